Background: an optimization exercise with open tools, aiming at small area, a short achievable clock period and few clock cycles per item. Do not read the settings as production practice. Where RTL was checked, it was by simulation tests only, not by an equivalence proof against the original. The runs stand in the order in which they began. Some may have run side by side, so a run need not build on the results above it, and the first need not be the original design. The series may have gaps, and a smaller design here may also do less where the tests do not look. No functional check of the RTL was part of run 2.

[run.sh]
#!/bin/bash
# synth_recipe.tcl (not shown) runs the flow's synth.tcl, then flattens the netlist and writes it again
# the make line also repeats each setting of config.mk as NAME=value (left out here)
make -C /OpenROAD-flow-scripts/flow DESIGN_CONFIG=/design/flow/config.mk WORK_HOME=/design/flow/orfs CLKGATE_MAP_FILE= SYNTH_SCRIPT=/design/flow/synth_recipe.tcl finish
[config.mk]
export PLATFORM = sky130hd
export DESIGN_NAME = ibc_pkb_enc
export DESIGN_NICKNAME = ibc_pkb_enc
export VERILOG_FILES = /design/flow/design.v
export SDC_FILE = /design/flow/constraint.sdc
export NUM_CORES = 4
export LEC_CHECK = 0
export CAP_MARGIN = 20
export CORE_MARGIN = 2
export CORE_UTILIZATION = 40
export PLACE_DENSITY = 0.6
export SLEW_MARGIN = 20
[constraint.sdc]
create_clock -name core_clock -period 10.0 [get_ports {clk}]
set_input_delay 2.0000 -clock core_clock [delete_from_list [all_inputs] [get_ports {clk}]]
set_output_delay 2.0000 -clock core_clock [all_outputs]
set_load 0.01 [all_outputs]
[design.v]
module ibc_pkb_enc (
    input  wire       clk,
    input  wire       rst,         
    input  wire       in_valid,
    output wire       in_ready,
    input  wire [7:0] in_data,
    input  wire       in_last,
    output wire       out_valid,
    input  wire       out_ready,
    output reg  [7:0] out_data,
    output reg        out_last
);
    localparam [1:0] EM_NONE = 2'd0, EM_CTRL = 2'd1, EM_LIT = 2'd2, EM_RUNV = 2'd3;
    reg [7:0] buf_mem [0:127];
    reg [7:0] lit_len;             
    reg       pend;
    reg [7:0] pv;
    reg       run;
    reg [7:0] rv;
    reg [7:0] rc;                  
    reg [1:0] em;
    reg       em_is_run;           
    reg [6:0] em_idx;              
    reg       flushing;            
    wire emitting = (em != EM_NONE);
    assign in_ready  = !emitting && !flushing;
    assign out_valid = emitting;
    wire in_fire  = in_valid && in_ready;
    wire out_fire = out_valid && out_ready;
    wire tok_end = (em == EM_RUNV) || (em == EM_LIT && {1'b0, em_idx} == lit_len - 8'd1);
    wire nothing_after = em_is_run ? !pend : (!run && !pend);
    always @(*) begin
        case (em)
            EM_CTRL: out_data = em_is_run ? (8'd1 - rc) : (lit_len - 8'd1);
            EM_LIT:  out_data = buf_mem[em_idx];
            EM_RUNV: out_data = rv;
            default: out_data = 8'd0;
        endcase
        out_last = flushing && tok_end && nothing_after;
    end
    always @(posedge clk) begin
        if (rst) begin
            lit_len  <= 8'd0;
            pend     <= 1'b0;
            run      <= 1'b0;
            em       <= EM_NONE;
            em_is_run <= 1'b0;
            em_idx   <= 7'd0;
            flushing <= 1'b0;
        end else if (emitting) begin
            if (out_fire) begin
                case (em)
                    EM_CTRL: em <= em_is_run ? EM_RUNV : EM_LIT;
                    EM_LIT: begin
                        if ({1'b0, em_idx} == lit_len - 8'd1) begin
                            em      <= EM_NONE;
                            lit_len <= 8'd0;
                            em_idx  <= 7'd0;
                        end else begin
                            em_idx <= em_idx + 7'd1;
                        end
                    end
                    default: begin           
                        em  <= EM_NONE;
                        run <= 1'b0;
                    end
                endcase
            end
        end else if (flushing) begin
            if (lit_len != 8'd0) begin
                if (pend && lit_len != 8'd128) begin
                    buf_mem[lit_len[6:0]] <= pv;
                    lit_len <= lit_len + 8'd1;
                    pend    <= 1'b0;
                end else begin
                    em        <= EM_CTRL;
                    em_is_run <= 1'b0;
                end
            end else if (run) begin
                em        <= EM_CTRL;
                em_is_run <= 1'b1;
            end else if (pend) begin
                buf_mem[0] <= pv;
                lit_len    <= 8'd1;
                pend       <= 1'b0;
            end else begin
                flushing <= 1'b0;
            end
        end else if (in_fire) begin
            if (in_last)
                flushing <= 1'b1;
            if (run) begin
                if (in_data == rv) begin
                    rc <= rc + 8'd1;
                    if (rc == 8'd127) begin
                        em        <= EM_CTRL;
                        em_is_run <= 1'b1;
                    end
                end else begin
                    em        <= EM_CTRL;
                    em_is_run <= 1'b1;
                    pend      <= 1'b1;
                    pv        <= in_data;
                end
            end else if (!pend) begin
                pend <= 1'b1;
                pv   <= in_data;
            end else if (in_data == pv) begin
                run  <= 1'b1;
                rv   <= pv;
                rc   <= 8'd2;
                pend <= 1'b0;
                if (lit_len != 8'd0) begin
                    em        <= EM_CTRL;
                    em_is_run <= 1'b0;
                end
            end else begin
                buf_mem[lit_len[6:0]] <= pv;
                lit_len <= lit_len + 8'd1;
                pv      <= in_data;
                if (lit_len == 8'd127) begin
                    em        <= EM_CTRL;
                    em_is_run <= 1'b0;
                end
            end
        end
    end
endmodule
==> run summary, run 1 <==
- Status: timing/DRC/antenna clean
- Largest net degree at the start of global routing: 94
- Drt via density: a little under 6
- Clock Latency Late Sink: roughly 0.69 ns
- Period Utilization, post-route: 0.7229
- H-tree levels: 3
- Global route overflow: 0
- Syn avg cell area: a little under 20 sq um
- CTS buffer count: ~110
- FF-to-FF Start: lit_len[3]
- Drt pass-1 iters: 7
- EDFF count, synth: between 1000 and 1500
- Met3 GRT Util: 0.02797
- Setup TNS: 0 ns
- Final setup viols: 0
- Fmax achieved: roughly 140 MHz
- Die X-Extent: 332.1 um
- I/O pin cnt: 24
- # port buffers: 23
- CTS tree: done
- Vias post-DR: between 20000 and 25000
- Core Area: roughly 110000 sq um
- Busiest grt layer: met2
- Slowest CP cell: dfxtp_4
- Worst hold path type: register to register
- Synth Instances: ~2200
- Mapped Nets: roughly 2200
- Slew @ Worst Pin: between 1 and 1.5 ns
- Initial DRC Count: between 2000 and 2500
- Critical Path Sink Type: output port
- Global routing usage on met2: 0.3137
- Relative slew slack: 0.2462
- Final WL: a little over 100000 um
- Async SR Flop Fraction: 0
- Post-DP HPWL: 62540 um
- RSZ-0062 raised after global routing: no
- Cts hold-fix bufs: 0
- Max-cap viol count: 0
- Seq cells post-synth: approximately 1100
- ANT cells: 0
- RePlAce Congestion: roughly 0.83
- Worst Clk Skew: between 0.03 and 0.04 ns
- Crit-path cells: buf_12 -> nand2_1 -> o21ai_0 -> o32ai_1 -> a21oi_1 -> nor4_1 -> a2111oi_0 -> buf_4 -> clkdlybuf4s50_1
- Syn-to-layout area delta: 12.88%
- Setup Fix Bufs, Post-CTS: 0
- Grt met1 use: 0.2563
- Die Area: roughly 110000 sq um
- Clock sinks: approximately 1100
- CTS Root Buffer Type: clkbuf_16
- # rows: 120
- Maximum fanout along the worst path: between 90 and 100
- Setup CP Type: register to output port
- Share of cells above drive strength 1: 0.2112
- Post-layout minimum cycle time: a little over 7 ns
- Reg clk slew, reported paths: ~0.060 ns
- Nets: between 2000 and 2500
- Primary FF master, synth: edfxtp_1
- Distinct cells, synth: 75
- CTS resizes: 0
- Fill cells: roughly 9000
- DRC Markers: 0
- Slowest stage delay, CP: approximately 0.78 ns
- Die height: 332.1 um
- Fin. Hold Viols: 0
- Synth Cell Area: 43060 sq um
- Critical Path Source Type: register
- Vias in the first global route: around 22000
- HP Start: em[1]
- WP data arrival: between 5 and 6 ns
- Overall routing resource usage: 0.1876
- First-pass GRT wire length: around 150000 um
- Total of warnings raised by yosys: 1
- DR WL/cell: roughly 28 um
- Clock Path Buffers: 3
- Final ANT Viol Nets: 0
- Critical Path RT: roughly 8.0 ns
- Initial antenna violation count: 0
- Slew Limit Fails: 0
- Starting density of the core: 0.4028
- Sequential cell area fraction in the yosys report: 0.7439
## cells by family (layout without fill, tap and decap cells)
kind of cell	Yosys count	after routing	share of synthesized area
flops	1076	1076	0.7439
fa+ha+maj	12	12	0.003487
xor+xnor	39	39	0.007933
simple gates	388	388	0.04330
mux	319	319	0.1466
buf+inv	142	284	0.01900
compound gates	216	216	0.03577
## Yosys cell counts (4+ instances only)
cell / instances / area, sq um
nand3_1: 34 / 170.2
buf_6: 14 / 157.7
a21oi_1: 40 / 200.2
and3_1: 5 / 31.28
buf_2: 45 / 225.2
xor2_1: 20 / 175.2
a311oi_1: 9 / 78.83
nor4_1: 7 / 43.79
xnor2_1: 19 / 166.4
and2_1: 6 / 37.54
nand2_1: 59 / 221.5
or4_1: 4 / 30.03
nor2_1: 167 / 626.9
edfxtp_1: 1048 / 31470
a31oi_1: 7 / 43.79
o211ai_1: 8 / 60.06
mux4_2: 249 / 5608
nor3b_1: 5 / 37.54
o21ai_0: 34 / 170.2
o221ai_1: 13 / 113.9
a2111oi_0: 6 / 52.55
nor3_1: 28 / 140.1
a22oi_1: 38 / 285.3
a211oi_1: 15 / 112.6
or3_1: 9 / 56.30
ha_1: 12 / 150.1
o31ai_1: 6 / 45.04
inv_1: 10 / 37.54
nor2b_1: 19 / 118.9
buf_1: 6 / 22.52
nand4_1: 15 / 93.84
mux2i_1: 66 / 660.6
buf_4: 15 / 112.6
nand2b_1: 12 / 75.07
o22ai_1: 9 / 56.30
a22o_1: 6 / 52.55
clkbuf_1: 45 / 168.9
dfxtp_1: 28 / 560.5
## final timing paths
kind	depth (start not counted)	to	slack, ns
max	9	out_data[0]	2.77
min	2	em[1]	0.53
max reg2reg	7	buf_mem[27][1]	5.48
min reg2reg	2	em[1]	0.53
## per-layer routing
layer	vias up	share of wire
met4	0	0.027
li1	9144	-
met2	797	0.50
met1	11590	0.42
met3	154	0.059
met5	-	0
## placed cells by master, fill, tap and decap left out, drive strengths merged, types with 12 or more instances in the layout
cell type,netlist,layout
a211oi,15,15
mux4,249,249
a22oi,38,38
nand4,16,16
xor2,20,20
buf,85,46
nand2b,13,13
clkinv,0,37
nor3,29,29
o21ai,35,35
o221ai,13,13
nand3,34,34
clkinvlp,0,12
ha,12,12
xnor2,19,19
dfxtp,28,28
nor2b,19,19
clkdlybuf4s50,0,23
mux2i,66,66
inv,11,14
nor2,168,168
nand2,60,60
a21oi,40,40
edfxtp,1048,1048
bufinv,0,24
clkbuf,46,128
## stage by stage
stage               area (sq um)    util  setup slack [ns]  instances  hold WS, ns
floorplan                  43060       -             5.484       2192       0.4818
finish                     48600  0.4546             2.771       3737       0.5291
CTS                        48580  0.4544             2.776       3736       0.5262
global route               48600  0.4546             2.554       3737       0.5673
detailed placement         44700  0.4181             3.590       3532       0.5175
global placement           44700  0.4181             3.498       3532       0.4976
## critical path, delay by kind of cell, from the launching register on
kind,cells,cell delay [ns]
AOI/OAI and AO/OA,4,1.58
buffers and inverters,3,1.27
DFF,1,0.78
and+or+nand+nor,2,0.72
## cell type report
type	instances	area, sq um	share of cell area
clock buffer	128	2820	0.05803
clock inverter	76	1056	0.02173
inverter	11	41.29	0.0008495
multi-input combinational	974	10240	0.2107
sequential	1076	32040	0.6593
tap	1403	1755	0.03612
timing repair buffer	69	645.6	0.01328
## flip-flops by register name, indices dropped and copies added, names as in the netlist, named ones only
| register | flops |
|---|---|
| buf_mem | 1024 |
| lit_len | 8 |
| pv | 8 |
| rc | 8 |
| rv | 8 |
| em_idx | 7 |
| em | 2 |
| em_is_run | 1 |
| flushing | 1 |
| pend | 1 |
| run | 1 |
Testbench counts, summed over its fixed seeds: cycles 264,652, bytes 189,906.
Power of run 1 is not shown: the default activity estimate is doubtful for this run.
==> run 2: changes to the inputs <==
==> design.v (replaced) <==
module ibc_pkb_enc (
    input  wire       clk,
    input  wire       rst,         
    input  wire       in_valid,
    output wire       in_ready,
    input  wire [7:0] in_data,
    input  wire       in_last,
    output wire       out_valid,
    input  wire       out_ready,
    output wire [7:0] out_data,
    output wire       out_last
);
    localparam integer C  = 132;    
    localparam integer D  = 8;      
    reg       rdy;
    reg       iv;
    reg [7:0] id;
    reg       il;
    assign in_ready = rdy;
    always @(posedge clk) begin
        iv <= !rst && in_valid && rdy;
        id <= in_data;
        il <= in_last;
    end
    reg       pend;                
    reg       run;                 
    reg [7:0] pv;
    reg [7:0] rctl;                
    reg       lopen;               
    reg [6:0] lcnt;                
    reg       fl;                  
    reg        we;                 
    reg        push;               
    reg  [9:0] tok;                
    reg        n_pend, n_run, n_lopen, n_fl;
    reg  [7:0] n_pv, n_rctl;
    reg  [6:0] n_lcnt;
    wire eq = (id == pv);
    always @(*) begin
        we = 1'b0; push = 1'b0; tok = 10'd0;
        n_pend = pend; n_run = run; n_pv = pv; n_rctl = rctl;
        n_lopen = lopen; n_lcnt = lcnt; n_fl = 1'b0;
        if (fl) begin
            if (run) begin
                push = 1'b1; tok = {1'b1, 1'b1, rctl};
            end else if (pend) begin
                we = 1'b1; push = 1'b1;
                tok = {1'b0, 1'b1, lopen ? {1'b0, lcnt} + 8'd1 : 8'd0};
            end
            n_run = 1'b0; n_pend = 1'b0; n_lopen = 1'b0;
        end
        if (iv) begin
            n_fl = il;
            if (run && !fl) begin
                if (eq) begin
                    n_rctl = rctl - 8'd1;
                    if (rctl == 8'h82) begin
                        push = 1'b1; tok = {1'b1, il, 8'h81};
                        n_run = 1'b0;
                        n_fl = 1'b0;
                    end
                end else begin
                    push = 1'b1; tok = {1'b1, 1'b0, rctl};
                    n_run = 1'b0; n_pend = 1'b1; n_pv = id;
                end
            end else if (!pend || fl) begin
                n_pend = 1'b1; n_pv = id;
            end else if (eq) begin
                we = 1'b1;
                n_run = 1'b1; n_rctl = 8'hFF; n_pend = 1'b0;
                if (lopen) begin
                    push = 1'b1; tok = {1'b0, 1'b0, 1'b0, lcnt};
                    n_lopen = 1'b0;
                end
            end else begin
                we = 1'b1;
                n_pv = id;
                n_lopen = 1'b1;
                n_lcnt = lopen ? lcnt + 7'd1 : 7'd0;
                if (lopen && lcnt == 7'd126) begin
                    push = 1'b1; tok = {1'b0, 1'b0, 8'd127};
                    n_lopen = 1'b0;
                end
            end
        end
    end
    always @(posedge clk) begin
        if (rst) begin
            pend <= 1'b0; run <= 1'b0; lopen <= 1'b0; fl <= 1'b0;
        end else begin
            pend <= n_pend; run <= n_run; lopen <= n_lopen; fl <= n_fl;
        end
        pv <= n_pv; rctl <= n_rctl; lcnt <= n_lcnt;
    end
    reg [7:0] mem [0:C-1];
    reg       wen;
    reg [7:0] wdat;
    reg [7:0] wp, rp;
    reg [7:0] fcnt;                
    wire rd;                       
    always @(posedge clk) begin
        if (rst) wen <= 1'b0;
        else     wen <= we;
        wdat <= pv;
        if (wen) mem[wp] <= wdat;
        if (rst) begin
            wp <= 8'd0; rp <= 8'd0; fcnt <= 8'd0;
        end else begin
            if (wen) wp <= (wp == C - 1) ? 8'd0 : wp + 8'd1;
            if (rd)  rp <= (rp == C - 1) ? 8'd0 : rp + 8'd1;
            fcnt <= fcnt + {7'd0, we} - {7'd0, rd};
        end
    end
    reg [9:0] tq [0:D-1];
    reg [2:0] tw, tr;
    reg [3:0] tcnt;
    wire      pop;
    always @(posedge clk) begin
        if (push) tq[tw] <= tok;
        if (rst) begin
            tw <= 3'd0; tr <= 3'd0; tcnt <= 4'd0;
        end else begin
            if (push) tw <= tw + 3'd1;
            if (pop)  tr <= tr + 3'd1;
            tcnt <= tcnt + {3'd0, push} - {3'd0, pop};
        end
    end
    always @(posedge clk) begin
        if (rst) rdy <= 1'b0;
        else     rdy <= (fcnt <= C - 4) && (tcnt + {3'd0, push} - {3'd0, pop} <= 4'd5);
    end
    reg       ov, ol;
    reg [7:0] od;
    reg       dph;                 
    reg [6:0] ecnt;                
    reg       elast;
    assign out_valid = ov;
    assign out_data  = od;
    assign out_last  = ol;
    wire       adv  = !ov || out_ready;
    wire [9:0] th   = tq[tr];
    wire       tav  = (tcnt != 4'd0);
    assign rd  = adv && dph;
    assign pop = adv && !dph && tav;
    always @(posedge clk) begin
        if (rst) begin
            ov <= 1'b0; dph <= 1'b0;
        end else if (adv) begin
            if (dph) begin
                ov <= 1'b1;
                if (ecnt == 7'd0) dph <= 1'b0;
            end else if (tav) begin
                ov <= 1'b1; dph <= 1'b1;
            end else begin
                ov <= 1'b0;
            end
        end
        if (adv) begin
            if (dph) begin
                od <= mem[rp];
                ol <= elast && ecnt == 7'd0;
                ecnt <= ecnt - 7'd1;
            end else begin
                od <= th[7:0];
                ol <= 1'b0;
                ecnt <= th[9] ? 7'd0 : th[6:0];
                elast <= th[8];
            end
        end
    end
endmodule
==> run summary, run 2 <==
- Worst Clk Skew: 0.02851 ns (was 0.03244 ns)
- Largest Register: mem (was buf_mem)
- Die X-Extent: 355.6 um (was 332.1 um)
- Setup CP Type: input port to register (was register to output port)
- Syn avg cell area: 18.50 sq um (was 19.64 sq um)
- Crit path launch: out_ready
- Fmax achieved: 214.6 MHz (was 138.3 MHz)
- Max-cap viol count: 0 (unchanged)
- Final WL: 121100 um (was 103700 um)
- Slew @ Worst Pin: 1.091 ns (was 1.131 ns)
- Largest net degree at the start of global routing: 107 (was 94)
- Post-DP HPWL: 76360 um (was 62540 um)
- Relative slew slack: 0.2697 (was 0.2462)
- Setup TNS: 0 ns (unchanged)
- Setup Fix Bufs, Post-CTS: 0 (unchanged)
- Flop-to-flop setup slack: 5.60 ns (was 5.48 ns)
- CTS resizes: 0 (unchanged)
- Final setup viols: 0 (unchanged)
- First-pass GRT wire length: 176500 um (was 152800 um)
- Initial DRC Count: 2965 (was 2312)
- Clock Latency Late Sink: 0.74 ns (was 0.69 ns)
- Mapped Nets: 2716 (was 2217)
- Vias in the first global route: 25680 (was 22200)
- Cts hold-fix bufs: 0 (unchanged)
- Distinct cells, synth: 73 (was 75)
- Share of cells above drive strength 1: 0.1715 (was 0.2112)
- Critical Path RT: 10.66 ns (was 8.00 ns)
- # rows: 129 (was 120)
- Depth of the worst hold-timing path: 0 (was 2)
- Slew Limit Fails: 0 (unchanged)
- WHS Endpoint: wdat[4] (was em[1])
- Primary FF master, synth: edfxtp_1 (unchanged)
- Period Utilization, post-route: 0.4660 (was 0.7229)
- Dominant cell type by area after synthesis: edfxtp_1 (unchanged)
- Clock sinks: 1247 (was 1076)
- Multi-input logic area: 11840 sq um (was 10240 sq um)
- Sequential cell area fraction in the yosys report: 0.7427 (was 0.7439)
- Worst hold path type: register to register (unchanged)
- Max reg flops: 1056 (was 1024)
- CTS buffer count: 130 (was 109)
- WP data arrival: 5.32 ns (was 5.23 ns)
- DRC Markers: 0 (unchanged)
- Storage element area: 36780 sq um (was 32040 sq um)
- Post-layout minimum cycle time: 4.660 ns (was 7.229 ns)
- Global route overflow: 0 (unchanged)
- Critical Path Sink Type: register (was output port)
- Placed instance count: 4223 (was 3532)
- Fin. Hold Viols: 0 (unchanged)
- EDFF count, synth: 1176 (was 1048)
- Commonest non-fill, non-tap cell in the layout: edfxtp_1 (unchanged)
- Overall routing resource usage: 0.1910 (was 0.1876)
- Synth Instances: 2673 (was 2192)
- Async SR Flop Fraction: 0 (unchanged)
- Core Area: 123200 sq um (was 106900 sq um)
- Starting density of the core: 0.4016 (was 0.4028)
- # port buffers: 23 (unchanged)
- Vias post-DR: 25560 (was 21680)
- RePlAce Congestion: 0.8825 (was 0.8265)
- Non-Filler Instances: 4450 (was 3737)
- Most frequent cells in the layout: 1176 x edfxtp_1, 205 x nor2_1, 203 x mux4_2 (was 1048 x edfxtp_1, 249 x mux4_2, 164 x nor2_1)
- Clock Path Buffers: 3 (unchanged)
- Initial antenna violation count: 2 (was 0)
- HP Start: pv[4] (was em[1])
- I/O pin cnt: 24 (unchanged)
- Cell with the most instances after synthesis: edfxtp_1 (unchanged)
- CTS tree: done (unchanged)
- Reg clk slew, reported paths: 0.06 ns (about the same)
- Post-synth top cells: 1176 x edfxtp_1, 205 x nor2_1, 203 x mux4_2 (was 1048 x edfxtp_1, 249 x mux4_2, 167 x nor2_1)
- Status: timing/DRC/antenna clean (unchanged)
- Syn-to-layout area delta: 12.08% (was 12.88%)
- Area contributors post-synth: edfxtp_1 71%, mux4_2 9.2%, mux2i_1 3.1% (was edfxtp_1 73%, mux4_2 13%, mux2i_1 1.5%)
- Die height: 355.6 um (was 332.1 um)
- Total of warnings raised by yosys: 1 (unchanged)
- Maximum fanout along the worst path: 19 (was 93)
- Synth Cell Area: 49460 sq um (was 43060 sq um)
- R2R depth: 8 (was 7)
- Seq cells post-synth: 1247 (was 1076)
- Yosys top cell area share: 0.7140 (was 0.7309)
- Final ANT Viol Nets: 0 (unchanged)
- Drt pass-1 iters: 6 (was 7)
- Die Area: 126500 sq um (was 110300 sq um)
- DR WL/cell: 27.20 um (was 27.76 um)
- Fill cells: 10370 (was 8987)
- CTS Root Buffer Type: clkbuf_16 (unchanged)
- Reg-to-Reg End: od[2] (was buf_mem[27][1])
- Critical Path Source Type: input port (was register)
- Nets: 2762 (was 2266)
- RSZ-0062 raised after global routing: no (unchanged)
- H-tree levels: 4 (was 3)
- Drt via density: 5.744 (was 5.803)
-- run 2: per-stage QoR --
step                  util  hold slack, ns  cell area, sq um  worst slack, ns
floorplan                -          0.3677             49460            5.305
global placement    0.4165          0.3758             51290            4.383
detailed placement  0.4165          0.3742             51290            4.205
CTS                 0.4498          0.3910             55400            4.994
global route        0.4501          0.4037             55430            5.035
finish              0.4502          0.3896             55440            5.340
-- run 2: final cells by class --
| cell class | count | share of cell area |
|---|---|---|
| flip-flops and latches | 1247 | 0.6634 |
| multi-input cells | 1247 | 0.2135 |
| clock buffers | 161 | 0.06193 |
| well taps | 1637 | 0.03695 |
| clock inverters | 63 | 0.01219 |
| repair buffers | 56 | 0.009434 |
| inverters | 37 | 0.002505 |
| diodes | 2 | 0.00009028 |
-- run 2: metal layers --
layer | GRT usage | share of wire
met1 | 0.2597 | 0.41
met2 | 0.3111 | 0.49
met3 | 0.04061 | 0.076
met4 | 0.05407 | 0.022
met5 | 0 | 0
-- run 2: cell families (layout without fill, tap and decap cells) --
family	Yosys count	count (layout)	share of synthesized area
AND/OR/NAND/NOR	504	504	0.04726
other	0	2	0
multiplexers	400	400	0.1374
buffers and inverters	179	317	0.01925
AO/OA/AOI/OAI	275	275	0.03878
flip-flops	1247	1247	0.7427
XOR/XNOR	38	38	0.006729
adder cells (fa/ha/maj)	30	30	0.007893
-- run 2: worst max path at each step --
stage                   end  cells after the start
global placement    fcnt[7]                     12
CTS                 fcnt[7]                     12
global route        fcnt[7]                     12
detailed placement  fcnt[7]                     12
finish              fcnt[7]                     12
floorplan           fcnt[7]                     12
-- run 2: worst max-delay path, cell delays in order --
cell	delay [ns]
clkdlybuf4s50_1	0.46
nand2b_2	0.51
and2_1	0.36
ha_1	0.24
inv_1	0.05
ha_1	0.26
a21o_1	0.16
a21oi_1	0.23
o21bai_1	0.12
a2111oi_0	0.62
nor4_1	0.13
nor3_1	0.19
Power of run 2 is not shown: the default activity estimate is doubtful for this run.
==> run 3: changes to the inputs <==
==> design.v (replaced) <==
module ibc_pkb_enc (
    input  wire       clk,
    input  wire       rst,         
    input  wire       in_valid,
    output wire       in_ready,
    input  wire [7:0] in_data,
    input  wire       in_last,
    output wire       out_valid,
    input  wire       out_ready,
    output wire [7:0] out_data,
    output wire       out_last
);
    reg       rdy;
    reg       iv;
    reg [7:0] id;
    reg       il;
    assign in_ready = rdy;
    always @(posedge clk) begin
        iv <= !rst && in_valid && rdy;
        id <= in_data;
        il <= in_last;
    end
    reg       pend;                
    reg       run;                 
    reg [7:0] pv;
    reg [7:0] rctl;                
    reg       lopen;               
    reg [6:0] lcnt;                
    reg       fl;                  
    reg        we;                 
    reg        push;               
    reg  [8:0] tok;                
    reg        n_pend, n_run, n_lopen, n_fl;
    reg  [7:0] n_pv, n_rctl;
    reg  [6:0] n_lcnt;
    wire eq = (id == pv);
    always @(*) begin
        we = 1'b0; push = 1'b0; tok = 9'd0;
        n_pend = pend; n_run = run; n_pv = pv; n_rctl = rctl;
        n_lopen = lopen; n_lcnt = lcnt; n_fl = 1'b0;
        if (fl) begin
            if (run) begin
                push = 1'b1; tok = {1'b1, rctl};
            end else if (pend) begin
                we = 1'b1; push = 1'b1;
                tok = {1'b1, lopen ? {1'b0, lcnt} + 8'd1 : 8'd0};
            end
            n_run = 1'b0; n_pend = 1'b0; n_lopen = 1'b0;
        end
        if (iv) begin
            n_fl = il;
            if (run && !fl) begin
                if (eq) begin
                    n_rctl = rctl - 8'd1;
                    if (rctl == 8'h82) begin
                        push = 1'b1; tok = {il, 8'h81};
                        n_run = 1'b0;
                        n_fl = 1'b0;
                    end
                end else begin
                    push = 1'b1; tok = {1'b0, rctl};
                    n_run = 1'b0; n_pend = 1'b1; n_pv = id;
                end
            end else if (!pend || fl) begin
                n_pend = 1'b1; n_pv = id;
            end else if (eq) begin
                we = 1'b1;
                n_run = 1'b1; n_rctl = 8'hFF; n_pend = 1'b0;
                if (lopen) begin
                    push = 1'b1; tok = {2'b00, lcnt};
                    n_lopen = 1'b0;
                end
            end else begin
                we = 1'b1;
                n_pv = id;
                n_lopen = 1'b1;
                n_lcnt = lopen ? lcnt + 7'd1 : 7'd0;
                if (lopen && lcnt == 7'd126) begin
                    push = 1'b1; tok = {1'b0, 8'd127};
                    n_lopen = 1'b0;
                end
            end
        end
    end
    always @(posedge clk) begin
        if (rst) begin
            pend <= 1'b0; run <= 1'b0; lopen <= 1'b0; fl <= 1'b0;
        end else begin
            pend <= n_pend; run <= n_run; lopen <= n_lopen; fl <= n_fl;
        end
        pv <= n_pv; rctl <= n_rctl; lcnt <= n_lcnt;
    end
    reg [7:0] mem [0:127];
    reg       wen;
    reg [7:0] wdat;
    reg [6:0] wp, rp;
    reg [7:0] fc;                  
    reg       rdq;
    wire rd;                       
    wire commit = wen && !fc[7];
    always @(posedge clk) begin
        if (commit) mem[wp] <= wdat;
        if (we) wdat <= pv;
        if (rst) begin
            wen <= 1'b0; wp <= 7'd0; rp <= 7'd0; fc <= 8'd0; rdq <= 1'b0;
        end else begin
            wen <= we || (wen && !commit);
            if (commit) wp <= wp + 7'd1;
            if (rd)     rp <= rp + 7'd1;
            rdq <= rd;
            fc <= fc + {7'd0, commit} - {7'd0, rdq};
        end
    end
    reg [8:0] tq [0:7];
    reg [3:0] tw, tr;
    wire      pop;
    always @(posedge clk) begin
        if (push) tq[tw[2:0]] <= tok;
        if (rst) begin
            tw <= 4'd0; tr <= 4'd0;
        end else begin
            if (push) tw <= tw + 4'd1;
            if (pop) tr <= tr + 4'd1;
        end
    end
    wire [8:0] fbase = {1'b0, fc} + {8'd0, commit} + {8'd0, rdy};
    wire [1:0] flate = {1'b0, we || (wen && !commit)} + {1'b0, n_pend};
    wire       f_ok  = (flate == 2'd0) ? (fbase <= 9'd128) :
                       (flate == 2'd1) ? (fbase <= 9'd127) : (fbase <= 9'd126);
    wire [3:0] tbase = tw - tr;
    wire       t_ok  = push ? (tbase <= 4'd4) : (tbase <= 4'd5);
    always @(posedge clk) begin
        if (rst) rdy <= 1'b0;
        else     rdy <= f_ok && t_ok;
    end
    reg       ov, ol;
    reg [7:0] od;
    reg       dph;                 
    reg [6:0] ecnt;                
    reg       elast;
    assign out_valid = ov;
    assign out_data  = od;
    assign out_last  = ol;
    wire       adv  = !ov || out_ready;
    wire [8:0] th   = tq[tr[2:0]];
    wire       tav  = (tw != tr);
    assign rd  = adv && dph;
    assign pop = adv && !dph && tav;
    reg        n_ov, n_ol;
    reg  [7:0] n_od;
    always @(*) begin
        if (dph) begin
            n_ov = 1'b1; n_od = mem[rp]; n_ol = elast && ecnt == 7'd0;
        end else begin
            n_ov = tav;  n_od = th[7:0]; n_ol = 1'b0;
        end
    end
    reg  [7:0] od_hn;
    reg        ol_hn;
    always @(posedge clk) begin
        if (rst)      ov <= 1'b0;
        else if (adv) ov <= n_ov;
        if (adv) begin
            od_hn <= ~n_od; ol_hn <= ~n_ol;
        end
        od <= adv ? n_od : ~od_hn;
        ol <= adv ? n_ol : ~ol_hn;
    end
    always @(posedge clk) begin
        if (rst) begin
            dph <= 1'b0;
        end else if (adv) begin
            if (dph) begin
                if (ecnt == 7'd0) dph <= 1'b0;
            end else if (tav) begin
                dph <= 1'b1;
            end
        end
        if (adv) begin
            if (dph) begin
                ecnt <= ecnt - 7'd1;
            end else begin
                ecnt <= th[7] ? 7'd0 : th[6:0];
                elast <= th[8];
            end
        end
    end
endmodule
==> flow/run.sh (new file) <==
#!/bin/bash
# Own flow: the standard layout (standard synthesis, floorplan, placement, CTS, routing)
# unchanged, except that timing repair aims for setup slack beyond the clock period's, so the
# layout is optimised for a shorter achieved period. The SDC (clock period, I/O delays) is
# the design's. make's full output goes to standard.log in this folder.
set -euo pipefail
bash standard.sh SETUP_SLACK_MARGIN=6.8 finish > standard.log 2>&1
==> standard.sh (new file) <==
#!/bin/bash
# synth_recipe.tcl (not shown) runs the flow's synth.tcl, then flattens the netlist and writes it again
# the make line also repeats each setting of config.mk as NAME=value (left out here)
make -C /OpenROAD-flow-scripts/flow DESIGN_CONFIG=/design/flow/config.mk WORK_HOME=/design/flow/orfs CLKGATE_MAP_FILE= SYNTH_SCRIPT=/design/flow/synth_recipe.tcl "${@:-finish}"
--- a/config.mk
+++ b/config.mk
@@ -6,4 +6,5 @@
 export NUM_CORES = 4
 export LEC_CHECK = 0
+export ABC_CLOCK_PERIOD_IN_PS = 3200
 export CAP_MARGIN = 20
 export CORE_MARGIN = 2
removed: run.sh
==> run summary, run 3 <==
- DR WL/cell: 27.19 um (was 27.20 um)
- Drt via density: 5.699 (was 5.744)
- First-pass GRT wire length: 173000 um (was 176500 um)
- Primary FF master, synth: edfxtp_1 (unchanged)
- Share of cells above drive strength 1: 0.2163 (was 0.1715)
- # port buffers: 23 (unchanged)
- ANT cells: 0 (was 2)
- Grt met1 use: 0.2759 (was 0.2597)
- Number of stages on the worst setup path: 1 (was 12)
- Synth Instances: 2535 (was 2673)
- Final ANT Viol Nets: 0 (unchanged)
- Seq cells post-synth: 1212 (was 1247)
- Distinct cells, synth: 69 (was 73)
- Commonest non-fill, non-tap cell in the layout: edfxtp_1 (unchanged)
- CP Capture Point: out_data[7] (was fcnt[7])
- RePlAce Congestion: 0.8445 (was 0.8825)
- Worst hold path type: register to register (unchanged)
- Global route overflow: 0 (unchanged)
- Fmax achieved: 308.3 MHz (was 214.6 MHz)
- Largest Register: mem (unchanged)
- Most frequent cells in the layout: 1144 x edfxtp_1, 259 x mux4_2, 183 x nor2_1 (was 1176 x edfxtp_1, 205 x nor2_1, 203 x mux4_2)
- Busiest grt layer: met2 (unchanged)
- Worst Clk Skew: 0.03055 ns (was 0.02851 ns)
- Critical Path Sink Type: output port (was register)
- Async SR Flop Fraction: 0 (unchanged)
- Post-DP HPWL: 69290 um (was 76360 um)
- Vias post-DR: 24680 (was 25560)
- Nets: 2657 (was 2762)
- Buf+Inv Stages, Crit Path: 1 (was 2)
- Synth Cell Area: 48050 sq um (was 49460 sq um)
- H-tree levels: 3 (was 4)
- Dominant cell type by area after synthesis: edfxtp_1 (unchanged)
- Setup TNS: 0 ns (unchanged)
- Initial antenna violation count: 3 (was 2)
- Slowest CP cell: dfxtp_4 (was a2111oi_0)
- Period Utilization, post-route: 0.3244 (was 0.4660)
- Setup CP Type: register to output port (was input port to register)
- Cts hold-fix bufs: 0 (unchanged)
- Syn-to-layout area delta: 13.84% (was 12.08%)
- Reg clk slew, reported paths: 0.06 ns (about the same)
- I/O pin cnt: 24 (unchanged)
- CTS tree: done (unchanged)
- Slowest stage delay, CP: 0.39 ns (was 0.62 ns)
- Maximum fanout along the worst path: 1 (was 19)
- Relative slew slack: 0.2435 (was 0.2697)
- Vias in the first global route: 25010 (was 25680)
- Met3 GRT Util: 0.03170 (was 0.04061)
- Drt pass-1 iters: 6 (unchanged)
- Syn avg cell area: 18.95 sq um (was 18.50 sq um)
- CTS Root Buffer Type: clkbuf_16 (unchanged)
- RSZ-0062 raised after global routing: yes (was no)
- EDFF count, synth: 1144 (was 1176)
- Slew Limit Fails: 0 (unchanged)
- Sequential cell area fraction in the yosys report: 0.7433 (was 0.7427)
- DRC Markers: 0 (unchanged)
- Crit-path leading delay family: flip-flops (was simple AND/OR/NAND/NOR gates)
- Overall routing resource usage: 0.1927 (was 0.1910)
- Hold WS: 0.4202 ns (was 0.3896 ns)
- Slew @ Worst Pin: 1.135 ns (was 1.091 ns)
- Die Area: 122900 sq um (was 126500 sq um)
- Die height: 350.6 um (was 355.6 um)
- # rows: 127 (was 129)
- Clock Latency Late Sink: 0.73 ns (was 0.74 ns)
- Fin. Hold Viols: 0 (unchanged)
- Total of warnings raised by yosys: 1 (unchanged)
- Initial DRC Count: 2838 (was 2965)
- Flop-to-flop setup slack: 6.83 ns (was 5.60 ns)
- Max reg flops: 1024 (was 1056)
- WP data arrival: 1.24 ns (was 5.32 ns)
- Starting density of the core: 0.4021 (was 0.4016)
- CTS buffer count: 118 (was 130)
- Status: timing/DRC/antenna clean (unchanged)
- Critical Path Source Type: register (was input port)
- Crit path launch: od[7] (was out_ready)
- Reg-to-Reg End: od_hn[4] (was od[2])
- Max-cap viol count: 0 (unchanged)
- Global routing usage on met2: 0.3071 (was 0.3111)
- Largest net degree at the start of global routing: 97 (was 107)
- Critical Path RT: 8.00 ns (was 10.66 ns)
- Crit-path cells: buf_6 (was clkdlybuf4s50_1 -> nand2b_2 -> and2_1 -> ha_1 -> inv_1 -> ha_1 -> a21o_1 -> a21oi_1 -> o21bai_1 -> a2111oi_0 -> nor4_1 -> nor3_1)
- Area contributors post-synth: edfxtp_1 71%, mux4_2 12%, dfxtp_1 2.8% (was edfxtp_1 71%, mux4_2 9.2%, mux2i_1 3.1%)
- Yosys top cell area share: 0.7150 (was 0.7140)
- Post-synth top cells: 1144 x edfxtp_1, 259 x mux4_2, 195 x nor2_1 (was 1176 x edfxtp_1, 205 x nor2_1, 203 x mux4_2)
- Final setup viols: 0 (unchanged)
- R2R depth: 6 (was 8)
- Mapped Nets: 2579 (was 2716)
- Cell with the most instances after synthesis: edfxtp_1 (unchanged)
- Clock sinks: 1212 (was 1247)
- Post-layout minimum cycle time: 3.244 ns (was 4.660 ns)
- Final WL: 117700 um (was 121100 um)
- Clock Path Buffers: 3 (unchanged)
- Die X-Extent: 350.6 um (was 355.6 um)
- Core Area: 119500 sq um (was 123200 sq um)
[run 3: final cells by class]
class | count | area (sq um)
clock buffers | 163 | 3212
clock inverters | 63 | 719.4
fillers | 10070 | 64790
inverters | 32 | 120.1
multi-input cells | 1156 | 11810
flip-flops and latches | 1212 | 35750
well taps | 1612 | 2017
repair buffers | 93 | 1076
[run 3: how the worst min path moves through the flow]
stage | depth (start not counted) | start | end | slack [ns]
floorplan | 1 | od_hn[0] | od[0] | 0.40
global placement | 1 | od_hn[4] | od[4] | 0.42
detailed placement | 1 | od_hn[1] | od[1] | 0.42
CTS | 1 | od_hn[2] | od[2] | 0.42
global route | 1 | od_hn[1] | od[1] | 0.44
finish | 1 | od_hn[5] | od[5] | 0.42
[run 3: timing repair]
action / 4_1_cts / 5_1_grt
cloned: 5 / 1
endpoints found under the setup margin: 131 / 109
pin swaps: 1 / 2
setup buffers: 19 / 2
resized for setup: 111 / 19
[run 3: logic make-up after synthesis]
| family | Yosys count | share of synthesized area |
|---|---|---|
| flip-flops | 1212 | 0.7433 |
| AND/OR/NAND/NOR | 509 | 0.05026 |
| multiplexers | 360 | 0.1445 |
| AO/OA/AOI/OAI | 211 | 0.02995 |
| buffers and inverters | 168 | 0.01542 |
| XOR/XNOR | 44 | 0.008020 |
| adder cells (fa/ha/maj) | 31 | 0.008541 |
[run 3: per-layer routing]
metal  part of all wire  wire length, um  vias up
li1                   -                -    10430
met1               0.43            50540    13020
met2               0.47            55910     1047
met3              0.071             8403      187
met4              0.025             2897        0
met5                  0                0        -
[run 3: metrics by stage]
step | instance area, sq um | cells | setup WS, ns | util
final | 54700 | 4331 | 6.756 | 0.4578
after global routing | 54700 | 4331 | 6.726 | 0.4578
after CTS | 54560 | 4327 | 6.698 | 0.4566
after detailed placement | 50080 | 4077 | 5.447 | 0.4191
after global placement | 50070 | 4076 | 5.547 | 0.4190
after floorplan | 48060 | 2535 | 6.836 | -
Testbench counts for the RTL of run 3, summed over its fixed seeds: cycles 192,894, bytes 189,906.
Power of run 3 is not shown: the default activity estimate is doubtful for this run.
==> run 4: changes to the inputs <==
--- a/design.v
+++ b/design.v
@@ -24,7 +24,6 @@
     reg       run;                 
     reg [7:0] pv;
-    reg [7:0] rctl;                
     reg       lopen;               
-    reg [6:0] lcnt;                
+    reg [7:0] cnt;                 
     reg       fl;                  
     reg        we;                 
@@ -32,17 +31,16 @@
     reg  [8:0] tok;                
     reg        n_pend, n_run, n_lopen, n_fl;
-    reg  [7:0] n_pv, n_rctl;
-    reg  [6:0] n_lcnt;
+    reg  [7:0] n_pv, n_cnt;
     wire eq = (id == pv);
     always @(*) begin
         we = 1'b0; push = 1'b0; tok = 9'd0;
-        n_pend = pend; n_run = run; n_pv = pv; n_rctl = rctl;
-        n_lopen = lopen; n_lcnt = lcnt; n_fl = 1'b0;
+        n_pend = pend; n_run = run; n_pv = pv; n_cnt = cnt;
+        n_lopen = lopen; n_fl = 1'b0;
         if (fl) begin
             if (run) begin
-                push = 1'b1; tok = {1'b1, rctl};
+                push = 1'b1; tok = {1'b1, cnt};
             end else if (pend) begin
                 we = 1'b1; push = 1'b1;
-                tok = {1'b1, lopen ? {1'b0, lcnt} + 8'd1 : 8'd0};
+                tok = {1'b1, lopen ? {1'b0, cnt[6:0]} + 8'd1 : 8'd0};
             end
             n_run = 1'b0; n_pend = 1'b0; n_lopen = 1'b0;
@@ -52,6 +50,6 @@
             if (run && !fl) begin
                 if (eq) begin
-                    n_rctl = rctl - 8'd1;
-                    if (rctl == 8'h82) begin
+                    n_cnt = cnt - 8'd1;
+                    if (cnt == 8'h82) begin
                         push = 1'b1; tok = {il, 8'h81};
                         n_run = 1'b0;
@@ -59,5 +57,5 @@
                     end
                 end else begin
-                    push = 1'b1; tok = {1'b0, rctl};
+                    push = 1'b1; tok = {1'b0, cnt};
                     n_run = 1'b0; n_pend = 1'b1; n_pv = id;
                 end
@@ -66,7 +64,7 @@
             end else if (eq) begin
                 we = 1'b1;
-                n_run = 1'b1; n_rctl = 8'hFF; n_pend = 1'b0;
+                n_run = 1'b1; n_cnt = 8'hFF; n_pend = 1'b0;
                 if (lopen) begin
-                    push = 1'b1; tok = {2'b00, lcnt};
+                    push = 1'b1; tok = {2'b00, cnt[6:0]};
                     n_lopen = 1'b0;
                 end
@@ -75,6 +73,6 @@
                 n_pv = id;
                 n_lopen = 1'b1;
-                n_lcnt = lopen ? lcnt + 7'd1 : 7'd0;
-                if (lopen && lcnt == 7'd126) begin
+                n_cnt = lopen ? {1'b0, cnt[6:0] + 7'd1} : 8'd0;
+                if (lopen && cnt[6:0] == 7'd126) begin
                     push = 1'b1; tok = {1'b0, 8'd127};
                     n_lopen = 1'b0;
@@ -89,5 +87,5 @@
             pend <= n_pend; run <= n_run; lopen <= n_lopen; fl <= n_fl;
         end
-        pv <= n_pv; rctl <= n_rctl; lcnt <= n_lcnt;
+        pv <= n_pv; cnt <= n_cnt;
     end
     reg [7:0] mem [0:127];
@@ -96,30 +94,38 @@
     reg [6:0] wp, rp;
     reg [7:0] fc;                  
+    reg       room;                
     reg       rdq;
+    function [6:0] nxt;
+        input [6:0] x;
+        nxt = {x[5:0], x[6] ^ x[5] ^ (x[5:0] == 6'd0)};
+    endfunction
     wire rd;                       
-    wire commit = wen && !fc[7];
+    wire commit = wen && room;
+    wire [7:0] fc_n = fc + {7'd0, commit} - {7'd0, rdq};
     always @(posedge clk) begin
         if (commit) mem[wp] <= wdat;
         if (we) wdat <= pv;
         if (rst) begin
-            wen <= 1'b0; wp <= 7'd0; rp <= 7'd0; fc <= 8'd0; rdq <= 1'b0;
+            wen <= 1'b0; wp <= 7'd0; rp <= 7'd0; fc <= 8'd0; room <= 1'b1; rdq <= 1'b0;
         end else begin
             wen <= we || (wen && !commit);
-            if (commit) wp <= wp + 7'd1;
-            if (rd)     rp <= rp + 7'd1;
+            if (commit) wp <= nxt(wp);
+            if (rd)     rp <= nxt(rp);
             rdq <= rd;
-            fc <= fc + {7'd0, commit} - {7'd0, rdq};
+            fc <= fc_n;
+            room <= !fc_n[7];
         end
     end
     reg [8:0] tq [0:7];
-    reg [3:0] tw, tr;
+    reg [3:0] tw, tr, tr1;         
     wire      pop;
     always @(posedge clk) begin
         if (push) tq[tw[2:0]] <= tok;
         if (rst) begin
-            tw <= 4'd0; tr <= 4'd0;
+            tw <= 4'd0; tr <= 4'd0; tr1 <= 4'd1;
         end else begin
             if (push) tw <= tw + 4'd1;
-            if (pop) tr <= tr + 4'd1;
+            if (pop) tr <= tr1;
+            tr1 <= pop ? tr1 + 4'd1 : tr + 4'd1;
         end
     end
--- a/flow/run.sh
+++ b/flow/run.sh
@@ -5,3 +5,3 @@
 # the design's. make's full output goes to standard.log in this folder.
 set -euo pipefail
-bash standard.sh SETUP_SLACK_MARGIN=6.8 finish > standard.log 2>&1
+bash standard.sh SETUP_SLACK_MARGIN=7.0 finish > standard.log 2>&1
--- a/config.mk
+++ b/config.mk
@@ -10,4 +10,6 @@
 export CORE_MARGIN = 2
 export CORE_UTILIZATION = 40
+export CTS_CLUSTER_DIAMETER = 60
+export CTS_CLUSTER_SIZE = 20
 export PLACE_DENSITY = 0.6
 export SLEW_MARGIN = 20
==> run summary, run 4 <==
- Crit-path cells: buf_6 (unchanged)
- Dominant cell type by area after synthesis: edfxtp_1 (unchanged)
- Async SR Flop Fraction: 0 (unchanged)
- Fin. Hold Viols: 0 (unchanged)
- H-tree levels: 3 (unchanged)
- Die height: 351.4 um (was 350.6 um)
- Synth Cell Area: 48260 sq um (was 48050 sq um)
- # port buffers: 23 (unchanged)
- Yosys top cell area share: 0.7075 (was 0.7150)
- Fill cells: 10180 (was 10070)
- RePlAce Congestion: 0.8374 (was 0.8445)
- Cts hold-fix bufs: 0 (unchanged)
- Period Utilization, post-route: 0.3208 (was 0.3244)
- Hold WS: 0.4352 ns (was 0.4202 ns)
- Global routing usage on met2: 0.3179 (was 0.3071)
- ANT cells: 0 (unchanged)
- Initial DRC Count: 2890 (was 2838)
- Max reg flops: 1024 (unchanged)
- Final ANT Viol Nets: 0 (unchanged)
- Cell with the most instances after synthesis: edfxtp_1 (unchanged)
- Largest Register: mem (unchanged)
- Slowest CP cell: dfxtp_4 (unchanged)
- Clock Latency Late Sink: 0.67 ns (was 0.73 ns)
- Sequential cell area fraction in the yosys report: 0.7377 (was 0.7433)
- # rows: 127 (unchanged)
- Slew Limit Fails: 0 (unchanged)
- CTS buffer count: 83 (was 118)
- Clock sinks: 1210 (was 1212)
- Slowest stage delay, CP: 0.41 ns (was 0.39 ns)
- Nets: 2726 (was 2657)
- Busiest grt layer: met2 (unchanged)
- Reg clk slew, reported paths: 0.08 ns (was 0.06 ns)
- Largest net degree at the start of global routing: 93 (was 97)
- Drt pass-1 iters: 6 (unchanged)
- Die Area: 123400 sq um (was 122900 sq um)
- Crit-path leading delay family: flip-flops (unchanged)
- Global route overflow: 0 (unchanged)
- Post-layout minimum cycle time: 3.208 ns (was 3.244 ns)
- Synth Instances: 2626 (was 2535)
- Share of cells above drive strength 1: 0.2179 (was 0.2163)
- Critical Path Sink Type: output port (unchanged)
- Area contributors post-synth: edfxtp_1 71%, mux4_2 9.9%, dfxtp_1 3.0% (was edfxtp_1 71%, mux4_2 12%, dfxtp_1 2.8%)
- Relative slew slack: 0.1849 (was 0.2435)
- Fmax achieved: 311.7 MHz (was 308.3 MHz)
- Seq cells post-synth: 1210 (was 1212)
- Setup CP Type: register to output port (unchanged)
- Status: timing/DRC/antenna clean (unchanged)
- Vias post-DR: 25520 (was 24680)
- RSZ-0062 raised after global routing: yes (unchanged)
- Slew @ Worst Pin: 1.221 ns (was 1.135 ns)
- I/O pin cnt: 24 (unchanged)
- Post-DP HPWL: 73980 um (was 69290 um)
- DRC Markers: 0 (unchanged)
- EDFF count, synth: 1137 (was 1144)
- Die X-Extent: 351.4 um (was 350.6 um)
- Core Area: 119800 sq um (was 119500 sq um)
- Vias in the first global route: 25150 (was 25010)
- Drt via density: 5.857 (was 5.699)
- Critical Path RT: 8.00 ns (about the same)
- Setup TNS: 0 ns (unchanged)
- Primary FF master, synth: edfxtp_1 (unchanged)
- First-pass GRT wire length: 178000 um (was 173000 um)
- CTS Root Buffer Type: clkbuf_16 (unchanged)
- Post-synth top cells: 1137 x edfxtp_1, 212 x mux4_2, 198 x nor2_1 (was 1144 x edfxtp_1, 259 x mux4_2, 195 x nor2_1)
- Syn-to-layout area delta: 12.33% (was 13.84%)
- Clock Path Buffers: 3 (unchanged)
- Final setup viols: 0 (unchanged)
- Overall routing resource usage: 0.1987 (was 0.1927)
- Maximum fanout along the worst path: 1 (unchanged)
- Worst hold path type: register to register (unchanged)
- DR WL/cell: 28.41 um (was 27.19 um)
- WP data arrival: 1.21 ns (was 1.24 ns)
- Max-cap viol count: 0 (unchanged)
- Most frequent cells in the layout: 1137 x edfxtp_1, 213 x mux4_2, 147 x nor2_1 (was 1144 x edfxtp_1, 259 x mux4_2, 183 x nor2_1)
- Met3 GRT Util: 0.03342 (was 0.03170)
- Mapped Nets: 2671 (was 2579)
- Total of warnings raised by yosys: 1 (unchanged)
- Buf+Inv Stages, Crit Path: 1 (unchanged)
- Commonest non-fill, non-tap cell in the layout: edfxtp_1 (unchanged)
- Distinct cells, synth: 81 (was 69)
- Final WL: 123800 um (was 117700 um)
- Starting density of the core: 0.4028 (was 0.4021)
- Initial antenna violation count: 5 (was 3)
- Worst Clk Skew: 0.04119 ns (was 0.03055 ns)
- Syn avg cell area: 18.38 sq um (was 18.95 sq um)
- CTS tree: done (unchanged)
- Critical Path Source Type: register (unchanged)
- Grt met1 use: 0.2800 (was 0.2759)
-- run 4: changes by cell type after synthesis, moves of 18 or more --
| cell | delta |
|---|---|
| a22oi_1 | +55 |
| mux4_2 | -47 |
| nand3_1 | +24 |
| nor2b_1 | -18 |
| mux2i_1 | +36 |
| nand4_1 | -19 |
-- run 4: cell families (layout without fill, tap and decap cells) --
family	count (synthesis)	in the layout	share of synthesized area
AOI/OAI and AO/OA	301	301	0.04457
xor gates and xnor gates	36	36	0.006533
adders and majority gates	32	32	0.008763
buffers and inverters	189	308	0.02084
DFF	1210	1210	0.7377
muxes	352	352	0.1320
and+or+nand+nor	506	506	0.04957
-- run 4: worst register-to-register path, cell delays in order (launching register included) --
cell,delay (ns)
dfxtp_1,0.38
and3_1,0.36
nand3_2,0.97
nor2_1,1.02
-- run 4: what timing repair did --
action / CTS / global route
gates resized for setup: 165 / 69
setup buffers: 25 / 14
endpoints found under the hold margin: 0 / 0
pin swaps: 4 / 8
endpoints found under the setup margin: 282 / 379
cloned: 8 / 3
-- run 4: area by class of cell --
| cell class | instances | area, sq um | share of cell area |
|---|---|---|---|
| Timing Repair Buffer | 116 | 1446 | 0.02668 |
| Inverter | 42 | 161.4 | 0.002977 |
| Sequential cell | 1210 | 35660 | 0.6578 |
| Tap cell | 1612 | 2017 | 0.03720 |
| Clock inverter | 49 | 566.8 | 0.01045 |
| Timing Repair inverter | 1 | 7.507 | 0.0001385 |
| Clock buffer | 100 | 2193 | 0.04046 |
| Multi-Input combinational cell | 1227 | 12160 | 0.2243 |
-- run 4: stage by stage --
stage               utilization  cell area [sq um]  setup slack (ns)  instances
floorplan                     -              48310             6.709       2626
global placement         0.4180              50090             5.089       4156
detailed placement       0.4180              50090             5.065       4156
CTS                      0.4489              53780             6.754       4338
global route             0.4525              54210             6.766       4357
finish                   0.4525              54210             6.792       4357
-- run 4: layer usage --
metal,routed length [um],part of all wire
met3,10360,0.084
met2,58800,0.48
met4,3502,0.028
met5,35,0.00028
met1,51060,0.41
-- run 4: path summary, 6_finish.rpt --
path | from | to | slack (ns) | cells past startpoint
worst min-delay path | ol_hn | ol | 0.44 | 1
worst max-delay path | od[5] | out_data[5] | 6.79 | 1
worst min register to register | ol_hn | ol | 0.44 | 1
worst max register to register | wp[0] | mem[23][0] | 6.91 | 3
Testbench counts for the RTL of run 4, summed over its fixed seeds: cycles 192,894, bytes 189,906.
Power of run 4 is not shown: the default activity estimate is doubtful for this run.
==> run 5: changes to the inputs <==
--- a/design.v
+++ b/design.v
@@ -26,4 +26,5 @@
     reg       lopen;               
     reg [7:0] cnt;                 
+    reg       c82, c126;           
     reg       fl;                  
     reg        we;                 
@@ -32,8 +33,9 @@
     reg        n_pend, n_run, n_lopen, n_fl;
     reg  [7:0] n_pv, n_cnt;
+    reg        n_c82, n_c126;
     wire eq = (id == pv);
     always @(*) begin
         we = 1'b0; push = 1'b0; tok = 9'd0;
-        n_pend = pend; n_run = run; n_pv = pv; n_cnt = cnt;
+        n_pend = pend; n_run = run; n_pv = pv; n_cnt = cnt; n_c82 = c82; n_c126 = c126;
         n_lopen = lopen; n_fl = 1'b0;
         if (fl) begin
@@ -51,5 +53,6 @@
                 if (eq) begin
                     n_cnt = cnt - 8'd1;
-                    if (cnt == 8'h82) begin
+                    n_c82 = (cnt == 8'h83); n_c126 = (cnt[6:0] == 7'd127);
+                    if (c82) begin
                         push = 1'b1; tok = {il, 8'h81};
                         n_run = 1'b0;
@@ -64,5 +67,5 @@
             end else if (eq) begin
                 we = 1'b1;
-                n_run = 1'b1; n_cnt = 8'hFF; n_pend = 1'b0;
+                n_run = 1'b1; n_cnt = 8'hFF; n_c82 = 1'b0; n_c126 = 1'b0; n_pend = 1'b0;
                 if (lopen) begin
                     push = 1'b1; tok = {2'b00, cnt[6:0]};
@@ -74,5 +77,6 @@
                 n_lopen = 1'b1;
                 n_cnt = lopen ? {1'b0, cnt[6:0] + 7'd1} : 8'd0;
-                if (lopen && cnt[6:0] == 7'd126) begin
+                n_c82 = 1'b0; n_c126 = lopen && cnt[6:0] == 7'd125;
+                if (lopen && c126) begin
                     push = 1'b1; tok = {1'b0, 8'd127};
                     n_lopen = 1'b0;
@@ -87,5 +91,5 @@
             pend <= n_pend; run <= n_run; lopen <= n_lopen; fl <= n_fl;
         end
-        pv <= n_pv; cnt <= n_cnt;
+        pv <= n_pv; cnt <= n_cnt; c82 <= n_c82; c126 <= n_c126;
     end
     reg [7:0] mem [0:127];
@@ -118,14 +122,21 @@
     end
     reg [8:0] tq [0:7];
-    reg [3:0] tw, tr, tr1;         
+    reg [3:0] tw;
+    reg [7:0] troh;                
+    reg       trw;                 
+    wire [3:0] tr = {trw, troh[4] | troh[5] | troh[6] | troh[7],
+                          troh[2] | troh[3] | troh[6] | troh[7],
+                          troh[1] | troh[3] | troh[5] | troh[7]};
     wire      pop;
     always @(posedge clk) begin
         if (push) tq[tw[2:0]] <= tok;
         if (rst) begin
-            tw <= 4'd0; tr <= 4'd0; tr1 <= 4'd1;
+            tw <= 4'd0; troh <= 8'd1; trw <= 1'b0;
         end else begin
             if (push) tw <= tw + 4'd1;
-            if (pop) tr <= tr1;
-            tr1 <= pop ? tr1 + 4'd1 : tr + 4'd1;
+            if (pop) begin
+                troh <= {troh[6:0], troh[7]};
+                if (troh[7]) trw <= !trw;
+            end
         end
     end
@@ -137,6 +148,5 @@
     wire       t_ok  = push ? (tbase <= 4'd4) : (tbase <= 4'd5);
     always @(posedge clk) begin
-        if (rst) rdy <= 1'b0;
-        else     rdy <= f_ok && t_ok;
+        rdy <= f_ok && t_ok;
     end
     reg       ov, ol;
@@ -149,5 +159,11 @@
     assign out_last  = ol;
     wire       adv  = !ov || out_ready;
-    wire [8:0] th   = tq[tr[2:0]];
+    reg  [8:0] th;                 
+    integer j;
+    always @(*) begin
+        th = 9'd0;
+        for (j = 0; j < 8; j = j + 1)
+            th = th | (tq[j] & {9{troh[j]}});
+    end
     wire       tav  = (tw != tr);
     assign rd  = adv && dph;
==> flow/run.sh (replaced) <==
#!/bin/bash
# Own flow: the standard layout (standard synthesis, floorplan, placement, CTS, routing)
# unchanged, except that
#  - every port still gets its own buffer, but a plain buf_4 instead of the delay-cell
#    buffer that buffer_ports picks by default.
# make's full output goes to standard.log in this folder.
set -euo pipefail
bash standard.sh SETUP_SLACK_MARGIN=7.0 "BUFFER_PORTS_ARGS=-buffer_cell sky130_fd_sc_hd__buf_4" finish > standard.log 2>&1
==> run summary, run 5 <==
- WP data arrival: 1.20 ns (was 1.21 ns)
- Sequential cell area fraction in the yosys report: 0.7396 (was 0.7377)
- Commonest non-fill, non-tap cell in the layout: edfxtp_1 (unchanged)
- Dominant cell type by area after synthesis: edfxtp_1 (unchanged)
- Status: timing/DRC/antenna clean (unchanged)
- Initial DRC Count: 2969 (was 2890)
- Setup CP Type: register to output port (unchanged)
- Final ANT Viol Nets: 0 (unchanged)
- # port buffers: 23 (unchanged)
- Cell with the most instances after synthesis: edfxtp_1 (unchanged)
- Die X-Extent: 351.0 um (was 351.4 um)
- Vias post-DR: 24900 (was 25520)
- RSZ-0062 raised after global routing: yes (unchanged)
- Nets: 2687 (was 2726)
- Slowest stage delay, CP: 0.40 ns (was 0.41 ns)
- Max reg flops: 1024 (unchanged)
- Die height: 351.0 um (was 351.4 um)
- Post-synthesis compound-gate area fraction: 0.04616 (was 0.04457)
- Crit-path cells: buf_6 (unchanged)
- Most frequent cells in the layout: 1139 x edfxtp_1, 213 x mux4_2, 180 x nor2_1 (was 1137 x edfxtp_1, 213 x mux4_2, 147 x nor2_1)
- # rows: 127 (unchanged)
- Total of warnings raised by yosys: 1 (unchanged)
- Synth Instances: 2606 (was 2626)
- Maximum fanout along the worst path: 1 (unchanged)
- Async SR Flop Fraction: 0 (unchanged)
- DR WL/cell: 27.61 um (was 28.41 um)
- Core Area: 119700 sq um (was 119800 sq um)
- Area contributors post-synth: edfxtp_1 71%, mux4_2 10%, dfxtp_1 3.0% (was edfxtp_1 71%, mux4_2 9.9%, dfxtp_1 3.0%)
- Reg clk slew, reported paths: 0.08 ns (about the same)
- Mapped Nets: 2650 (was 2671)
- I/O pin cnt: 24 (unchanged)
- Distinct cells, synth: 90 (was 81)
- Initial antenna violation count: 1 (was 5)
- Critical Path RT: 8.00 ns (about the same)
- Critical Path Sink Type: output port (unchanged)
- Overall routing resource usage: 0.1919 (was 0.1987)
- Slew Limit Fails: 0 (unchanged)
- Final setup viols: 0 (unchanged)
- Core Util, Final: 0.4474 (was 0.4525)
- Starting density of the core: 0.4026 (was 0.4028)
- Slew @ Worst Pin: 1.120 ns (was 1.221 ns)
- Post-DP HPWL: 70770 um (was 73980 um)
- H-tree levels: 3 (unchanged)
- XOR/XNOR share of the synthesized area: 0.006728 (was 0.006533)
- Final WL: 119200 um (was 123800 um)
- Relative slew slack: 0.2509 (was 0.1849)
- Vias in the first global route: 25000 (was 25150)
- CTS buffer count: 83 (unchanged)
- Largest family of logic cells by synthesized area: multiplexers (unchanged)
- RePlAce Congestion: 0.8546 (was 0.8374)
- Clock Path Buffers: 3 (unchanged)
- Drt via density: 5.767 (was 5.857)
- Multi-input logic area: 11760 sq um (was 12160 sq um)
- Share of cells above drive strength 1: 0.2026 (was 0.2179)
- Post-layout minimum cycle time: 3.197 ns (was 3.208 ns)
- CTS Root Buffer Type: clkbuf_16 (unchanged)
- Largest net degree at the start of global routing: 116 (was 93)
- Die Area: 123200 sq um (was 123400 sq um)
- Primary FF master, synth: edfxtp_1 (unchanged)
- Buf+Inv Stages, Crit Path: 1 (unchanged)
- Syn avg cell area: 18.48 sq um (was 18.38 sq um)
- Non-Filler Instances: 4317 (was 4357)
- Fmax achieved: 312.8 MHz (was 311.7 MHz)
- Setup TNS: 0 ns (unchanged)
- Fin. Hold Viols: 0 (unchanged)
- Clock Latency Late Sink: 0.67 ns (about the same)
- Largest Register: mem (unchanged)
- Yosys top cell area share: 0.7101 (was 0.7075)
- Worst Clk Skew: 0.03356 ns (was 0.04119 ns)
- Storage element area: 35680 sq um (was 35660 sq um)
- ANT cells: 0 (unchanged)
- Drt pass-1 iters: 6 (unchanged)
- Post-synthesis mux area share: 0.1318 (was 0.1320)
- Period Utilization, post-route: 0.3197 (was 0.3208)
- Slowest CP cell: dfxtp_4 (unchanged)
- Worst hold path type: register to register (unchanged)
- Placed instance count: 4131 (was 4156)
- CTS tree: done (unchanged)
- Syn-to-layout area delta: 11.15% (was 12.33%)
- Fill cells: 10120 (was 10180)
- Seq cells post-synth: 1210 (unchanged)
- DRC Markers: 0 (unchanged)
- EDFF count, synth: 1139 (was 1137)
- Crit-path leading delay family: flip-flops (unchanged)
- Critical Path Source Type: register (unchanged)
- Adder-cell area share of the yosys netlist: 0.008520 (was 0.008763)
- Post-synthesis simple-gate area fraction: 0.04590 (was 0.04957)
- First-pass GRT wire length: 173400 um (was 178000 um)
- Max-cap viol count: 0 (unchanged)
- Clock sinks: 1210 (unchanged)
- Post-synth top cells: 1139 x edfxtp_1, 213 x mux4_2, 191 x nor2_1 (was 1137 x edfxtp_1, 212 x mux4_2, 198 x nor2_1)
- Synth Cell Area: 48170 sq um (was 48260 sq um)
- Global route overflow: 0 (unchanged)
==> run 5: cell types whose count changed after synthesis, sizes merged, moves of 13 or more <==
cell,change
a21oi,+42
nor3,-32
nand2,+25
mux2i,-24
mux2,+15
o22ai,-15
and3,-13
o21ai,+13
==> run 5: layout make-up <==
| class | count | share of cell area |
|---|---|---|
| tap | 1612 | 0.03767 |
| inverter | 33 | 0.002384 |
| clock inverter | 40 | 0.007502 |
| multi-input combinational | 1214 | 0.2197 |
| timing repair buffer | 101 | 0.02407 |
| clock buffer | 107 | 0.04225 |
| sequential | 1210 | 0.6664 |
==> run 5: worst paths after layout <==
check	to	cells past startpoint	slack, ns	start
max	out_data[3]	1	6.80	od[3]
min reg2reg	od[0]	1	0.43	od_hn[0]
max reg2reg	od[2]	9	7.03	register
min	od[0]	1	0.43	od_hn[0]
==> run 5: metrics by stage <==
stage | worst slack (ns) | hold slack, ns | cell area, sq um
2_1_floorplan | 7.008 | 0.4035 | 48180
3_3_place_gp | 5.549 | 0.4236 | 49830
3_5_place_dp | 5.509 | 0.4185 | 49830
4_1_cts | 6.783 | 0.4331 | 53160
5_1_grt | 6.795 | 0.4524 | 53540
6_report | 6.803 | 0.4310 | 53540
==> run 5: metal layers <==
metal | global-route usage | wire, um
met1 | 0.2669 | 49510
met5 | 0 | 0
met3 | 0.02776 | 8393
met2 | 0.3155 | 58150
met4 | 0.05536 | 3143
==> run 5: what timing repair did <==
action	4_1_cts	5_1_grt
endpoints found under the hold margin	0	0
cloned	5	5
pin swaps	4	9
setup buffers	17	11
hold buffers	0	0
gates resized for setup	82	22
setup endpoints to repair	108	107
==> run 5: cells by family (layout without fill, tap and decap cells) <==
group           Yosys count  in the layout
simple gates            473            475
fa+ha+maj                31             31
xor+xnor                 37             37
mux                     345            345
compound gates          326            326
buf+inv                 184            281
flops                  1210           1210
==> run 5: worst register-to-register path, delay by kind of cell (launching register included) <==
family | cells | cell delay [ns]
buffers and inverters | 2 | 0.57
flip-flops | 1 | 0.50
AO/OA/AOI/OAI | 3 | 0.63
AND/OR/NAND/NOR | 1 | 0.14
multiplexers | 3 | 0.98
Testbench counts for the RTL of run 5, summed over its fixed seeds: cycles 192,886, bytes 189,906.
Power of run 5 is not shown: the default activity estimate is doubtful for this run.
==> run 6: changes to the inputs <==
--- a/config.mk
+++ b/config.mk
@@ -9,7 +9,7 @@
 export CAP_MARGIN = 20
 export CORE_MARGIN = 2
-export CORE_UTILIZATION = 40
+export CORE_UTILIZATION = 55
 export CTS_CLUSTER_DIAMETER = 60
 export CTS_CLUSTER_SIZE = 20
-export PLACE_DENSITY = 0.6
+export PLACE_DENSITY = 0.7
 export SLEW_MARGIN = 20
==> run summary, run 6 <==
- Crit path launch: od[0] (was od[3])
- Initial DRC Count: 3460 (was 2969)
- Relative slew slack: 0.2139 (was 0.2509)
- Core Area: 86750 sq um (was 119700 sq um)
- # port buffers: 23 (unchanged)
- Critical Path RT: 8.00 ns (about the same)
- Largest net degree at the start of global routing: 105 (was 116)
- Reg-to-Reg End: od[5] (was od[2])
- Commonest non-fill, non-tap cell in the layout: edfxtp_1 (unchanged)
- First-pass GRT wire length: 167300 um (was 173400 um)
- CTS tree: done (unchanged)
- Clock sinks: 1210 (unchanged)
- R2R depth: 8 (was 9)
- DRC Markers: 0 (unchanged)
- Die height: 299.9 um (was 351.0 um)
- Nets: 2657 (was 2687)
- Global route overflow: 0 (unchanged)
- Final setup viols: 0 (unchanged)
- Flop-to-flop setup slack: 7.07 ns (was 7.03 ns)
- H-tree levels: 3 (unchanged)
- Global routing usage on met2: 0.3937 (was 0.3155)
- Depth of the worst hold-timing path: 1 (unchanged)
- Crit-path leading delay family: flip-flops (unchanged)
- Drt pass-1 iters: 6 (unchanged)
- # rows: 108 (was 127)
- Most frequent cells in the layout: 1139 x edfxtp_1, 213 x mux4_2, 183 x nor2_1 (was 1139 x edfxtp_1, 213 x mux4_2, 180 x nor2_1)
- Die Area: 89960 sq um (was 123200 sq um)
- WP data arrival: 1.20 ns (about the same)
- Final WL: 115100 um (was 119200 um)
- Status: timing/DRC/antenna clean (unchanged)
- Fill cells: 6098 (was 10120)
- RePlAce Congestion: 0.8500 (was 0.8546)
- Worst hold path type: register to register (unchanged)
- I/O pin cnt: 24 (unchanged)
- Mapped Nets: 2650 (unchanged)
- Syn avg cell area: 18.48 sq um (unchanged)
- Post-synth top cells: 1139 x edfxtp_1, 213 x mux4_2, 191 x nor2_1 (unchanged)
- Vias in the first global route: 24800 (was 25000)
- Slew Limit Fails: 0 (unchanged)
- EDFF count, synth: 1139 (unchanged)
- Grt met1 use: 0.3710 (was 0.2669)
- Async SR Flop Fraction: 0 (unchanged)
- Area contributors post-synth: edfxtp_1 71%, mux4_2 10%, dfxtp_1 3.0% (unchanged)
- Clock Path Buffers: 3 (unchanged)
- Drt via density: 6.606 (was 5.767)
- Slowest stage delay, CP: 0.43 ns (was 0.40 ns)
- DP Worst Slack: 5.497 ns (was 5.509 ns)
- Overall routing resource usage: 0.2533 (was 0.1919)
- Total of warnings raised by yosys: 1 (unchanged)
- DR WL/cell: 30.09 um (was 27.61 um)
- Setup CP Type: register to output port (unchanged)
- Post-layout minimum cycle time: 3.199 ns (was 3.197 ns)
- Seq cells post-synth: 1210 (unchanged)
- Buf+Inv Stages, Crit Path: 1 (unchanged)
- Slew @ Worst Pin: 1.176 ns (was 1.120 ns)
- Vias post-DR: 25260 (was 24900)
- Final setup margin: 6.801 ns (was 6.803 ns)
- CTS buffer count: 80 (was 83)
- Max-cap viol count: 0 (unchanged)
- Critical Path Source Type: register (unchanged)
- CP Capture Point: out_data[0] (was out_data[3])
- Largest Register: mem (unchanged)
- Initial antenna violation count: 0 (was 1)
- Slowest CP cell: dfxtp_4 (unchanged)
- Clock Latency Late Sink: 0.65 ns (was 0.67 ns)
- RSZ-0062 raised after global routing: yes (unchanged)
- Worst Clk Skew: 0.02204 ns (was 0.03356 ns)
- Reg clk slew, reported paths: 0.08 ns (about the same)
- Syn-to-layout area delta: 8.936% (was 11.15%)
- Critical Path Sink Type: output port (unchanged)
- Number of stages on the worst setup path: 1 (unchanged)
- Busiest grt layer: met2 (unchanged)
- Final ANT Viol Nets: 0 (unchanged)
- Cts hold-fix bufs: 0 (unchanged)
- Cell with the most instances after synthesis: edfxtp_1 (unchanged)
- Fmax achieved: 312.6 MHz (was 312.8 MHz)
- CTS Root Buffer Type: clkbuf_16 (unchanged)
- Dominant cell type by area after synthesis: edfxtp_1 (unchanged)
- Post-DP HPWL: 66870 um (was 70770 um)
- Maximum fanout along the worst path: 1 (unchanged)
- Starting density of the core: 0.5552 (was 0.4026)
- Max reg flops: 1024 (unchanged)
- Fin. Hold Viols: 0 (unchanged)
- Share of cells above drive strength 1: 0.1881 (was 0.2026)
- Period Utilization, post-route: 0.3199 (was 0.3197)
- Die X-Extent: 299.9 um (was 351.0 um)
- Yosys top cell area share: 0.7101 (unchanged)
- Primary FF master, synth: edfxtp_1 (unchanged)
- ANT cells: 0 (unchanged)
- Synth Cell Area: 48170 sq um (unchanged)
- Sequential cell area fraction in the yosys report: 0.7396 (unchanged)
- Crit-path cells: buf_6 (unchanged)
- Synth Instances: 2606 (unchanged)
- Met3 GRT Util: 0.04278 (was 0.02776)
- Setup TNS: 0 ns (unchanged)
- Distinct cells, synth: 90 (unchanged)
## run 6: worst min-delay path by stage
stage	from	to	slack (ns)
2_1_floorplan	od_hn[0]	od[0]	0.40
3_3_place_gp	od_hn[0]	od[0]	0.42
6_report	ol_hn	ol	0.43
5_1_grt	od_hn[0]	od[0]	0.44
3_5_place_dp	ol_hn	ol	0.41
4_1_cts	od_hn[1]	od[1]	0.44
## run 6: timing repair
action	in CTS	in global routing
resized for setup	65	26
endpoints found under the setup margin	118	97
setup buffers	9	5
cloned	4	5
pin swaps	1	5
## run 6: layout make-up
type                            instances  area, sq um  area share
Inverter                               33        127.6    0.002432
Clock buffer                          103         2108     0.04018
Sequential cell                      1210        35690      0.6801
Tap cell                             1155         1445     0.02754
Clock inverter                         35        435.4    0.008298
Timing Repair Buffer                   75        972.2     0.01853
Multi-Input combinational cell       1213        11700      0.2229
## run 6: metrics by stage
step           hold WS (ns)  cell area, sq um  cells  utilization
2_1_floorplan        0.4035             48180   2606            -
3_3_place_gp         0.4231             49150   3660       0.5666
3_5_place_dp         0.4143             49150   3660       0.5666
4_1_cts              0.4370             52140   3811       0.6010
5_1_grt              0.4388             52470   3824       0.6048
6_report             0.4345             52470   3824       0.6048
## run 6: cells by family after synthesis
group,synth area share
mux,0.1318
fa+ha+maj,0.008520
flops,0.7396
simple gates,0.04590
buf+inv,0.02133
compound gates,0.04616
xor+xnor,0.006728
## run 6: metal layers
| metal | share of wire | vias up | routed length, um |
|---|---|---|---|
| li1 | - | 10510 | - |
| met1 | 0.40 | 13050 | 45870 |
| met2 | 0.47 | 1503 | 54220 |
| met3 | 0.098 | 202 | 11280 |
| met4 | 0.032 | 0 | 3681 |
| met5 | 0 | - | 0 |
Power of run 6 is not shown: the default activity estimate is doubtful for this run.
==> run 7: changes to the inputs <==
--- a/config.mk
+++ b/config.mk
@@ -10,6 +10,7 @@
 export CORE_MARGIN = 2
 export CORE_UTILIZATION = 55
-export CTS_CLUSTER_DIAMETER = 60
-export CTS_CLUSTER_SIZE = 20
+export CTS_BUF_LIST = sky130_fd_sc_hd__clkbuf_8
+export CTS_CLUSTER_DIAMETER = 50
+export CTS_CLUSTER_SIZE = 16
 export PLACE_DENSITY = 0.7
 export SLEW_MARGIN = 20
==> run summary, run 7 <==
- Status: timing/DRC/antenna clean (unchanged)
- Syn-to-layout area delta: 8.845% (was 8.936%)
- Post-DP HPWL: 66870 um (unchanged)
- Clock Latency Late Sink: 0.79 ns (was 0.65 ns)
- Vias in the first global route: 25140 (was 24800)
- Global route overflow: 0 (unchanged)
- Critical Path Sink Type: output port (unchanged)
- Initial DRC Count: 3526 (was 3460)
- Slew Limit Fails: 0 (unchanged)
- Post-synth top cells: 1139 x edfxtp_1, 213 x mux4_2, 191 x nor2_1 (unchanged)
- Slew @ Worst Pin: 1.160 ns (was 1.176 ns)
- Buf+Inv Stages, Crit Path: 1 (unchanged)
- Max reg flops: 1024 (unchanged)
- Worst Clk Skew: 0.03569 ns (was 0.02204 ns)
- Final ANT Viol Nets: 0 (unchanged)
- Worst hold path type: register to register (unchanged)
- Final WL: 116400 um (was 115100 um)
- Area contributors post-synth: edfxtp_1 71%, mux4_2 10%, dfxtp_1 3.0% (unchanged)
- Slowest CP cell: dfxtp_4 (unchanged)
- Die height: 299.9 um (unchanged)
- CTS tree: done (unchanged)
- Relative slew slack: 0.2246 (was 0.2139)
- Starting density of the core: 0.5552 (unchanged)
- Dominant cell type by area after synthesis: edfxtp_1 (unchanged)
- Distinct cells, synth: 90 (unchanged)
- Setup TNS: 0 ns (unchanged)
- Vias post-DR: 25420 (was 25260)
- Share of cells above drive strength 1: 0.2113 (was 0.1881)
- Clock Path Buffers: 3 (unchanged)
- WP data arrival: 1.31 ns (was 1.20 ns)
- DRC Markers: 0 (unchanged)
- Fin. Hold Viols: 0 (unchanged)
- Fmax achieved: 301.9 MHz (was 312.6 MHz)
- CTS buffer count: 108 (was 80)
- Crit-path cells: buf_6 (unchanged)
- Reg clk slew, reported paths: 0.09 ns (was 0.08 ns)
- Total of warnings raised by yosys: 1 (unchanged)
- Max-cap viol count: 0 (unchanged)
- Syn avg cell area: 18.48 sq um (unchanged)
- Period Utilization, post-route: 0.3312 (was 0.3199)
- Critical Path Source Type: register (unchanged)
- # port buffers: 23 (unchanged)
- Critical Path RT: 8.00 ns (about the same)
- Drt via density: 6.536 (was 6.606)
- H-tree levels: 3 (unchanged)
- Synth Instances: 2606 (unchanged)
- Cell with the most instances after synthesis: edfxtp_1 (unchanged)
- I/O pin cnt: 24 (unchanged)
- Core Area: 86750 sq um (unchanged)
- Initial antenna violation count: 2 (was 0)
- Final setup viols: 0 (unchanged)
- Maximum fanout along the worst path: 1 (unchanged)
- Drt pass-1 iters: 7 (was 6)
- Post-layout minimum cycle time: 3.312 ns (was 3.199 ns)
- Clock sinks: 1210 (unchanged)
- RSZ-0062 raised after global routing: yes (unchanged)
- Slowest stage delay, CP: 0.43 ns (about the same)
- Overall routing resource usage: 0.2552 (was 0.2533)
- Setup CP Type: register to output port (unchanged)
- Async SR Flop Fraction: 0 (unchanged)
- Commonest non-fill, non-tap cell in the layout: edfxtp_1 (unchanged)
- Crit-path leading delay family: flip-flops (unchanged)
- DR WL/cell: 29.92 um (was 30.09 um)
- RePlAce Congestion: 0.8500 (unchanged)
- # rows: 108 (unchanged)
- Primary FF master, synth: edfxtp_1 (unchanged)
- Most frequent cells in the layout: 1139 x edfxtp_1, 213 x mux4_2, 183 x nor2_1 (unchanged)
- Nets: 2689 (was 2657)
- Mapped Nets: 2650 (unchanged)
- Yosys top cell area share: 0.7101 (unchanged)
- Largest net degree at the start of global routing: 105 (unchanged)
- Die X-Extent: 299.9 um (unchanged)
- EDFF count, synth: 1139 (unchanged)
- First-pass GRT wire length: 168400 um (was 167300 um)
- Synth Cell Area: 48170 sq um (unchanged)
- CTS Root Buffer Type: clkbuf_8 (was clkbuf_16)
- Sequential cell area fraction in the yosys report: 0.7396 (unchanged)
- Seq cells post-synth: 1210 (unchanged)
- Die Area: 89960 sq um (unchanged)
- Largest Register: mem (unchanged)
run 7: worst paths after layout:
| kind | end | startpoint | depth (start not counted) | slack [ns] |
|---|---|---|---|---|
| setup reg to reg | od[7] | register | 9 | 7.05 |
| hold reg to reg | od[0] | od_hn[0] | 1 | 0.44 |
| setup / recovery | out_data[0] | od[0] | 1 | 6.69 |
| hold / removal | od[0] | od_hn[0] | 1 | 0.44 |
run 7: metal layers:
metal,track usage,vias to the layer above,wire (um),share of wire
li1,-,10580,-,-
met1,0.3698,13190,46010,0.40
met2,0.3973,1429,55080,0.47
met3,0.04986,218,11900,0.10
met4,0.08071,0,3388,0.029
met5,0,-,0,0
run 7: cell type report:
cell class	instances	area, sq um
flip-flops and latches	1210	35690
diodes	3	7.507
repair buffers	78	1017
clock inverters	88	929.6
multi-input cells	1214	11730
clock buffers	108	1486
fillers	6084	34330
inverters	33	127.6
well taps	1155	1445
run 7: cells by family after synthesis:
logic type / share of synthesized area
flops: 0.7396
simple gates: 0.04590
mux: 0.1318
compound gates: 0.04616
buf+inv: 0.02133
xor+xnor: 0.006728
fa+ha+maj: 0.008520
run 7: through the flow:
| stage | utilization | area, sq um | instances | worst slack, ns | hold WS [ns] |
|---|---|---|---|---|---|
| after floorplan | - | 48180 | 2606 | 7.008 | 0.4035 |
| after CTS | 0.6003 | 52080 | 3872 | 6.646 | 0.4303 |
| after global placement | 0.5666 | 49150 | 3660 | 5.554 | 0.4231 |
| after global routing | 0.6043 | 52430 | 3889 | 6.652 | 0.4235 |
| final | 0.6043 | 52430 | 3889 | 6.688 | 0.4363 |
| after detailed placement | 0.5666 | 49150 | 3660 | 5.497 | 0.4143 |
run 7: what timing repair did:
| action | in CTS | in global routing |
|---|---|---|
| gates resized for setup | 74 | 23 |
| endpoints found under the setup margin | 124 | 89 |
| cloned | 4 | 6 |
| pin swaps | 3 | 4 |
| setup buffers | 12 | 5 |
| hold buffers | 0 | 0 |
Power of run 7 is not shown: the default activity estimate is doubtful for this run.
==> run 8: changes to the inputs <==
--- a/flow/run.sh
+++ b/flow/run.sh
@@ -6,3 +6,3 @@
 # make's full output goes to standard.log in this folder.
 set -euo pipefail
-bash standard.sh SETUP_SLACK_MARGIN=7.0 "BUFFER_PORTS_ARGS=-buffer_cell sky130_fd_sc_hd__buf_4" finish > standard.log 2>&1
+bash standard.sh SETUP_SLACK_MARGIN=6.9 "BUFFER_PORTS_ARGS=-buffer_cell sky130_fd_sc_hd__buf_4" finish > standard.log 2>&1
--- a/config.mk
+++ b/config.mk
@@ -10,7 +10,6 @@
 export CORE_MARGIN = 2
 export CORE_UTILIZATION = 55
-export CTS_BUF_LIST = sky130_fd_sc_hd__clkbuf_8
-export CTS_CLUSTER_DIAMETER = 50
-export CTS_CLUSTER_SIZE = 16
+export CTS_CLUSTER_DIAMETER = 60
+export CTS_CLUSTER_SIZE = 20
 export PLACE_DENSITY = 0.7
 export SLEW_MARGIN = 20
==> run summary, run 8 <==
- Vias post-DR: 24840 (was 25420)
- Max-cap viol count: 0 (unchanged)
- CTS buffer count: 75 (was 108)
- Post-synth top cells: 1139 x edfxtp_1, 213 x mux4_2, 191 x nor2_1 (unchanged)
- Multi-input logic area: 11660 sq um (was 11730 sq um)
- Final WL: 112600 um (was 116400 um)
- Non-Filler Instances: 3811 (was 3889)
- Starting density of the core: 0.5552 (unchanged)
- Die Area: 89960 sq um (unchanged)
- R2R depth: 8 (was 9)
- Syn avg cell area: 18.48 sq um (unchanged)
- Slew Limit Fails: 0 (unchanged)
- HP Start: od_hn[0] (unchanged)
- Fmax achieved: 315.6 MHz (was 301.9 MHz)
- Most frequent cells in the layout: 1139 x edfxtp_1, 213 x mux4_2, 183 x nor2_1 (unchanged)
- Depth of the worst hold-timing path: 1 (unchanged)
- Area contributors post-synth: edfxtp_1 71%, mux4_2 10%, dfxtp_1 3.0% (unchanged)
- Final ANT Viol Nets: 0 (unchanged)
- RePlAce Congestion: 0.8735 (was 0.8500)
- Distinct cells, synth: 90 (unchanged)
- Critical Path Sink Type: output port (unchanged)
- Total of warnings raised by yosys: 1 (unchanged)
- DR WL/cell: 29.55 um (was 29.92 um)
- # port buffers: 23 (unchanged)
- RSZ-0062 raised after global routing: yes (unchanged)
- Clock sinks: 1210 (unchanged)
- Drt via density: 6.517 (was 6.536)
- Primary FF master, synth: edfxtp_1 (unchanged)
- Buf+Inv Stages, Crit Path: 1 (unchanged)
- Initial antenna violation count: 1 (was 2)
- Final setup viols: 0 (unchanged)
- Critical Path Source Type: register (unchanged)
- Seq cells post-synth: 1210 (unchanged)
- Crit-path leading delay family: flip-flops (unchanged)
- Global route overflow: 0 (unchanged)
- Drt pass-1 iters: 5 (was 7)
- Clock Path Buffers: 3 (unchanged)
- Syn-to-layout area delta: 7.980% (was 8.845%)
- Die X-Extent: 299.9 um (unchanged)
- Status: timing/DRC/antenna clean (unchanged)
- DRC Markers: 0 (unchanged)
- Placed instance count: 3666 (was 3660)
- Slowest CP cell: dfxtp_4 (unchanged)
- Fin. Hold Viols: 0 (unchanged)
- Async SR Flop Fraction: 0 (unchanged)
- H-tree levels: 3 (unchanged)
- Yosys top cell area share: 0.7101 (unchanged)
- Reg clk slew, reported paths: 0.08 ns (was 0.09 ns)
- Storage element area: 35670 sq um (was 35690 sq um)
- Slowest stage delay, CP: 0.40 ns (was 0.43 ns)
- # rows: 108 (unchanged)
- Crit path launch: od[5] (was od[0])
- I/O pin cnt: 24 (unchanged)
- Core Area: 86750 sq um (unchanged)
- Crit-path cells: buf_6 (unchanged)
- Fill cells: 6117 (was 6084)
- Clock Latency Late Sink: 0.66 ns (was 0.79 ns)
- Share of cells above drive strength 1: 0.1801 (was 0.2113)
- Dominant cell type by area after synthesis: edfxtp_1 (unchanged)
- First-pass GRT wire length: 164800 um (was 168400 um)
- CTS Root Buffer Type: clkbuf_16 (was clkbuf_8)
- Largest net degree at the start of global routing: 101 (was 105)
- Synth Cell Area: 48170 sq um (unchanged)
- Max reg flops: 1024 (unchanged)
- EDFF count, synth: 1139 (unchanged)
- WP data arrival: 1.17 ns (was 1.31 ns)
- Commonest non-fill, non-tap cell in the layout: edfxtp_1 (unchanged)
- Post-DP HPWL: 66980 um (was 66870 um)
- Cts hold-fix bufs: 0 (unchanged)
- Worst Clk Skew: 0.02930 ns (was 0.03569 ns)
- Post-layout minimum cycle time: 3.169 ns (was 3.312 ns)
- Slew @ Worst Pin: 1.121 ns (was 1.160 ns)
- Hold WS: 0.4331 ns (was 0.4363 ns)
- Worst hold path type: register to register (unchanged)
- Critical Path RT: 8.00 ns (about the same)
- Number of stages on the worst setup path: 1 (unchanged)
- Setup TNS: 0 ns (unchanged)
- Cell with the most instances after synthesis: edfxtp_1 (unchanged)
- CTS tree: done (unchanged)
- Largest Register: mem (unchanged)
- Sequential cell area fraction in the yosys report: 0.7396 (unchanged)
- Initial DRC Count: 3375 (was 3526)
- Relative slew slack: 0.2508 (was 0.2246)
- Overall routing resource usage: 0.2507 (was 0.2552)
- Die height: 299.9 um (unchanged)
- Period Utilization, post-route: 0.3169 (was 0.3312)
- Maximum fanout along the worst path: 1 (unchanged)
- Setup CP Type: register to output port (unchanged)
- Vias in the first global route: 24550 (was 25140)
- Nets: 2652 (was 2689)
- Synth Instances: 2606 (unchanged)
- Mapped Nets: 2650 (unchanged)
-- run 8: cell counts after synthesis --
No cell type changed its count.
-- run 8: what timing repair did --
item,in CTS,in global routing
gates resized for setup,59,24
pin swaps,1,3
gates cloned,2,3
endpoints found under the setup margin,92,104
setup buffers,13,1
-- run 8: layer usage --
metal	vias to the layer above	global-route usage	wire, um
met5	-	0	0
met4	0	0.08119	3515
met3	209	0.04169	10050
met2	1216	0.4020	54360
met1	12960	0.3565	44680
li1	10460	-	-
-- run 8: logic make-up (layout without fill, tap and decap cells) --
family,after synthesis,count (layout),share of synthesized area
DFF,1210,1210,0.7396
and+or+nand+nor,473,474,0.04590
muxes,345,345,0.1318
AOI/OAI and AO/OA,326,326,0.04616
buffers and inverters,184,231,0.02133
xor gates and xnor gates,37,37,0.006728
adders and majority gates,31,31,0.008520
other,0,2,0
-- run 8: final timing paths --
| kind | to | slack, ns |
|---|---|---|
| worst max-delay path | out_data[5] | 6.83 |
| worst min-delay path | od[0] | 0.43 |
| worst max register to register | od[3] | 6.99 |
| worst min register to register | od[0] | 0.43 |
-- run 8: per-stage QoR --
stage | utilization | worst slack [ns] | cell area (sq um)
detailed placement | 0.5671 | 5.631 | 49190
finish | 0.5995 | 6.831 | 52010
CTS | 0.5973 | 6.730 | 51820
floorplan | - | 6.941 | 48170
global placement | 0.5671 | 5.682 | 49190
global route | 0.5995 | 6.806 | 52010
-- run 8: cell type report --
| type | instances | share of cell area |
|---|---|---|
| tap | 1155 | 0.02779 |
| inverter | 33 | 0.002454 |
| sequential | 1210 | 0.6859 |
| multi-input combinational | 1213 | 0.2242 |
| clock inverter | 21 | 0.004114 |
| antenna | 2 | 0.00009623 |
| clock buffer | 102 | 0.03803 |
| timing repair buffer | 75 | 0.01744 |
Power of run 8 is not shown: the default activity estimate is doubtful for this run.
==> run 9: changes to the inputs <==
--- a/config.mk
+++ b/config.mk
@@ -9,7 +9,7 @@
 export CAP_MARGIN = 20
 export CORE_MARGIN = 2
-export CORE_UTILIZATION = 55
+export CORE_UTILIZATION = 65
 export CTS_CLUSTER_DIAMETER = 60
 export CTS_CLUSTER_SIZE = 20
-export PLACE_DENSITY = 0.7
+export PLACE_DENSITY = 0.8
 export SLEW_MARGIN = 20
==> run summary, run 9 <==
- Setup TNS: 0 ns (unchanged)
- Seq cells post-synth: 1210 (unchanged)
- Global route overflow: 0 (unchanged)
- Post-DP HPWL: 66610 um (was 66980 um)
- Drt via density: 7.092 (was 6.517)
- Drt pass-1 iters: 7 (was 5)
- Initial antenna violation count: 0 (was 1)
- Nets: 2654 (was 2652)
- WP data arrival: 1.15 ns (was 1.17 ns)
- Primary FF master, synth: edfxtp_1 (unchanged)
- Slowest stage delay, CP: 0.40 ns (about the same)
- Reg clk slew, reported paths: 0.09 ns (was 0.08 ns)
- Crit path launch: od[5] (unchanged)
- DRC Markers: 0 (unchanged)
- RSZ-0062 raised after global routing: yes (unchanged)
- Distinct cells, synth: 90 (unchanged)
- DR WL/cell: 31.03 um (was 29.55 um)
- RePlAce Congestion: 0.8416 (was 0.8735)
- CTS Root Buffer Type: clkbuf_16 (unchanged)
- Die Area: 76300 sq um (was 89960 sq um)
- Flop-to-flop setup slack: 6.91 ns (was 6.99 ns)
- Fmax achieved: 317.5 MHz (was 315.6 MHz)
- Worst Clk Skew: 0.02729 ns (was 0.02930 ns)
- CTS buffer count: 74 (was 75)
- Clock sinks: 1210 (unchanged)
- Fin. Hold Viols: 0 (unchanged)
- Period Utilization, post-route: 0.3149 (was 0.3169)
- Vias post-DR: 25620 (was 24840)
- Die height: 276.2 um (was 299.9 um)
- Largest Register: mem (unchanged)
- EDFF count, synth: 1139 (unchanged)
- Crit-path leading delay family: flip-flops (unchanged)
- Max reg flops: 1024 (unchanged)
- Synth Instances: 2606 (unchanged)
- Crit-path cells: buf_6 (unchanged)
- Clock Path Buffers: 3 (unchanged)
- CTS tree: done (unchanged)
- Dominant cell type by area after synthesis: edfxtp_1 (unchanged)
- Critical Path Sink Type: output port (unchanged)
- Slew Limit Fails: 0 (unchanged)
- Core Area: 73210 sq um (was 86750 sq um)
- Die X-Extent: 276.2 um (was 299.9 um)
- Fill cells: 4119 (was 6117)
- Yosys top cell area share: 0.7101 (unchanged)
- I/O pin cnt: 24 (unchanged)
- Syn-to-layout area delta: 7.437% (was 7.980%)
- Relative slew slack: 0.2593 (was 0.2508)
- Final setup viols: 0 (unchanged)
- Async SR Flop Fraction: 0 (unchanged)
- Share of cells above drive strength 1: 0.1809 (was 0.1801)
- Worst hold path type: register to register (unchanged)
- Clock Latency Late Sink: 0.64 ns (was 0.66 ns)
- Critical Path Source Type: register (unchanged)
- Most frequent cells in the layout: 1139 x edfxtp_1, 213 x mux4_2, 183 x nor2_1 (unchanged)
- Area contributors post-synth: edfxtp_1 71%, mux4_2 10%, dfxtp_1 3.0% (unchanged)
- Slowest CP cell: dfxtp_4 (unchanged)
- Final ANT Viol Nets: 0 (unchanged)
- Mapped Nets: 2650 (unchanged)
- Max-cap viol count: 0 (unchanged)
- Storage element area: 35680 sq um (was 35670 sq um)
- Initial DRC Count: 3764 (was 3375)
- Buf+Inv Stages, Crit Path: 1 (unchanged)
- Cell with the most instances after synthesis: edfxtp_1 (unchanged)
- Vias in the first global route: 25160 (was 24550)
- First-pass GRT wire length: 166000 um (was 164800 um)
- ANT cells: 0 (was 2)
- H-tree levels: 3 (unchanged)
- Status: timing/DRC/antenna clean (unchanged)
- Commonest non-fill, non-tap cell in the layout: edfxtp_1 (unchanged)
- Overall routing resource usage: 0.2953 (was 0.2507)
- Multi-input logic area: 11690 sq um (was 11660 sq um)
- # port buffers: 23 (unchanged)
- Maximum fanout along the worst path: 1 (unchanged)
- Synth Cell Area: 48170 sq um (unchanged)
- Starting density of the core: 0.6580 (was 0.5552)
- Total of warnings raised by yosys: 1 (unchanged)
- Sequential cell area fraction in the yosys report: 0.7396 (unchanged)
- Post-synth top cells: 1139 x edfxtp_1, 213 x mux4_2, 191 x nor2_1 (unchanged)
- Final WL: 112100 um (was 112600 um)
- Critical Path RT: 8.00 ns (about the same)
- HP Start: od_hn[5] (was od_hn[0])
- Slew @ Worst Pin: 1.111 ns (was 1.121 ns)
- Largest net degree at the start of global routing: 97 (was 101)
- # rows: 99 (was 108)
- Setup CP Type: register to output port (unchanged)
- Syn avg cell area: 18.48 sq um (unchanged)
- Post-layout minimum cycle time: 3.149 ns (was 3.169 ns)
run 9: cell count changes in the layout (fill, tap and decap cells not counted), moves of 3 or more:
cell      delta
buf_12       +5
clkinv_2     -3
buf_16       -4
dfxtp_4      +3
run 9: cells by family (layout without fill, tap and decap cells):
kind of cell	after synthesis	in the layout	share of synthesized area
AO/OA/AOI/OAI	326	326	0.04616
XOR/XNOR	37	37	0.006728
adder cells (fa/ha/maj)	31	31	0.008520
buffers and inverters	184	229	0.02133
flip-flops	1210	1210	0.7396
multiplexers	345	345	0.1318
AND/OR/NAND/NOR	473	475	0.04590
run 9: metrics by stage:
step                instances    util  hold WS (ns)  worst slack, ns  cell area (sq um)
floorplan                2606       -        0.4035            6.941              48170
global placement         3470  0.6686        0.4234            5.929              48950
detailed placement       3470  0.6686        0.4142            5.887              48950
CTS                      3602  0.7037        0.4304            6.749              51510
global route             3612  0.7069        0.4608            6.828              51750
finish                   3612  0.7069        0.4448            6.851              51750
run 9: path summary, 6_finish.rpt:
kind            endpoint  cells after the start
max          out_data[5]                      1
min                od[5]                      1
max reg2reg        od[4]                      8
min reg2reg        od[5]                      1
run 9: final cells by class:
class,instances,area share
flip-flops and latches,1210,0.6895
inverters,33,0.002466
clock inverters,13,0.002466
well taps,959,0.02319
repair buffers,77,0.01668
clock buffers,106,0.03975
multi-input cells,1214,0.2259
run 9: metal layers:
metal,up-vias,share of wire,GRT usage
met2,1797,0.48,0.4650
met4,0,0.039,0.1121
li1,10470,-,-
met1,13070,0.36,0.4112
met3,282,0.12,0.06786
met5,-,0,0
run 9: what timing repair did:
item	in CTS	in global routing
cloned	3	0
gates resized for setup	67	26
setup endpoints to repair	149	120
hold buffers	0	0
hold endpoints to repair	0	0
setup buffers	10	9
pin swaps	1	5
Power of run 9 is not shown: the default activity estimate is doubtful for this run.
==> run 10: changes to the inputs <==
==> run.sh (new file) <==
#!/bin/bash
# synth_recipe.tcl (not shown) runs the flow's synth.tcl, then flattens the netlist and writes it again
# the make line also repeats each setting of config.mk as NAME=value (left out here)
make -C /OpenROAD-flow-scripts/flow DESIGN_CONFIG=/design/flow/config.mk WORK_HOME=/design/flow/orfs CLKGATE_MAP_FILE= SYNTH_SCRIPT=/design/flow/synth_recipe.tcl finish
--- a/config.mk
+++ b/config.mk
@@ -9,7 +9,8 @@
 export CAP_MARGIN = 20
 export CORE_MARGIN = 2
-export CORE_UTILIZATION = 65
+export CORE_UTILIZATION = 55
 export CTS_CLUSTER_DIAMETER = 60
 export CTS_CLUSTER_SIZE = 20
-export PLACE_DENSITY = 0.8
+export PLACE_DENSITY = 0.7
+export SETUP_SLACK_MARGIN = 5
 export SLEW_MARGIN = 20
removed: flow/run.sh
removed: standard.sh
==> run summary, run 10 <==
- Status: timing/DRC/antenna clean (unchanged)
- Syn-to-layout area delta: 7.281% (was 7.437%)
- Cell with the most instances after synthesis: edfxtp_1 (unchanged)
- Synth Instances: 2606 (unchanged)
- # port buffers: 23 (unchanged)
- Final setup viols: 0 (unchanged)
- ANT cells: 0 (unchanged)
- H-tree levels: 3 (unchanged)
- Drt via density: 6.497 (was 7.092)
- Async SR Flop Fraction: 0 (unchanged)
- Cts hold-fix bufs: 0 (unchanged)
- Distinct cells, synth: 90 (unchanged)
- Die X-Extent: 299.9 um (was 276.2 um)
- Final ANT Viol Nets: 0 (unchanged)
- CTS resizes: 0 (was 67)
- Dominant cell type by area after synthesis: edfxtp_1 (unchanged)
- Syn avg cell area: 18.48 sq um (unchanged)
- Post-synth top cells: 1139 x edfxtp_1, 213 x mux4_2, 191 x nor2_1 (unchanged)
- Vias post-DR: 24660 (was 25620)
- Yosys top cell area share: 0.7101 (unchanged)
- DRC Markers: 0 (unchanged)
- Sequential cell area fraction in the yosys report: 0.7396 (unchanged)
- Drt pass-1 iters: 5 (was 7)
- Die height: 299.9 um (was 276.2 um)
- Setup CP Type: register to register (was register to output port)
- Share of cells above drive strength 1: 0.1602 (was 0.1809)
- Fmax achieved: 221.1 MHz (was 317.5 MHz)
- Worst Clk Skew: 0.02963 ns (was 0.02729 ns)
- Final WL: 109300 um (was 112100 um)
- R2R depth: 8 (unchanged)
- CTS buffer count: 77 (was 74)
- Max reg flops: 1024 (unchanged)
- Mapped Nets: 2650 (unchanged)
- Most frequent cells in the layout: 1139 x edfxtp_1, 213 x mux4_2, 190 x nor2_1 (was 1139 x edfxtp_1, 213 x mux4_2, 183 x nor2_1)
- Seq cells post-synth: 1210 (unchanged)
- Largest Register: mem (unchanged)
- Depth of the worst hold-timing path: 1 (unchanged)
- Total of warnings raised by yosys: 1 (unchanged)
- Overall routing resource usage: 0.2457 (was 0.2953)
- RePlAce Congestion: 0.8788 (was 0.8416)
- Reg clk slew, reported paths: 0.08 ns (was 0.09 ns)
- Met3 GRT Util: 0.04112 (was 0.06786)
- Area contributors post-synth: edfxtp_1 71%, mux4_2 10%, dfxtp_1 3.0% (unchanged)
- Setup Fix Bufs, Post-CTS: 0 (was 10)
- Clock Latency Late Sink: 0.65 ns (was 0.64 ns)
- Busiest grt layer: met2 (unchanged)
- Critical Path RT: 10.50 ns (was 8.00 ns)
- RSZ-0062 raised after global routing: no (was yes)
- Critical Path Source Type: register (unchanged)
- Post-layout minimum cycle time: 4.523 ns (was 3.149 ns)
- Max-cap viol count: 0 (unchanged)
- Vias in the first global route: 24380 (was 25160)
- Placed Area: 49240 sq um (was 48950 sq um)
- WP data arrival: 5.03 ns (was 1.15 ns)
- Post-DP HPWL: 66250 um (was 66610 um)
- Post-route cell area: 51670 sq um (was 51750 sq um)
- Critical Path Sink Type: register (was output port)
- Relative slew slack: 0.3115 (was 0.2593)
- Initial DRC Count: 2899 (was 3764)
- CTS Root Buffer Type: clkbuf_16 (unchanged)
- Die Area: 89960 sq um (was 76300 sq um)
- Slew @ Worst Pin: 1.029 ns (was 1.111 ns)
- Primary FF master, synth: edfxtp_1 (unchanged)
- Clock sinks: 1210 (unchanged)
- Initial antenna violation count: 0 (unchanged)
- Clock Path Buffers: 3 (unchanged)
- Fin. Hold Viols: 0 (unchanged)
- Starting density of the core: 0.5552 (was 0.6580)
- Period Utilization, post-route: 0.4523 (was 0.3149)
- Largest net degree at the start of global routing: 121 (was 97)
- EDFF count, synth: 1139 (unchanged)
- # rows: 108 (was 99)
- Synth Cell Area: 48170 sq um (unchanged)
- Core Area: 86750 sq um (was 73210 sq um)
- Maximum fanout along the worst path: 46 (was 1)
- Commonest non-fill, non-tap cell in the layout: edfxtp_1 (unchanged)
- Worst hold path type: register to register (unchanged)
- Nets: 2637 (was 2654)
- Global route overflow: 0 (unchanged)
- CTS tree: done (unchanged)
- I/O pin cnt: 24 (unchanged)
- Grt met1 use: 0.3556 (was 0.4112)
- Setup TNS: 0 ns (unchanged)
- Slew Limit Fails: 0 (unchanged)
- First-pass GRT wire length: 162500 um (was 166000 um)
- DR WL/cell: 28.81 um (was 31.03 um)
- Global routing usage on met2: 0.3911 (was 0.4650)
[run 10: cell counts after synthesis]
Identical to the previous run, type by type.
[run 10: layout make-up]
cell class / instances / area (sq um)
flip-flops and latches: 1210 / 35640
fillers: 6241 / 35080
multi-input cells: 1212 / 11540
clock buffers: 102 / 2115
well taps: 1155 / 1445
repair buffers: 59 / 539.3
clock inverters: 24 / 272.8
inverters: 33 / 123.9
[run 10: path summary, 6_finish.rpt]
check	from	endpoint	slack [ns]
setup / recovery	register	od[4]	5.48
hold / removal	od_hn[4]	od[4]	0.43
setup reg to reg	register	od[4]	5.48
hold reg to reg	od_hn[4]	od[4]	0.43
[run 10: layer usage]
layer | vias to the layer above | share of wire
met4 | 0 | 0.026
met3 | 144 | 0.086
met1 | 12870 | 0.40
li1 | 10440 | -
met2 | 1198 | 0.48
met5 | - | 0
[run 10: cell families (layout without fill, tap and decap cells)]
kind of cell / Yosys count / in the layout / share of synthesized area
simple gates: 473 / 473 / 0.04590
compound gates: 326 / 326 / 0.04616
fa+ha+maj: 31 / 31 / 0.008520
mux: 345 / 345 / 0.1318
xor+xnor: 37 / 37 / 0.006728
buf+inv: 184 / 218 / 0.02133
flops: 1210 / 1210 / 0.7396
[run 10: worst max-delay path: stages, from the launching register on]
cell and delay, ns:
dfxtp_4 0.89, buf_4 0.72, buf_4 0.85, mux4_2 0.60, a22oi_1 0.26, nand3_1 0.16, a32oi_1 0.52, o22a_1 0.26
mux2i_1 0.08
[run 10: stage by stage]
step	utilization	hold slack, ns	setup WS, ns	instances
6_report	0.5957	0.4311	5.477	3795
4_1_cts	0.5951	0.4291	5.354	3793
5_1_grt	0.5957	0.4334	5.192	3795
3_3_place_gp	0.5676	0.4232	5.341	3667
2_1_floorplan	-	0.4035	6.547	2606
3_5_place_dp	0.5676	0.4116	5.322	3667
Power of run 10 is not shown: the default activity estimate is doubtful for this run.

-- what the ideal ports hide --
Ports are ideal in the flow. The routed layouts listed here were re-timed in OpenROAD.
Step 1 (the two cells are an assumption about what drives the block):
set clk [get_ports {clk}]
set_driving_cell -lib_cell sky130_fd_sc_hd__clkbuf_16 $clk
set_driving_cell -lib_cell sky130_fd_sc_hd__buf_2 [delete_from_list [all_inputs] $clk]
Step 2 also shifts input and output timing later by t, the mid clock arrival at the registers, as if the neighbouring blocks saw the same clock.
Slacks: ideal / step 1 / step 2; pairs: ideal / step 1.
| run | t (ns) | setup WS [ns] | slew at the worst register clock pin (ns) | worst slew at a driven data input, ns | pins driven straight from the clock port |
|---|---|---|---|---|---|
| run 1 | 0.747 | 2.771 / 2.701 / 3.448 | 0.07 / 0.07 | 0.03 | 1 |
| run 2 | 0.794 | 5.340 / 5.380 / 4.586 | 0.07 / 0.07 | 0.07 | 1 |
| run 3 | 0.782 | 6.756 / 6.686 / 6.227 | 0.07 / 0.07 | 0.04 | 1 |
| run 4 | 0.721 | 6.792 / 6.726 / 6.382 | 0.09 / 0.09 | 0.04 | 1 |
| run 5 | 0.726 | 6.803 / 6.729 / 6.458 | 0.09 / 0.09 | 0.06 | 1 |
| run 6 | 0.714 | 6.801 / 6.733 / 6.391 | 0.09 / 0.09 | 0.03 | 1 |
| run 7 | 0.835 | 6.688 / 6.620 / 6.376 | 0.10 / 0.10 | 0.03 | 1 |
| run 8 | 0.710 | 6.831 / 6.765 / 6.435 | 0.09 / 0.09 | 0.03 | 1 |
| run 9 | 0.693 | 6.851 / 6.781 / 6.370 | 0.09 / 0.09 | 0.05 | 1 |
| run 10 | 0.711 | 5.477 / 5.477 / 5.307 | 0.08 / 0.08 | 0.04 | 1 |
After both steps every run listed still meets setup and hold. The setup slack of run 2, which loses most, moves by +0.040 ns with the drivers and by -0.754 ns with both steps.
